What follows belongs to an exercise in optimizing a design on an open flow for small area; a production flow would make more cautious choices.
The RTL was checked by simulation tests, not by an equivalence proof against the original design.
The runs stand in the order in which they began. Some may have run side by side, so a run need not build on the results above it, and the first need not be the original design.
Not every run is shown, and edits may drop behaviour that the tests do not exercise.
In run 7 the design's own scripts or RTL, not TritonCTS, make the clock network.
The flow treats the clock pin as an ideal source. Dropping or thinning the clock tree relies on that and would not hold on a real chip.
No activity file was given, so power comes from the tool's default toggle rates.

==> flow/design.v <==
module debounce_ctl (
    input  wire        clk,
    input  wire        rst,
    input  wire        in_valid,
    output wire        in_ready,
    input  wire [7:0]  op,
    input  wire [31:0] period,
    input  wire [9:0]  sample,
    input  wire [31:0] num,
    input  wire [31:0] den,
    input  wire        pin_init,
    output reg         resp_valid,
    output reg         resp_ok,
    output reg         ev_reset,
    output reg         ev_reset_warm,
    output reg         ev_persist,
    output wire [7:0]  persist_val,
    output reg         ev_pulse,
    output reg         ev_diag_liveness,
    output reg         ev_diag_count,
    output wire [8:0]  diag_n,
    output reg         ev_diag_lockdown,
    output reg         ev_act,
    output reg         ev_ind,
    output reg         ev_rearm,
    output reg         act,
    output reg         ind,
    output reg         locked,
    output reg         pwm_valid,
    output wire [31:0] pwm_on,
    output wire [31:0] pwm_off
);
    localparam [1:0] FG_IDLE = 2'd0, FG_READY = 2'd1, FG_ON = 2'd2, FG_OFF = 2'd3;
    localparam [4:0] F_NONE = 5'd0,
                     F_E0 = 5'd1, F_E1 = 5'd2, F_E2 = 5'd3,
                     F_D0 = 5'd4, F_D1 = 5'd5, F_D2 = 5'd6,
                     F_L0 = 5'd7,
                     F_W0 = 5'd8,  F_W1 = 5'd9,  F_W2 = 5'd10, F_W3 = 5'd11, F_W4 = 5'd12,
                     F_W5 = 5'd13, F_W6 = 5'd14, F_W7 = 5'd15, F_W8 = 5'd16;
    localparam [2:0] S_IDLE = 3'd0, S_MUL = 3'd1, S_DIV = 3'd2, S_FIN = 3'd3, S_TAKE = 3'd4;
    reg        booted;
    reg        pin_level;
    reg        edge_en, edge_pend;
    reg        deb_armed, deb_pend;
    reg [1:0]  deb_count;
    reg [2:0]  tc;              
    reg        wdt_pend;
    reg        liv_armed, liv_pend;
    reg        liv_count;
    reg        pwm_enabled;
    reg [1:0]  fg;
    reg [4:0]  fs;
    reg        store_valid;
    reg [2:0]  store_val;       
    reg [31:0] P, ON, R;
    reg [2:0]  state;
    reg [4:0]  cnt;
    assign persist_val = {5'd0, store_val};
    assign diag_n      = {6'd0, tc};
    assign pwm_on      = ON;
    assign pwm_off     = R;
    wire fg_free  = (fs == F_NONE) && (fg == FG_IDLE);
    wire sampled  = (op == 8'h24);
    wire in_range = (den != 32'd0) && !num[31] && (num <= den);
    wire split    = booted && fg_free && pwm_enabled &&
                    (sampled || (op == 8'h25 && in_range));
    assign in_ready = (state == S_TAKE) || (state == S_IDLE && !split);
    wire take = in_valid && in_ready;
    wire [31:0] a = sampled ? {22'd0, sample} : num;
    wire [31:0] d = sampled ? 32'd1023 : den;
    wire        pbit = P[cnt];
    reg  [32:0] ax, ay;
    reg         acin;
    always @* begin
        case (state)
        S_MUL:   begin ax = {1'b0, R};        ay = {1'b0, pbit ? a : 32'd0}; acin = 1'b0; end
        S_DIV:   begin ax = {R, ON[31]};      ay = ~{1'b0, d};               acin = 1'b1; end
        default: begin ax = {1'b0, P};        ay = ~{1'b0, ON};              acin = 1'b1; end
        endcase
    end
    wire [33:0] sum = {1'b0, ax} + {1'b0, ay} + {33'd0, acin};
    wire        ge  = sum[33];
    always @(posedge clk) begin
        case (state)
        S_IDLE: if (in_valid && split) begin
            R   <= {1'b0, d[31:1]};
            cnt <= 5'd0;
        end
        S_MUL: begin
            R   <= sum[32:1];
            ON  <= {sum[0], ON[31:1]};
            cnt <= cnt + 5'd1;
        end
        S_DIV: begin
            R   <= ge ? sum[31:0] : ax[31:0];
            ON  <= {ON[30:0], ge};
            cnt <= cnt + 5'd1;
        end
        S_FIN: begin
            R   <= sum[31:0];
        end
        default: ;
        endcase
        if (take && !rst && op == 8'h20 && booted && fg_free)
            P <= period;
        if (take && !rst && (op == 8'h00 || op == 8'h01))
            P <= 32'd1000;
    end
    always @(posedge clk) begin
        if (rst) begin
            state       <= S_IDLE;
            booted      <= 1'b0;
            store_valid <= 1'b0;
            act         <= 1'b0;
            ind         <= 1'b0;
            locked      <= 1'b0;
            pwm_valid   <= 1'b0;
            resp_valid  <= 1'b0;
        end else begin
            resp_valid       <= 1'b0;
            resp_ok          <= 1'b0;
            ev_reset         <= 1'b0;
            ev_reset_warm    <= 1'b0;
            ev_persist       <= 1'b0;
            ev_pulse         <= 1'b0;
            ev_diag_liveness <= 1'b0;
            ev_diag_count    <= 1'b0;
            ev_diag_lockdown <= 1'b0;
            ev_act           <= 1'b0;
            ev_ind           <= 1'b0;
            ev_rearm         <= 1'b0;
            case (state)
            S_IDLE: if (in_valid && split) state <= S_MUL;
            S_MUL:  if (cnt == 5'd31) state <= S_DIV;
            S_DIV:  if (cnt == 5'd31) state <= S_FIN;
            S_FIN:  state <= S_TAKE;
            default: if (in_valid) state <= S_IDLE;
            endcase
            if (take) begin
                resp_valid <= 1'b1;
                if (op == 8'h00 || op == 8'h01) begin
                    resp_ok       <= 1'b1;
                    ev_reset      <= 1'b1;
                    ev_reset_warm <= op[0];
                    booted        <= 1'b1;
                    pin_level     <= pin_init;
                    edge_en       <= 1'b1;
                    edge_pend     <= 1'b0;
                    deb_armed     <= 1'b0;
                    deb_count     <= 2'd0;
                    deb_pend      <= 1'b0;
                    locked        <= 1'b0;
                    wdt_pend      <= 1'b0;
                    liv_armed     <= 1'b0;
                    liv_count     <= 1'b0;
                    liv_pend      <= 1'b0;
                    ind           <= 1'b0;
                    pwm_enabled   <= 1'b1;
                    pwm_valid     <= 1'b0;
                    act           <= 1'b0;
                    fg            <= FG_IDLE;
                    fs            <= F_NONE;
                    if (!op[0]) begin
                        tc          <= 3'd0;
                        store_valid <= 1'b1;
                        store_val   <= 3'd0;
                        ev_persist  <= 1'b1;
                    end else begin
                        tc <= store_valid ? store_val : 3'd0;
                    end
                end else if (booted) begin
                    case (op)
                    8'h10, 8'h18: begin
                        resp_ok   <= 1'b1;
                        pin_level <= !pin_level;
                        if (edge_en || op[3]) edge_pend <= 1'b1;
                    end
                    8'h11: begin resp_ok <= 1'b1; deb_pend <= 1'b1; end
                    8'h12: begin resp_ok <= 1'b1; liv_pend <= 1'b1; end
                    8'h13: begin resp_ok <= 1'b1; wdt_pend <= 1'b1; end
                    8'h14: begin resp_ok <= 1'b1; store_valid <= 1'b0; end
                    8'h20: if (fg_free) begin
                        resp_ok   <= 1'b1;
                        pwm_valid <= 1'b0;
                    end
                    8'h21: if (fg_free) begin
                        resp_ok     <= 1'b1;
                        pwm_enabled <= 1'b1;
                    end
                    8'h22: if (fg_free) begin
                        resp_ok     <= 1'b1;
                        pwm_enabled <= 1'b0;
                        act         <= 1'b0;
                        ev_act      <= 1'b1;
                    end
                    8'h23: if (fg_free) begin
                        resp_ok <= 1'b1;
                        if (pwm_enabled) begin
                            pwm_enabled <= 1'b0;
                            act         <= 1'b0;
                            ev_act      <= 1'b1;
                        end else begin
                            pwm_enabled <= 1'b1;
                        end
                    end
                    8'h24, 8'h25: if (fg_free) begin
                        resp_ok <= 1'b1;
                        if (state == S_TAKE) begin
                            pwm_valid <= 1'b1;
                            fg        <= FG_READY;
                        end
                    end
                    8'h26: if (fs == F_NONE && fg == FG_READY) begin
                        resp_ok <= 1'b1;
                        act     <= 1'b1;
                        ev_act  <= 1'b1;
                        fg      <= FG_ON;
                    end
                    8'h27: if (fs == F_NONE && fg == FG_ON) begin
                        resp_ok <= 1'b1;
                        act     <= 1'b0;
                        ev_act  <= 1'b1;
                        fg      <= FG_OFF;
                    end
                    8'h28: if (fs == F_NONE && fg == FG_OFF) begin
                        resp_ok <= 1'b1;
                        fg      <= FG_IDLE;
                    end
                    8'h30: if (edge_pend && edge_en && fs == F_NONE) begin
                        resp_ok   <= 1'b1;
                        edge_pend <= 1'b0;
                        fs        <= F_E0;
                    end
                    8'h31: if (deb_pend && deb_armed && fs == F_NONE) begin
                        resp_ok  <= 1'b1;
                        deb_pend <= 1'b0;
                        fs       <= F_D0;
                    end
                    8'h32: if (liv_pend && liv_armed && fs == F_NONE) begin
                        resp_ok  <= 1'b1;
                        liv_pend <= 1'b0;
                        fs       <= F_L0;
                    end
                    8'h33: if (wdt_pend && fs == F_NONE) begin
                        resp_ok  <= 1'b1;
                        wdt_pend <= 1'b0;
                        fs       <= F_W0;
                    end
                    8'h3F: if (fs != F_NONE) begin
                        resp_ok <= 1'b1;
                        case (fs)
                        F_E0: begin edge_en <= 1'b0; fs <= F_E1; end
                        F_E1: begin deb_armed <= 1'b1; deb_count <= 2'd0; fs <= F_E2; end
                        F_E2: begin
                            ev_pulse         <= pin_level;
                            ev_diag_liveness <= pin_level;
                            fs               <= F_NONE;
                        end
                        F_D0: begin
                            if (deb_count == 2'd2) begin
                                deb_count <= 2'd0;
                                fs        <= F_D1;
                            end else begin
                                deb_count <= deb_count + 2'd1;
                                fs        <= F_NONE;
                            end
                        end
                        F_D1: begin edge_en <= 1'b1; fs <= F_D2; end
                        F_D2: begin deb_armed <= 1'b0; fs <= F_NONE; end
                        F_L0: begin
                            if (liv_count) begin
                                liv_count <= 1'b0;
                                ind       <= !ind;
                                ev_ind    <= 1'b1;
                            end else begin
                                liv_count <= 1'b1;
                            end
                            fs <= F_NONE;
                        end
                        F_W0: begin
                            if (locked) begin
                                fs <= F_W8;
                            end else begin
                                tc <= tc + 3'd1;
                                fs <= F_W1;
                            end
                        end
                        F_W1: begin ev_diag_count <= 1'b1; fs <= F_W2; end
                        F_W2: begin
                            if (tc != 3'd5) begin
                                store_valid <= 1'b1;
                                store_val   <= tc;
                                ev_persist  <= 1'b1;
                                fs          <= F_W8;
                            end else begin
                                locked <= 1'b1;
                                fs     <= F_W3;
                            end
                        end
                        F_W3: begin ev_diag_lockdown <= 1'b1; fs <= F_W4; end
                        F_W4: begin edge_en <= 1'b0; fs <= F_W5; end
                        F_W5: begin deb_armed <= 1'b0; deb_count <= 2'd0; fs <= F_W6; end
                        F_W6: begin
                            pwm_enabled <= 1'b0;
                            act         <= 1'b0;
                            ev_act      <= 1'b1;
                            fs          <= F_W7;
                        end
                        F_W7: begin liv_armed <= 1'b1; liv_count <= 1'b0; fs <= F_W8; end
                        default: begin ev_rearm <= 1'b1; fs <= F_NONE; end
                        endcase
                    end
                    default: ;
                    endcase
                end
            end
        end
    end
endmodule
==> flow/run.sh <==
#!/bin/bash
# synth_recipe.tcl (not shown) runs the flow's synth.tcl, then flattens the netlist and writes it again
# the make line also repeats each setting of config.mk as NAME=value (left out here)
make -C /OpenROAD-flow-scripts/flow DESIGN_CONFIG=/design/flow/config.mk WORK_HOME=/design/flow/orfs CLKGATE_MAP_FILE= SYNTH_SCRIPT=/design/flow/synth_recipe.tcl finish
==> flow/config.mk <==
export PLATFORM = sky130hd
export DESIGN_NAME = debounce_ctl
export DESIGN_NICKNAME = debounce_ctl
export VERILOG_FILES = /design/flow/design.v
export SDC_FILE = /design/flow/constraint.sdc
export NUM_CORES = 4
export LEC_CHECK = 0
export CAP_MARGIN = 20
export CORE_MARGIN = 2
export CORE_UTILIZATION = 40
export SLEW_MARGIN = 20
==> flow/constraint.sdc <==
create_clock -name core_clock -period 10.0 [get_ports {clk}]
set_input_delay 2.0000 -clock core_clock [delete_from_list [all_inputs] [get_ports {clk}]]
set_output_delay 2.0000 -clock core_clock [all_outputs]
set_load 0.01 [all_outputs]
==> results of run 1 <==
## per-layer routing
metal	vias to the layer above	track usage [%]	wire (µm)	share of wire (%)
li1	5885	-	-	-
met1	6013	42.1	20600	45
met2	722	43.6	20300	44
met3	81	4.73	4340	9.4
met4	0	8.50	1140	2.4
met5	-	0	0	0
## synth_stat cells (21+ instances only)
cell	instances	area share [%]
sky130_fd_sc_hd__nand2_1	237	7.4
sky130_fd_sc_hd__nor3_1	47	2.0
sky130_fd_sc_hd__a221oi_1	29	2.1
sky130_fd_sc_hd__nand3_1	38	1.6
sky130_fd_sc_hd__nor2_1	90	2.8
sky130_fd_sc_hd__or3_1	27	1.4
sky130_fd_sc_hd__clkbuf_1	76	2.4
sky130_fd_sc_hd__o21ai_0	93	3.9
sky130_fd_sc_hd__ha_1	68	7.1
sky130_fd_sc_hd__a21oi_1	193	8.0
sky130_fd_sc_hd__dfxtp_1	42	7.0
sky130_fd_sc_hd__a211oi_1	22	1.4
sky130_fd_sc_hd__nand4_1	21	1.1
sky130_fd_sc_hd__xnor2_1	22	1.6
sky130_fd_sc_hd__inv_1	63	2.0
sky130_fd_sc_hd__edfxtp_1	104	26
## worst max-delay path by stage
stage,from,to,slack [ns],cells past startpoint
2_1_floorplan,den[17],cnt[0],3.72,9
3_3_place_gp,op[4],R[7],1.91,19
3_5_place_dp,op[4],R[8],1.84,19
4_1_cts,op[4],R[9],2.26,19
5_1_grt,op[4],R[7],1.69,19
6_report,op[4],R[8],2.09,19
## sequential cells by signal, indices dropped and copies added, names as in the netlist, 3 cells and up
register / flops
ON: 32
P: 32
R: 32
cnt: 5
fs: 5
state: 3
store_val: 3
tc: 3
## worst register-to-register path: cells and delay by family (launching register included)
| kind | cells | cell delay, ns |
|---|---|---|
| buf+inv | 3 | 1.53 |
| simple gates | 3 | 1.15 |
| fa+ha+maj | 1 | 0.35 |
| flops | 1 | 0.64 |
| compound gates | 11 | 2.71 |
## stage by stage
step	hold WS (ns)	util (%)	area, µm²
CTS	0.488	50.5	15000
global placement	0.474	48.4	14300
global route	0.509	50.5	15000
floorplan	0.452	-	12100
finish	0.482	50.5	15000
detailed placement	0.475	48.4	14400
## final cells by class
cell class | instances | area (µm²)
clock buffers | 18 | 429
clock inverters | 14 | 171
fillers | 2867 | 14700
inverters | 67 | 251
multi-input cells | 1184 | 7440
flip-flops and latches | 146 | 3970
well taps | 390 | 488
repair buffers | 226 | 2230
## kinds of logic (layout without fill, tap and decap cells)
family | Yosys count | after routing | synth area share [%]
AND/OR/NAND/NOR | 542 | 542 | 21.1
AO/OA/AOI/OAI | 508 | 508 | 27.4
buffers and inverters | 174 | 325 | 6.01
flip-flops | 146 | 146 | 32.9
adder cells (fa/ha/maj) | 70 | 70 | 7.40
XOR/XNOR | 32 | 32 | 2.33
multiplexers | 21 | 21 | 2.81
other | 1 | 11 | 0.0311
## power breakdown
part,internal (W),switching (W)
Combinational,0.0000752,0.0000774
Clock,0.000358,0.000316
Sequential,0.000645,0.00000354
==> reports/qor_table.md, run 1 <==
| Stage | Metric | Reported |
|---|---|---|
| sta | Portion of the clock cycle consumed by the worst path in the final layout | 79.1% |
| power and ir drop | Pwr dens | 98.5 nW/µm² |
| routing | Count of TritonRoute iterations in the first routing pass | 8 |
| floorplanning | Core Rows | 63 |
| synth | Synthesized instance count | 1494 |
| clock network | Root buffer selected by CTS | sky130_fd_sc_hd__clkbuf_16 |
| floorplanning | Total core area | 29600 µm² |
| final layout | Synth-to-layout area growth | 24.4% |
| routing | DR WL/cell | 22.7 µm |
| final layout | Number of nets in the layout | 1830 |
| global routing | Pin count of the biggest net entering global routing | 59 |
| sta | Worst slew slack as a fraction of its limit | 30.5% |
| sta | Post-Route Setup TNS | 0 ns |
| final layout | Commonest cells after routing, fill and taps aside | sky130_fd_sc_hd__nand2_1 (237), sky130_fd_sc_hd__clkdlybuf4s50_1 (204), sky130_fd_sc_hd__a21oi_1 (191), sky130_fd_sc_hd__edfxtp_1 (104), sky130_fd_sc_hd__o21ai_0 (92) |
| synth | Mean instance size in the synthesized netlist | 8.06 µm² |
| worst setup path | CP max stage delay | 0.82 ns |
| global routing | Number of global-route vias before repair | 11600 |
| final layout | Final cell count without fillers | 2045 |
| clock network | TritonCTS Sinks | 146 |
| worst setup path | WP data arrival | 8.20 ns |
| worst setup path | Type of destination of the critical path | flip-flop |
| floorplanning | Overall die height | 177 µm |
| synth | Number of flops mapped to enable cells by yosys | 104 |
| clock network | CTS tree | built |
| synth | Count of distinct cell types in the synthesized netlist | 86 |
| sta | Fmax | 126 MHz |
| placed design | Pre-CTS setup slack | 1.84 ns |
| final layout | Share of layout cells above drive strength 1 | 6.89% |
| final layout | Antenna Cells | 0 |
| worst setup path | Critical Path Most Common Cell | sky130_fd_sc_hd__a21oi_1 |
| synth | Async set-reset flop share out of synthesis | 0% |
| run | Max-cap check violation count | 0 |
| routing | Routed via count divided by cell count | 6.21 |
| clock network | TritonCTS buffer count | 17 |
| worst setup path | Startpoint of the worst-slack reg-to-reg timing path | state[1] |
| placed design | Routability Congestion | 0.951 |
| min path | Hold Crit Start | pwm_valid |
| sta | Number of failing setup endpoints in the final timing report | 0 |
| floorplanning | Top-level I/O count | 216 |
| worst setup path | Category of the critical setup timing path | primary input to flip-flop |
| sta | Hold violation count in the final report | 0 |
| worst setup path | Required time reported for the critical path endpoint | 10.29 ns |
| global routing | Global-route wire length before repair | 69500 µm |
| power and ir drop | Design Power | 0.00148 W |
| clock network | Count of hold-fix buffers inserted at cts | 0 |
| placed design | Cell count after placement | 2012 |
| worst setup path | Largest fanout of any net on the critical path | 23 |
| global routing | Total Routing Usage GR | 28.8% |
| sta | Max-slew violation total from the final report | 0 |
| clock network | CTS clock-pin slew for the worst setup and hold paths | 0.08 ns |
| synth | Yosys reg bits | 146 |
| worst setup path | Critical Path Slowest Stage Cell | sky130_fd_sc_hd__nor2_2 |
| min path | Worst hold path type | flip-flop to flip-flop |
| run status | Status | no timing/DRC/antenna violations |
| clock network | Quantity of gates resized following cts | 0 |
| clock network | Worst-skew pair later-pin latency | 0.45 ns |
| clock network | Maximum buffer depth of the clock tree | 2 |
| sta | Final worst slack | 2.09 ns |
| worst setup path | Number of buffers and inverters on the critical path | 2 |
| synth | Most used flip-flop cell after synthesis | sky130_fd_sc_hd__edfxtp_1 |
| routing | DRC errors left | 0 |
| routing | DRT iter0 DRCs | 1394 |
| sta | Period minus WS final | 7.91 ns |
| placed design | DP Wirelength | 35300 µm |
| floorplanning | Die area | 31500 µm² |
| synth | Number of warnings reported in the yosys synthesis log | 1 |
| floorplanning | Die Span X | 177 µm |
| sta | Worst Max-Slew Pin Slew | 1.04 ns |
| worst setup path | Cell count of the worst reg-to-reg path | 18 |
| synth | Seq/Total Area, Yosys | 32.9% |
| sta | RSZ-0062 raised after global routing | no |
| floorplanning | Effective utilization at floorplan | 40.6% |
| worst setup path | Endpoint of the worst register-to-register path | R[8] |
| global routing | Initial antenna violation count | 0 |
| power and ir drop | Leakage Power | 5.69 nW |
| worst setup path | Crit-path leading delay family | simple AND/OR/NAND/NOR gates |
| synth | Post-synthesis instance area | 12000 µm² |
| worst setup path | Worst reg-to-reg setup slack | 3.47 ns |
| routing | Wire length after detailed routing | 46400 µm |
| routing | Total via count after detailed routing | 12700 |
| clock network | Htree depth | 4 |
| worst setup path | Setup crit start kind | primary input |
| routing | DRT antenna net count | 0 |
| placed design | Count of port buffers added during placement | 204 |
| min path | Worst hold path depth | 2 |
| global routing | Overall overflow remaining after global route | 0 |
| min path | Hold endpoint | pwm_valid |
| worst setup path | Chain of cells forming the critical path | clkdlybuf4s50_1, nand3b_2, nor3b_4, nand2_1, buf_4, nand2_1, o21ai_0, a221oi_1, a21oi_1, ha_1, and2_1, a221oi_1, a211oi_2, a221oi_2, o21ai_4, nor2_2, a221o_1, a21oi_1, a21oi_1 |
| power and ir drop | Maximum resistive drop on vdd | 0.110 mV |
| sta | Final Skew | 0.0168 ns |
| clock network | Post-CTS setup buffer count | 0 |
| final layout | Most common cell after layout, fill and taps aside | sky130_fd_sc_hd__nand2_1 |
==> inputs of run 2 (changes only) <==
==> flow/design.v (replaced) <==
module debounce_ctl (
    input  wire        clk,
    input  wire        rst,
    input  wire        in_valid,
    output wire        in_ready,
    input  wire [7:0]  op,
    input  wire [31:0] period,
    input  wire [9:0]  sample,
    input  wire [31:0] num,
    input  wire [31:0] den,
    input  wire        pin_init,
    output reg         resp_valid,
    output reg         resp_ok,
    output reg         ev_reset,
    output reg         ev_reset_warm,
    output reg         ev_persist,
    output wire [7:0]  persist_val,
    output reg         ev_pulse,
    output reg         ev_diag_liveness,
    output reg         ev_diag_count,
    output wire [8:0]  diag_n,
    output reg         ev_diag_lockdown,
    output reg         ev_act,
    output reg         ev_ind,
    output reg         ev_rearm,
    output reg         act,
    output reg         ind,
    output reg         locked,
    output reg         pwm_valid,
    output wire [31:0] pwm_on,
    output wire [31:0] pwm_off
);
    localparam [1:0] FG_IDLE = 2'd0, FG_READY = 2'd1, FG_ON = 2'd2, FG_OFF = 2'd3;
    localparam [4:0] F_NONE = 5'd0,
                     F_E0 = 5'd1, F_E1 = 5'd2, F_E2 = 5'd3,
                     F_D0 = 5'd4, F_D1 = 5'd5, F_D2 = 5'd6,
                     F_L0 = 5'd7,
                     F_W0 = 5'd8,  F_W1 = 5'd9,  F_W2 = 5'd10, F_W3 = 5'd11, F_W4 = 5'd12,
                     F_W5 = 5'd13, F_W6 = 5'd14, F_W7 = 5'd15, F_W8 = 5'd16;
    localparam [6:0] ROT_DIV0 = 7'd64, ROT_RND = 7'd98, ROT_OFF = 7'd99;
    reg        booted;
    reg        pin_level;
    reg        edge_en, edge_pend;
    reg        deb_armed, deb_pend;
    reg [1:0]  deb_count;
    reg [2:0]  tc;              
    reg        wdt_pend;
    reg        liv_armed, liv_pend;
    reg        liv_count;
    reg        pwm_enabled;
    reg [1:0]  fg;
    reg [4:0]  fs;
    reg        store_valid;
    reg [2:0]  store_val;       
    reg [31:0] P_r, L_r, R_r;
    reg [2:0]  ph;
    reg        busy, arm;
    reg [6:0]  rot;
    reg        cy, l_sb, r_sb, pc, pb, rs, dz;
    assign persist_val = {5'd0, store_val};
    assign diag_n      = {6'd0, tc};
    assign pwm_on      = L_r;
    assign pwm_off     = R_r;
    wire [3:0] Lh = L_r[3:0];
    wire [3:0] Rh = R_r[3:0];
    wire [3:0] Ph = P_r[3:0];
    wire       c0 = (ph == 3'd0);
    wire       c7 = (ph == 3'd7);
    wire [3:0] num_dig = num[{ph, 2'b00} +: 4];
    wire [3:0] den_dig = den[{ph, 2'b00} +: 4];
    wire [3:0] per_dig = period[{ph, 2'b00} +: 4];
    wire [3:0] smp_dig = (ph == 3'd0) ? sample[3:0] :
                         (ph == 3'd1) ? sample[7:4] :
                         (ph == 3'd2) ? {2'b00, sample[9:8]} : 4'd0;
    wire [3:0] k1023   = (ph == 3'd0 || ph == 3'd1) ? 4'hF : (ph == 3'd2) ? 4'h3 : 4'h0;
    wire [3:0] k1000   = (ph == 3'd0) ? 4'h8 : (ph == 3'd1) ? 4'hE : (ph == 3'd2) ? 4'h3 : 4'h0;
    wire       sampled = !op[0];
    wire [3:0] a_dig   = sampled ? smp_dig : num_dig;
    wire [3:0] d_dig   = sampled ? k1023 : den_dig;
    wire m_mul  = busy && !rot[6];
    wire m_half = rot[0];
    wire m_div  = busy && rot[6] && (rot < ROT_RND);
    wire m_div0 = busy && (rot == ROT_DIV0);
    wire m_rnd  = busy && (rot == ROT_RND);
    wire m_off  = busy && (rot == ROT_OFF);
    wire first  = (rot[5:1] == 5'd0);
    wire sub    = !rs;
    reg  [3:0] ax, ay;
    reg        acin;
    always @* begin
        if (m_mul) begin
            ax   = first ? 4'd0 : {Lh[2:0], (c0 && !m_half) ? 1'b0 : l_sb};
            ay   = (!m_half && pb) ? a_dig : 4'd0;
            acin = (c0 && !m_half) ? 1'b0 : cy;
        end else if (m_div) begin
            ax   = {Rh[2:0], c0 ? l_sb : r_sb};
            ay   = d_dig ^ {4{sub}};
            acin = c0 ? sub : cy;
        end else if (m_rnd) begin
            ax   = Lh;
            ay   = 4'd0;
            acin = c0 ? !rs : cy;
        end else if (m_off) begin
            ax   = Ph;
            ay   = ~Lh;
            acin = c0 ? 1'b1 : cy;
        end else begin                        
            ax   = num_dig;
            ay   = ~den_dig;
            acin = c0 ? 1'b0 : cy;
        end
    end
    wire [4:0] sum = {1'b0, ax} + {1'b0, ay} + {4'd0, acin};
    wire       gt  = sum[4];                  
    wire fg_free  = (fs == F_NONE) && (fg == FG_IDLE);
    wire den_nz   = (dz && !c0) || (den_dig != 4'd0);
    wire in_range = !num[31] && !gt && den_nz;
    wire split    = booted && fg_free && pwm_enabled &&
                    (op == 8'h24 || (op == 8'h25 && in_range));
    wire arm_now  = arm || (c0 && in_valid);
    assign in_ready = c7 && (busy ? m_off : (arm_now && !split));
    wire take = in_valid && in_ready;
    wire ld_per = !busy && arm_now && in_valid && booted && fg_free && op == 8'h20;
    wire ld_rst = !busy && arm_now && in_valid && (op == 8'h00 || op == 8'h01);
    always @(posedge clk) begin
        cy   <= sum[4];
        l_sb <= Lh[3];
        r_sb <= Rh[3];
        pc   <= Ph[3];
        if (c7) pb <= Ph[3];
        dz   <= den_nz;
        if (m_mul && !m_half)
            P_r <= {Ph[2:0], pc, P_r[31:4]};
        else if (ld_per)
            P_r <= {per_dig, P_r[31:4]};
        else if (ld_rst)
            P_r <= {k1000, P_r[31:4]};
        else
            P_r <= {Ph, P_r[31:4]};
        if (m_mul)
            L_r <= {Rh, L_r[31:4]};
        else if (m_div)
            L_r <= {Lh[2:0], c0 ? (!m_div0 && !rs) : l_sb, L_r[31:4]};
        else if (m_rnd)
            L_r <= {sum[3:0], L_r[31:4]};
        else
            L_r <= {Lh, L_r[31:4]};
        if (m_mul || (m_div && !m_div0) || m_off)
            R_r <= {sum[3:0], R_r[31:4]};
        else
            R_r <= {Rh, R_r[31:4]};
        if (m_div && !m_div0) begin
            if (c7) rs <= Rh[3] ^ sub ^ sum[4];
        end else if (m_mul) begin
            rs <= 1'b0;
        end
        if (rst) begin
            ph   <= 3'd0;
            busy <= 1'b0;
            arm  <= 1'b0;
        end else begin
            ph  <= ph + 3'd1;
            arm <= arm_now && !c7;
            if (busy) begin
                if (c7) begin
                    rot <= rot + 7'd1;
                    if (m_off) busy <= 1'b0;
                end
            end else if (c7 && arm_now && in_valid && split) begin
                busy <= 1'b1;
                rot  <= 7'd0;
            end
        end
    end
    reg        n_booted, n_pin_level, n_edge_en, n_edge_pend;
    reg        n_deb_armed, n_deb_pend;
    reg [1:0]  n_deb_count;
    reg [2:0]  n_tc;
    reg        n_locked, n_wdt_pend;
    reg        n_liv_armed, n_liv_pend, n_liv_count;
    reg        n_ind, n_act, n_pwm_enabled, n_pwm_valid;
    reg [1:0]  n_fg;
    reg [4:0]  n_fs;
    reg        n_store_valid;
    reg [2:0]  n_store_val;
    reg        m_ok, m_reset, m_persist, m_pulse, m_diag_count, m_diag_lockdown;
    reg        m_act, m_ind, m_rearm;
    always @* begin
        n_booted      = booted;
        n_pin_level   = pin_level;
        n_edge_en     = edge_en;
        n_edge_pend   = edge_pend;
        n_deb_armed   = deb_armed;
        n_deb_pend    = deb_pend;
        n_deb_count   = deb_count;
        n_tc          = tc;
        n_locked      = locked;
        n_wdt_pend    = wdt_pend;
        n_liv_armed   = liv_armed;
        n_liv_pend    = liv_pend;
        n_liv_count   = liv_count;
        n_ind         = ind;
        n_act         = act;
        n_pwm_enabled = pwm_enabled;
        n_pwm_valid   = pwm_valid;
        n_fg          = fg;
        n_fs          = fs;
        n_store_valid = store_valid;
        n_store_val   = store_val;
        m_ok = 1'b0; m_reset = 1'b0; m_persist = 1'b0; m_pulse = 1'b0;
        m_diag_count = 1'b0; m_diag_lockdown = 1'b0; m_act = 1'b0; m_ind = 1'b0;
        m_rearm = 1'b0;
        if (op == 8'h00 || op == 8'h01) begin
            m_ok          = 1'b1;
            m_reset       = 1'b1;
            n_booted      = 1'b1;
            n_pin_level   = pin_init;
            n_edge_en     = 1'b1;
            n_edge_pend   = 1'b0;
            n_deb_armed   = 1'b0;
            n_deb_count   = 2'd0;
            n_deb_pend    = 1'b0;
            n_locked      = 1'b0;
            n_wdt_pend    = 1'b0;
            n_liv_armed   = 1'b0;
            n_liv_count   = 1'b0;
            n_liv_pend    = 1'b0;
            n_ind         = 1'b0;
            n_pwm_enabled = 1'b1;
            n_pwm_valid   = 1'b0;
            n_act         = 1'b0;
            n_fg          = FG_IDLE;
            n_fs          = F_NONE;
            if (!op[0]) begin
                n_tc          = 3'd0;
                n_store_valid = 1'b1;
                n_store_val   = 3'd0;
                m_persist     = 1'b1;
            end else begin
                n_tc = store_valid ? store_val : 3'd0;
            end
        end else if (booted) begin
            case (op)
            8'h10, 8'h18: begin
                m_ok        = 1'b1;
                n_pin_level = !pin_level;
                if (edge_en || op[3]) n_edge_pend = 1'b1;
            end
            8'h11: begin m_ok = 1'b1; n_deb_pend = 1'b1; end
            8'h12: begin m_ok = 1'b1; n_liv_pend = 1'b1; end
            8'h13: begin m_ok = 1'b1; n_wdt_pend = 1'b1; end
            8'h14: begin m_ok = 1'b1; n_store_valid = 1'b0; end
            8'h20: if (fg_free) begin
                m_ok        = 1'b1;
                n_pwm_valid = 1'b0;
            end
            8'h21: if (fg_free) begin
                m_ok          = 1'b1;
                n_pwm_enabled = 1'b1;
            end
            8'h22, 8'h23: if (fg_free) begin
                m_ok = 1'b1;
                if (pwm_enabled || !op[0]) begin
                    n_pwm_enabled = 1'b0;
                    n_act         = 1'b0;
                    m_act         = 1'b1;
                end else begin
                    n_pwm_enabled = 1'b1;
                end
            end
            8'h24, 8'h25: if (fg_free) begin
                m_ok = 1'b1;
                if (busy) begin
                    n_pwm_valid = 1'b1;
                    n_fg        = FG_READY;
                end
            end
            8'h26: if (fs == F_NONE && fg == FG_READY) begin
                m_ok  = 1'b1;
                n_act = 1'b1;
                m_act = 1'b1;
                n_fg  = FG_ON;
            end
            8'h27: if (fs == F_NONE && fg == FG_ON) begin
                m_ok  = 1'b1;
                n_act = 1'b0;
                m_act = 1'b1;
                n_fg  = FG_OFF;
            end
            8'h28: if (fs == F_NONE && fg == FG_OFF) begin
                m_ok = 1'b1;
                n_fg = FG_IDLE;
            end
            8'h30: if (edge_pend && edge_en && fs == F_NONE) begin
                m_ok        = 1'b1;
                n_edge_pend = 1'b0;
                n_fs        = F_E0;
            end
            8'h31: if (deb_pend && deb_armed && fs == F_NONE) begin
                m_ok       = 1'b1;
                n_deb_pend = 1'b0;
                n_fs       = F_D0;
            end
            8'h32: if (liv_pend && liv_armed && fs == F_NONE) begin
                m_ok       = 1'b1;
                n_liv_pend = 1'b0;
                n_fs       = F_L0;
            end
            8'h33: if (wdt_pend && fs == F_NONE) begin
                m_ok       = 1'b1;
                n_wdt_pend = 1'b0;
                n_fs       = F_W0;
            end
            8'h3F: if (fs != F_NONE) begin
                m_ok = 1'b1;
                case (fs)
                F_E0: begin n_edge_en = 1'b0; n_fs = F_E1; end
                F_E1: begin n_deb_armed = 1'b1; n_deb_count = 2'd0; n_fs = F_E2; end
                F_E2: begin m_pulse = pin_level; n_fs = F_NONE; end
                F_D0: begin
                    if (deb_count == 2'd2) begin
                        n_deb_count = 2'd0;
                        n_fs        = F_D1;
                    end else begin
                        n_deb_count = deb_count + 2'd1;
                        n_fs        = F_NONE;
                    end
                end
                F_D1: begin n_edge_en = 1'b1; n_fs = F_D2; end
                F_D2: begin n_deb_armed = 1'b0; n_fs = F_NONE; end
                F_L0: begin
                    if (liv_count) begin
                        n_liv_count = 1'b0;
                        n_ind       = !ind;
                        m_ind       = 1'b1;
                    end else begin
                        n_liv_count = 1'b1;
                    end
                    n_fs = F_NONE;
                end
                F_W0: begin
                    if (locked) begin
                        n_fs = F_W8;
                    end else begin
                        n_tc = tc + 3'd1;
                        n_fs = F_W1;
                    end
                end
                F_W1: begin m_diag_count = 1'b1; n_fs = F_W2; end
                F_W2: begin
                    if (tc != 3'd5) begin
                        n_store_valid = 1'b1;
                        n_store_val   = tc;
                        m_persist     = 1'b1;
                        n_fs          = F_W8;
                    end else begin
                        n_locked = 1'b1;
                        n_fs     = F_W3;
                    end
                end
                F_W3: begin m_diag_lockdown = 1'b1; n_fs = F_W4; end
                F_W4: begin n_edge_en = 1'b0; n_fs = F_W5; end
                F_W5: begin n_deb_armed = 1'b0; n_deb_count = 2'd0; n_fs = F_W6; end
                F_W6: begin
                    n_pwm_enabled = 1'b0;
                    n_act         = 1'b0;
                    m_act         = 1'b1;
                    n_fs          = F_W7;
                end
                F_W7: begin n_liv_armed = 1'b1; n_liv_count = 1'b0; n_fs = F_W8; end
                default: begin m_rearm = 1'b1; n_fs = F_NONE; end
                endcase
            end
            default: ;
            endcase
        end
    end
    always @(posedge clk) begin
        resp_ok          <= m_ok;
        ev_reset         <= m_reset;
        ev_reset_warm    <= op[0];
        ev_persist       <= m_persist;
        ev_pulse         <= m_pulse;
        ev_diag_liveness <= m_pulse;
        ev_diag_count    <= m_diag_count;
        ev_diag_lockdown <= m_diag_lockdown;
        ev_act           <= m_act;
        ev_ind           <= m_ind;
        ev_rearm         <= m_rearm;
        if (take) begin
            booted      <= n_booted;
            pin_level   <= n_pin_level;
            edge_en     <= n_edge_en;
            edge_pend   <= n_edge_pend;
            deb_armed   <= n_deb_armed;
            deb_pend    <= n_deb_pend;
            deb_count   <= n_deb_count;
            tc          <= n_tc;
            locked      <= n_locked;
            wdt_pend    <= n_wdt_pend;
            liv_armed   <= n_liv_armed;
            liv_pend    <= n_liv_pend;
            liv_count   <= n_liv_count;
            ind         <= n_ind;
            act         <= n_act;
            pwm_enabled <= n_pwm_enabled;
            pwm_valid   <= n_pwm_valid;
            fg          <= n_fg;
            fs          <= n_fs;
            store_valid <= n_store_valid;
            store_val   <= n_store_val;
        end
        if (rst) begin
            booted      <= 1'b0;
            store_valid <= 1'b0;
            act         <= 1'b0;
            ind         <= 1'b0;
            locked      <= 1'b0;
            pwm_valid   <= 1'b0;
            resp_valid  <= 1'b0;
        end else begin
            resp_valid  <= take;
        end
    end
endmodule
==> run 2 against run 1 <==
  * Combinational power grew 36%
  * Critical endpoint is now in_ready
  * Sequential power increased by 2%
  * Critical path type is now primary input to output port
  * Clock power down 5.9%
  * Hold slack worse by 0.16 ns
  * Largest cell class unchanged
  * Routed wire length fell by 50%
  * Critical path depth fell by 5
==> reports/qor_table.md, run 2 <==
| Stage | Metric | Reported | Delta |
|---|---|---|---|
| routing | DRT antenna net count | 0 | unchanged |
| final layout | Share of layout cells above drive strength 1 | 9.42% | +2.5 points |
| sta | Max-slew violation total from the final report | 0 | unchanged |
| sta | Final worst slack | 1.38 ns | -0.710 ns |
| min path | Worst hold path type | flip-flop to flip-flop |  |
| floorplanning | Top-level I/O count | 216 | unchanged |
| synth | Post-synthesis instance area | 7580 µm² | -37% |
| global routing | Overall overflow remaining after global route | 0 | unchanged |
| synth | Share of the synthesized area in the top cell type | 32.5% | +6.6 points |
| sta | Post-Route Setup TNS | 0 ns | unchanged |
| clock network | Htree depth | 4 | unchanged |
| global routing | Global-route wire length before repair | 36100 µm | -48% |
| routing | Count of TritonRoute iterations in the first routing pass | 5 | -3 |
| floorplanning | Total core area | 18600 µm² | -37% |
| worst setup path | Type of destination of the critical path | output port |  |
| worst setup path | CP max stage delay | 0.79 ns | -0.03 ns |
| worst setup path | Category of the critical setup timing path | primary input to output port |  |
| power and ir drop | Part of the total power dissipated in combinational logic | 13.8% | +3.5 points |
| synth | Seq/Total Area, Yosys | 46.0% | +13 points |
| global routing | Number of global-route vias before repair | 6725 | -42% |
| routing | DRT iter0 DRCs | 413 | -70% |
| clock network | TritonCTS Sinks | 157 | +7.5% |
| placed design | Pre-CTS setup slack | 1.41 ns | -0.433 ns |
| sta | Worst slew slack as a fraction of its limit | 28.7% | -1.8 points |
| floorplanning | Overall die height | 142 µm | -20% |
| final layout | Antenna Cells | 0 | unchanged |
| sta | Portion of the clock cycle consumed by the worst path in the final layout | 86.2% | +7.1 points |
| final layout | Synth-to-layout area growth | 35.8% |  |
| worst setup path | WP data arrival | 6.62 ns | -1.58 ns |
| routing | Total via count after detailed routing | 6725 | -47% |
| clock network | CTS tree | built |  |
| min path | Worst hold path depth | 0 | -2 |
| placed design | Count of port buffers added during placement | 204 | unchanged |
| synth | Biggest area consumer among synthesized cells | sky130_fd_sc_hd__dfxtp_1 |  |
| clock network | Quantity of gates resized following cts | 0 | unchanged |
| worst setup path | Setup crit start kind | primary input |  |
| sta | Number of failing setup endpoints in the final timing report | 0 | unchanged |
| power and ir drop | Clock network power share | 42.1% | -3.6 points |
| final layout | Number of nets in the layout | 1066 | -42% |
| synth | Mean instance size in the synthesized netlist | 10.1 µm² | +26% |
| synth | Yosys reg bits | 157 | +7.5% |
| power and ir drop | Leakage Power | 3.68 nW | -35% |
| routing | DR WL/cell | 19.8 µm | -13% |
| global routing | Total Routing Usage GR | 23.2% | -5.7 points |
| power and ir drop | Switching power | 0.000407 W | +2.6% |
| synth | Most used flip-flop cell after synthesis | sky130_fd_sc_hd__dfxtp_1 |  |
| floorplanning | Core Rows | 50 | -21% |
| worst setup path | Required time reported for the critical path endpoint | 8.00 ns | -2.29 ns |
| power and ir drop | Internal power component | 0.00110 W | +2.0% |
| final layout | Filler cell count | 1677 | -42% |
| power and ir drop | Switching portion of total power | 27.0% | +0.11 points |
| synth | Most frequently used cell type in the post-synthesis netlist | sky130_fd_sc_hd__dfxtp_1 |  |
| sta | Worst Max-Slew Pin Slew | 1.06 ns | +0.0180 ns |
| placed design | DP Wirelength | 17300 µm | -51% |
| final layout | Largest registers ranked by flip-flop count | L_r: 32 flops, P_r: 32 flops, R_r: 32 flops |  |
| synth | Largest cells by area after synthesis | sky130_fd_sc_hd__dfxtp_1 (32%), sky130_fd_sc_hd__edfxtp_1 (13%), sky130_fd_sc_hd__mux4_2 (6.2%), sky130_fd_sc_hd__nand2_1 (2.7%), sky130_fd_sc_hd__mux2i_1 (2.6%) |  |
| power and ir drop | Sequential share of power | 44.1% | about the same |
| clock network | Count of hold-fix buffers inserted at cts | 0 | unchanged |
| power and ir drop | Pwr dens | 147 nW/µm² | +49% |
| global routing | Pin count of the biggest net entering global routing | 38 | -36% |
| final layout | Commonest cells after routing, fill and taps aside | sky130_fd_sc_hd__clkdlybuf4s50_1 (204), sky130_fd_sc_hd__dfxtp_1 (122), sky130_fd_sc_hd__nand2_1 (54), sky130_fd_sc_hd__nor2_1 (45), sky130_fd_sc_hd__a21oi_1 (36) |  |
| worst setup path | Cell count of the worst reg-to-reg path | 12 | -6 |
| floorplanning | Die area | 20100 µm² | -36% |
| worst setup path | Chain of cells forming the critical path | clkdlybuf4s50_1, mux4_2, mux2_2, a22oi_1, o2111ai_1, a32o_1, fa_1, fa_1, a21o_1, a2111oi_0, o211ai_1, a21oi_1, a21oi_1, clkdlybuf4s50_1 |  |
| sta | Period minus WS final | 8.62 ns | +0.710 ns |
| synth | Async set-reset flop share out of synthesis | 0% | unchanged |
| floorplanning | Die Span X | 142 µm | -20% |
| global routing | Initial antenna violation count | 0 | unchanged |
| clock network | TritonCTS buffer count | 17 | unchanged |
| placed design | Routability Congestion | 0.908 | -4.5% |
| routing | DRC errors left | 0 | unchanged |
| clock network | Worst-skew pair later-pin latency | 0.43 ns | -0.02 ns |
| routing | Wire length after detailed routing | 23300 µm | -50% |
| synth | Number of warnings reported in the yosys synthesis log | 1 | unchanged |
| run | Max-cap check violation count | 0 | unchanged |
| worst setup path | Largest fanout of any net on the critical path | 3 | -87% |
| sta | Fmax | 116 MHz | -8.2% |
| sta | Hold violation count in the final report | 0 | unchanged |
| floorplanning | Effective utilization at floorplan | 40.7% | about the same |
| sta | RSZ-0062 raised after global routing | no |  |
| synth | Number of flops mapped to enable cells by yosys | 34 | -67% |
| synth | Synthesized instance count | 749 | -50% |
| synth | Count of distinct cell types in the synthesized netlist | 83 | -3.5% |
| clock network | CTS clock-pin slew for the worst setup and hold paths | 0.07 ns | about the same |
| power and ir drop | Maximum resistive drop on vdd | 0.123 mV | +11% |
| clock network | Post-CTS setup buffer count | 0 | unchanged |
| synth | Top post-synthesis cells by count | sky130_fd_sc_hd__dfxtp_1 (123), sky130_fd_sc_hd__nand2_1 (54), sky130_fd_sc_hd__nor2_1 (45) |  |
| sta | Final Skew | 0.0103 ns | -0.00644 ns |
| final layout | Most common cell after layout, fill and taps aside | sky130_fd_sc_hd__clkdlybuf4s50_1 |  |
| run status | Status | no timing/DRC/antenna violations |  |
| clock network | Maximum buffer depth of the clock tree | 2 | unchanged |
| clock network | Root buffer selected by CTS | sky130_fd_sc_hd__clkbuf_16 |  |
| routing | Routed via count divided by cell count | 5.70 | -8.2% |
| worst setup path | Critical Path Slowest Stage Cell | sky130_fd_sc_hd__a2111oi_0 |  |
-- run 2: cell count changes after synthesis, sizes merged, moves of 54 or more --
cell,previous run,this run
dfxtp,42,123
edfxtp,104,34
o21ai,95,30
ha,68,14
nand2,238,54
a21oi,193,36
-- run 2: layout make-up --
class	count	area [µm²]	share of cell area (%)
Sequential cell	157	3480	33.9
Clock buffer	18	429	4.17
Clock inverter	14	145	1.41
Multi-Input combinational cell	521	3750	36.5
Timing Repair Buffer	212	2100	20.4
Inverter	23	86.3	0.839
Tap cell	234	293	2.84
-- run 2: layer usage --
metal	share of wire (%)	routed length (µm)	global-route usage, %
met4	3.6	836	10.8
met2	50	11600	40.0
met3	5.9	1380	4.69
met5	0	0	0
met1	41	9490	27.8
-- run 2: kinds of logic after synthesis --
logic type,after synthesis,synth area share (%)
flip-flops,157,46.0
other,1,0.0495
multiplexers,51,10.4
AND/OR/NAND/NOR,253,18.3
AO/OA/AOI/OAI,175,15.8
XOR/XNOR,15,1.73
buffers and inverters,81,5.00
adder cells (fa/ha/maj),16,2.84
-- run 2: critical path: cells and delay by family --
kind | cells | cell delay [ns]
compound gates | 8 | 2.04
fa+ha+maj | 2 | 0.87
buf+inv | 2 | 0.92
mux | 2 | 0.78
-- run 2: power groups by stage --
stage	combinational (W)	sequential, W	clock [W]
2_1_floorplan	0.000123	0.000674	0
6_report	0.000208	0.000665	0.000634
3_3_place_gp	0.000207	0.000679	0
3_5_place_dp	0.000208	0.000680	0
5_1_grt	0.000225	0.000666	0.000671
4_1_cts	0.000209	0.000665	0.000649
-- run 2: metrics by stage --
| stage | hold WS (ns) | std cells | util, % | power (W) | area (µm²) |
|---|---|---|---|---|---|
| 4_1_cts | 0.328 | 1179 | 55.2 | 0.00152 | 10300 |
| 5_1_grt | 0.329 | 1179 | 55.2 | 0.00156 | 10300 |
| 6_report | 0.325 | 1179 | 55.2 | 0.00151 | 10300 |
| 2_1_floorplan | 0.310 | 759 | - | 0.000798 | 7620 |
| 3_3_place_gp | 0.311 | 1147 | 52.1 | 0.000887 | 9720 |
| 3_5_place_dp | 0.312 | 1147 | 52.1 | 0.000888 | 9720 |
-- run 2: final timing paths --
kind            from      endpoint  slack, ns
min reg2reg   P_r[7]        P_r[3]       0.32
max          num[28]      in_ready       1.38
max reg2reg    ph[1]  store_val[1]       4.43
min           P_r[7]        P_r[3]       0.32
==> inputs of run 3 (changes only) <==
==> flow/flow/run.sh (new file) <==
#!/bin/bash
# Standard ORFS layout (standard.sh), with two changes to what the
# layout adds around the design:
#  - port buffers are the smallest buffer (buf_1) instead of the default pick;
#  - clock tree built from small clock buffers, without dummy loads.
set -euo pipefail
export BUFFER_PORTS_ARGS="-buffer_cell sky130_fd_sc_hd__buf_1"
export CTS_ARGS="-sink_clustering_enable -repair_clock_nets -dont_use_dummy_load -buf_list {sky130_fd_sc_hd__clkbuf_2 sky130_fd_sc_hd__clkbuf_4 sky130_fd_sc_hd__clkbuf_8}"
bash standard.sh > standard_sh.log 2>&1
==> flow/standard.sh (new file) <==
#!/bin/bash
# synth_recipe.tcl (not shown) runs the flow's synth.tcl, then flattens the netlist and writes it again
# the make line also repeats each setting of config.mk as NAME=value (left out here)
make -C /OpenROAD-flow-scripts/flow DESIGN_CONFIG=/design/flow/config.mk WORK_HOME=/design/flow/orfs CLKGATE_MAP_FILE= SYNTH_SCRIPT=/design/flow/synth_recipe.tcl "${@:-finish}"
removed: flow/run.sh
==> run 3 against run 2 <==
  * Critical path depth unchanged
  * Still clean
  * Highest routed layer unchanged
  * Sequential share of layout area grew 6.3 points
  * Final cell count fell by 1.3%
  * Clock power shrank 44%
  * Global-route usage shrank 2.2 points
  * First-iteration DRC count rose by 38%
==> reports/qor_table.md, run 3 <==
| Stage | Metric | Reported | Delta |
|---|---|---|---|
| sta | Worst slew slack as a fraction of its limit | 33.2% | +4.5 points |
| floorplanning | Die area | 20100 µm² | unchanged |
| global routing | Global-route wire length before repair | 33000 µm | -8.6% |
| clock network | Worst-skew pair later-pin latency | 0.47 ns | +0.04 ns |
| routing | DR WL/cell | 18.1 µm | -8.2% |
| final layout | Share of layout cells above drive strength 1 | 8.06% | -1.4 points |
| synth | Mean instance size in the synthesized netlist | 10.1 µm² | unchanged |
| global routing | Total Routing Usage GR | 21.0% | -2.2 points |
| power and ir drop | Clock network power share | 29.5% | -13 points |
| final layout | Number of nets in the layout | 1066 | unchanged |
| clock network | CTS clock-pin slew for the worst setup and hold paths | 0.07 ns | about the same |
| sta | Final worst slack | 1.97 ns | +0.595 ns |
| clock network | Maximum buffer depth of the clock tree | 2 | unchanged |
| min path | Worst hold path type | flip-flop to flip-flop |  |
| power and ir drop | Pwr dens | 137 nW/µm² | -6.3% |
| final layout | Footprint of the multi-input gates | 3750 µm² | unchanged |
| clock network | TritonCTS buffer count | 17 | unchanged |
| power and ir drop | Maximum resistive drop on vdd | 0.102 mV | -17% |
| routing | DRC errors left | 0 | unchanged |
| clock network | Post-CTS setup buffer count | 0 | unchanged |
| power and ir drop | Internal power component | 0.000883 W | -20% |
| synth | Post-synthesis instance area | 7580 µm² | unchanged |
| sta | RSZ-0062 raised after global routing | no |  |
| global routing | Overall overflow remaining after global route | 0 | unchanged |
| floorplanning | Top-level I/O count | 216 | unchanged |
| power and ir drop | Part of the total power dissipated in combinational logic | 14.6% | +0.8 points |
| sta | Hold violation count in the final report | 0 | unchanged |
| sta | Final Skew | 0.0454 ns | +0.0351 ns |
| placed design | Count of port buffers added during placement | 204 | unchanged |
| power and ir drop | Leakage Power | 3.00 nW | -18% |
| global routing | Number of global-route vias before repair | 6251 | -7.0% |
| power and ir drop | Sequential share of power | 55.8% | +12 points |
| run | Max-cap check violation count | 0 | unchanged |
| final layout | Most common cell after layout, fill and taps aside | sky130_fd_sc_hd__buf_1 |  |
| global routing | Initial antenna violation count | 0 | unchanged |
| synth | Largest cells by area after synthesis | sky130_fd_sc_hd__dfxtp_1 (32%), sky130_fd_sc_hd__edfxtp_1 (13%), sky130_fd_sc_hd__mux4_2 (6.2%), sky130_fd_sc_hd__nand2_1 (2.7%), sky130_fd_sc_hd__mux2i_1 (2.6%) |  |
| floorplanning | Overall die height | 142 µm | unchanged |
| final layout | Final cell count without fillers | 1164 | -1.3% |
| routing | DRT antenna net count | 0 | unchanged |
| routing | Count of TritonRoute iterations in the first routing pass | 5 | unchanged |
| routing | DRT iter0 DRCs | 570 | +38% |
| clock network | TritonCTS Sinks | 157 | unchanged |
| final layout | Area taken by flip-flops and latches | 3480 µm² | unchanged |
| routing | Wire length after detailed routing | 21100 µm | -9.4% |
| power and ir drop | Switching power | 0.000308 W | -24% |
| final layout | Antenna Cells | 0 | unchanged |
| global routing | Pin count of the biggest net entering global routing | 38 | unchanged |
| clock network | Count of hold-fix buffers inserted at cts | 0 | unchanged |
| sta | Max-slew violation total from the final report | 0 | unchanged |
| clock network | Htree depth | 4 | unchanged |
| synth | Most frequently used cell type in the post-synthesis netlist | sky130_fd_sc_hd__dfxtp_1 |  |
| synth | Async set-reset flop share out of synthesis | 0% | unchanged |
| worst setup path | Largest fanout of any net on the critical path | 18 | +15 |
| synth | Yosys reg bits | 157 | unchanged |
| synth | Share of the synthesized area in the top cell type | 32.5% | unchanged |
| clock network | Root buffer selected by CTS | sky130_fd_sc_hd__clkbuf_8 |  |
| final layout | Commonest cells after routing, fill and taps aside | sky130_fd_sc_hd__buf_1 (204), sky130_fd_sc_hd__dfxtp_1 (122), sky130_fd_sc_hd__nand2_1 (54), sky130_fd_sc_hd__nor2_1 (45), sky130_fd_sc_hd__a21oi_1 (36) |  |
| sta | Portion of the clock cycle consumed by the worst path in the final layout | 80.3% | -5.9 points |
| worst setup path | Category of the critical setup timing path | primary input to output port |  |
| synth | Count of distinct cell types in the synthesized netlist | 83 | unchanged |
| sta | Post-Route Setup TNS | 0 ns | unchanged |
| routing | Total via count after detailed routing | 6561 | -2.4% |
| floorplanning | Total core area | 18600 µm² | unchanged |
| final layout | Synth-to-layout area growth | 14.5% |  |
| synth | Number of flops mapped to enable cells by yosys | 34 | unchanged |
| synth | Biggest area consumer among synthesized cells | sky130_fd_sc_hd__dfxtp_1 |  |
| sta | Fmax | 125 MHz | +7.4% |
| worst setup path | Type of destination of the critical path | output port |  |
| routing | Routed via count divided by cell count | 5.64 | -1.2% |
| sta | Worst Max-Slew Pin Slew | 0.988 ns | -0.0721 ns |
| clock network | Quantity of gates resized following cts | 0 | unchanged |
| sta | Number of failing setup endpoints in the final timing report | 0 | unchanged |
| clock network | CTS tree | built |  |
| floorplanning | Core Rows | 50 | unchanged |
| floorplanning | Effective utilization at floorplan | 40.7% | unchanged |
| worst setup path | WP data arrival | 6.03 ns | -0.59 ns |
| placed design | Pre-CTS setup slack | 2.09 ns | +0.683 ns |
| final layout | Filler cell count | 1829 | +9.1% |
| worst setup path | Setup crit start kind | primary input |  |
| placed design | Cell count after placement | 1147 | unchanged |
| worst setup path | Required time reported for the critical path endpoint | 8.00 ns | about the same |
| floorplanning | Die Span X | 142 µm | unchanged |
| placed design | DP Wirelength | 15700 µm | -9.3% |
| synth | Synthesized instance count | 749 | unchanged |
| final layout | Largest registers ranked by flip-flop count | L_r: 32 flops, P_r: 32 flops, R_r: 32 flops |  |
| synth | Top post-synthesis cells by count | sky130_fd_sc_hd__dfxtp_1 (123), sky130_fd_sc_hd__nand2_1 (54), sky130_fd_sc_hd__nor2_1 (45) |  |
| placed design | Routability Congestion | 0.940 | +3.4% |
| synth | Number of warnings reported in the yosys synthesis log | 1 | unchanged |
| sta | Worst slack on hold paths | 0.316 ns | -0.00844 ns |
| synth | Seq/Total Area, Yosys | 46.0% | unchanged |
| run status | Status | no timing/DRC/antenna violations |  |
| sta | Period minus WS final | 8.03 ns | -0.595 ns |
| synth | Most used flip-flop cell after synthesis | sky130_fd_sc_hd__dfxtp_1 |  |
| power and ir drop | Switching portion of total power | 25.9% | -1.1 points |
## run 3: cell count changes in the layout (fill, tap and decap cells not counted), sizes merged
cell,change
buf,+204
clkbuf,-1
clkdlybuf4s50,-204
clkinv,-4
clkinvlp,-2
inv,-8
## run 3: logic make-up (layout without fill, tap and decap cells)
group | count (synthesis) | after routing | synth area share, %
adder cells (fa/ha/maj) | 16 | 16 | 2.84
XOR/XNOR | 15 | 15 | 1.73
AO/OA/AOI/OAI | 175 | 175 | 15.8
other | 1 | 11 | 0.0495
flip-flops | 157 | 157 | 46.0
buffers and inverters | 81 | 252 | 5.00
AND/OR/NAND/NOR | 253 | 253 | 18.3
multiplexers | 51 | 51 | 10.4
## run 3: final cells by class
type                    count  area share (%)
multi-input cells         521            43.3
well taps                 234            3.37
clock buffers              17            2.70
flip-flops and latches    157            40.2
repair buffers            212            9.52
inverters                  23           0.995
## run 3: stage by stage
stage,cell area (µm²),utilization (%),total power [W]
final,8680,46.5,0.00119
after floorplan,7620,-,0.000798
after detailed placement,8440,45.3,0.000852
after global routing,8680,46.5,0.00124
after global placement,8440,45.3,0.000852
after CTS,8680,46.5,0.00120
## run 3: critical path: stages
cell	delay (ns)
sky130_fd_sc_hd__buf_1	0.44
sky130_fd_sc_hd__buf_4	0.34
sky130_fd_sc_hd__inv_1	0.18
sky130_fd_sc_hd__o21bai_1	0.20
sky130_fd_sc_hd__mux2i_1	0.20
sky130_fd_sc_hd__o32ai_1	0.12
sky130_fd_sc_hd__fa_1	0.46
sky130_fd_sc_hd__fa_1	0.42
sky130_fd_sc_hd__a21o_1	0.19
sky130_fd_sc_hd__a2111oi_0	0.85
sky130_fd_sc_hd__o211ai_1	0.15
sky130_fd_sc_hd__a21oi_1	0.17
sky130_fd_sc_hd__a21oi_1	0.13
sky130_fd_sc_hd__buf_1	0.15
## run 3: worst paths after layout
check / from / to / slack (ns) / cells past startpoint
max: op[0] / in_ready / 1.97 / 14
min: P_r[5] / P_r[1] / 0.32 / 0
max reg2reg: ph[1] / tc[1] / 4.31 / 12
min reg2reg: P_r[5] / P_r[1] / 0.32 / 0
## run 3: power groups by stage
| stage | Clock, W | Combinational (W) | Sequential (W) |
|---|---|---|---|
| after global placement | 0 | 0.000172 | 0.000679 |
| after global routing | 0.000385 | 0.000190 | 0.000667 |
| after floorplan | 0 | 0.000123 | 0.000674 |
| final | 0.000352 | 0.000174 | 0.000665 |
| after detailed placement | 0 | 0.000172 | 0.000680 |
| after CTS | 0.000364 | 0.000173 | 0.000666 |
## run 3: per-layer routing
metal	GRT usage (%)	up-vias	part of all wire, %
met5	0	-	0
met1	27.5	3123	43
met3	4.96	36	6.8
met2	34.7	280	48
met4	6.05	0	1.9
li1	-	3122	-
==> inputs of run 4 (changes only) <==
==> flow/design.v (replaced) <==
module debounce_ctl (
    input  wire        clk,
    input  wire        rst,
    input  wire        in_valid,
    output wire        in_ready,
    input  wire [7:0]  op,
    input  wire [31:0] period,
    input  wire [9:0]  sample,
    input  wire [31:0] num,
    input  wire [31:0] den,
    input  wire        pin_init,
    output reg         resp_valid,
    output reg         resp_ok,
    output reg         ev_reset,
    output reg         ev_reset_warm,
    output reg         ev_persist,
    output wire [7:0]  persist_val,
    output reg         ev_pulse,
    output reg         ev_diag_liveness,
    output reg         ev_diag_count,
    output wire [8:0]  diag_n,
    output reg         ev_diag_lockdown,
    output reg         ev_act,
    output reg         ev_ind,
    output reg         ev_rearm,
    output reg         act,
    output reg         ind,
    output reg         locked,
    output reg         pwm_valid,
    output wire [31:0] pwm_on,
    output wire [31:0] pwm_off
);
    localparam [1:0] FG_IDLE = 2'd0, FG_READY = 2'd1, FG_ON = 2'd2, FG_OFF = 2'd3;
    localparam [4:0] F_NONE = 5'd0,
                     F_E0 = 5'd1, F_E1 = 5'd2, F_E2 = 5'd3,
                     F_D0 = 5'd4, F_D1 = 5'd5, F_D2 = 5'd6,
                     F_L0 = 5'd7,
                     F_W0 = 5'd8,  F_W1 = 5'd9,  F_W2 = 5'd10, F_W3 = 5'd11, F_W4 = 5'd12,
                     F_W5 = 5'd13, F_W6 = 5'd14, F_W7 = 5'd15, F_W8 = 5'd16,
                     F_UNB = 5'd31;     
    localparam [6:0] ROT_DIV0 = 7'd64, ROT_RND = 7'd98, ROT_OFF = 7'd99;
    reg        pin_level;
    reg        edge_en, edge_pend;
    reg        deb_armed, deb_pend;
    reg [1:0]  deb_count;
    reg [2:0]  tc;              
    reg        wdt_pend;
    reg        liv_armed, liv_pend;
    reg        liv_count;
    reg        pwm_enabled;
    reg [1:0]  fg;
    reg [4:0]  fs;
    reg        store_valid;
    reg [2:0]  store_val;       
    reg [31:0] P_r, L_r, R_r;
    reg [7:0]  ph;              
    reg        busy, arm;
    reg [6:0]  rot;
    reg        cy, l_sb, r_sb, pc, pb, rs, dz;
    assign persist_val = {5'd0, store_val};
    assign diag_n      = {6'd0, tc};
    assign pwm_on      = L_r;
    assign pwm_off     = R_r;
    wire [3:0] Lh = L_r[3:0];
    wire [3:0] Rh = R_r[3:0];
    wire [3:0] Ph = P_r[3:0];
    wire       c0 = ph[0];
    wire       c7 = ph[7];
    function [3:0] dig;
        input [31:0] w;
        input [7:0]  s;
        integer k;
        begin
            dig = 4'd0;
            for (k = 0; k < 8; k = k + 1)
                dig = dig | (w[4*k +: 4] & {4{s[k]}});
        end
    endfunction
    wire [3:0] num_dig = dig(num, ph);
    wire [3:0] den_dig = dig(den, ph);
    wire [3:0] per_dig = dig(period, ph);
    wire [3:0] smp_dig = dig({22'd0, sample}, ph);
    wire [3:0] k1023   = {2'b00, {2{ph[0] | ph[1] | ph[2]}}} | {2{ph[0] | ph[1]}} << 2;
    wire [3:0] k1000   = dig(32'd1000, ph);
    wire       sampled = !op[0];
    wire [3:0] a_dig   = sampled ? smp_dig : num_dig;
    wire [3:0] d_dig   = sampled ? k1023 : den_dig;
    wire m_mul  = busy && !rot[6];
    wire m_half = rot[0];
    wire m_div  = busy && rot[6] && (rot < ROT_RND);
    wire m_div0 = busy && (rot == ROT_DIV0);
    wire m_rnd  = busy && (rot == ROT_RND);
    wire m_off  = busy && (rot == ROT_OFF);
    wire first  = (rot[5:1] == 5'd0);
    wire sub    = !rs;
    reg  [3:0] ax, ay;
    reg        acin;
    always @* begin
        if (m_mul) begin
            ax   = first ? 4'd0 : {Lh[2:0], (c0 && !m_half) ? 1'b0 : l_sb};
            ay   = (!m_half && pb) ? a_dig : 4'd0;
            acin = (c0 && !m_half) ? 1'b0 : cy;
        end else if (m_div) begin
            ax   = {Rh[2:0], c0 ? l_sb : r_sb};
            ay   = d_dig ^ {4{sub}};
            acin = c0 ? sub : cy;
        end else if (m_rnd) begin
            ax   = Lh;
            ay   = 4'd0;
            acin = c0 ? !rs : cy;
        end else if (m_off) begin
            ax   = Ph;
            ay   = ~Lh;
            acin = c0 ? 1'b1 : cy;
        end else begin                        
            ax   = num_dig;
            ay   = ~den_dig;
            acin = c0 ? 1'b0 : cy;
        end
    end
    wire [4:0] sum = {1'b0, ax} + {1'b0, ay} + {4'd0, acin};
    wire       gt  = sum[4];                  
    wire booted   = (fs != F_UNB);
    wire fg_free  = (fs == F_NONE) && (fg == FG_IDLE);
    wire den_nz   = (dz && !c0) || (den_dig != 4'd0);
    wire in_range = !num[31] && !gt && den_nz;
    wire split    = fg_free && pwm_enabled &&
                    (op == 8'h24 || (op == 8'h25 && in_range));
    wire arm_now  = arm || (c0 && in_valid);
    assign in_ready = c7 && (busy ? m_off : (arm_now && !split));
    wire take = in_valid && in_ready;
    wire ld_per = !busy && arm_now && in_valid && fg_free && op == 8'h20;
    wire ld_rst = !busy && arm_now && in_valid && (op == 8'h00 || op == 8'h01);
    always @(posedge clk) begin
        cy   <= sum[4];
        l_sb <= Lh[3];
        r_sb <= Rh[3];
        pc   <= Ph[3];
        if (c7) pb <= Ph[3];
        dz   <= den_nz;
        if (m_mul && !m_half)
            P_r <= {Ph[2:0], pc, P_r[31:4]};
        else if (ld_per)
            P_r <= {per_dig, P_r[31:4]};
        else if (ld_rst)
            P_r <= {k1000, P_r[31:4]};
        else
            P_r <= {Ph, P_r[31:4]};
        if (m_mul)
            L_r <= {Rh, L_r[31:4]};
        else if (m_div)
            L_r <= {Lh[2:0], c0 ? (!m_div0 && !rs) : l_sb, L_r[31:4]};
        else if (m_rnd)
            L_r <= {sum[3:0], L_r[31:4]};
        else
            L_r <= {Lh, L_r[31:4]};
        if (m_mul || (m_div && !m_div0) || m_off)
            R_r <= {sum[3:0], R_r[31:4]};
        else
            R_r <= {Rh, R_r[31:4]};
        if (m_div && !m_div0) begin
            if (c7) rs <= Rh[3] ^ sub ^ sum[4];
        end else if (m_mul) begin
            rs <= 1'b0;
        end
        if (rst) begin
            ph   <= 8'd1;
            busy <= 1'b0;
            arm  <= 1'b0;
        end else begin
            ph  <= {ph[6:0], ph[7]};
            arm <= arm_now && !c7;
            if (busy) begin
                if (c7) begin
                    rot <= rot + 7'd1;
                    if (m_off) busy <= 1'b0;
                end
            end else if (c7 && arm_now && in_valid && split) begin
                busy <= 1'b1;
                rot  <= 7'd0;
            end
        end
    end
    wire nf   = (fs == F_NONE);
    wire b    = booted;
    wire rm   = (op[7:1] == 7'd0);                        
    wire o2x  = (op[7:4] == 4'h2);
    wire o3x  = (op[7:4] == 4'h3);
    wire a_edge  = ({op[7:4], op[2:0]} == 7'h08);         
    wire a_dtick = (op == 8'h11);
    wire a_ltick = (op == 8'h12);
    wire a_wtick = (op == 8'h13);
    wire a_wipe  = (op == 8'h14);
    wire ffb     = fg_free && o2x;
    wire a_cfg   = ffb && (op[3:0] == 4'h0);
    wire a_en    = ffb && (op[3:0] == 4'h1);
    wire a_dis   = ffb && (op[3:0] == 4'h2 || (op[3:0] == 4'h3 && pwm_enabled));
    wire a_tgl   = ffb && (op[3:0] == 4'h3);
    wire a_run   = ffb && (op[3:1] == 3'd2);
    wire nfb     = nf && o2x;
    wire a_act   = nfb && (op[3:0] == 4'h6) && (fg == FG_READY);
    wire a_onel  = nfb && (op[3:0] == 4'h7) && (fg == FG_ON);
    wire a_offel = nfb && (op[3:0] == 4'h8) && (fg == FG_OFF);
    wire svb     = nf && o3x;
    wire a_svcE  = svb && (op[3:0] == 4'h0) && edge_pend && edge_en;
    wire a_svcD  = svb && (op[3:0] == 4'h1) && deb_pend && deb_armed;
    wire a_svcL  = svb && (op[3:0] == 4'h2) && liv_pend && liv_armed;
    wire a_svcW  = svb && (op[3:0] == 4'h3) && wdt_pend;
    wire st      = !nf && booted && (op == 8'h3F);
    wire sE0 = st && fs == F_E0, sE1 = st && fs == F_E1, sE2 = st && fs == F_E2;
    wire sD0 = st && fs == F_D0, sD1 = st && fs == F_D1, sD2 = st && fs == F_D2;
    wire sL0 = st && fs == F_L0;
    wire sW0 = st && fs == F_W0, sW1 = st && fs == F_W1, sW2 = st && fs == F_W2;
    wire sW3 = st && fs == F_W3, sW4 = st && fs == F_W4, sW5 = st && fs == F_W5;
    wire sW6 = st && fs == F_W6, sW7 = st && fs == F_W7, sW8 = st && fs == F_W8;
    wire tc5   = (tc == 3'd5);
    wire deb2  = (deb_count == 2'd2);
    wire store_w = sW2 && !tc5;
    wire cold  = rm && !op[0];
    wire m_ok = rm || (b && (a_edge || a_dtick || a_ltick || a_wtick || a_wipe)) ||
                (ffb && op[3:0] <= 4'h5) || a_act || a_onel || a_offel ||
                a_svcE || a_svcD || a_svcL || a_svcW || st;
    wire m_reset         = rm;
    wire m_persist       = cold || store_w;
    wire m_pulse         = sE2 && pin_level;
    wire m_diag_count    = sW1;
    wire m_diag_lockdown = sW3;
    wire m_act           = a_dis || a_act || a_onel || sW6;
    wire m_ind           = sL0 && liv_count;
    wire m_rearm         = sW8;
    wire       n_pin_level   = rm ? pin_init : (pin_level ^ a_edge);
    wire       n_edge_en     = rm || (edge_en && !(sE0 || sW4)) || sD1;
    wire       n_edge_pend   = !rm && ((edge_pend && !a_svcE) || (a_edge && (edge_en || op[3])));
    wire       n_deb_pend    = !rm && ((deb_pend && !a_svcD) || a_dtick);
    wire       n_liv_pend    = !rm && ((liv_pend && !a_svcL) || a_ltick);
    wire       n_wdt_pend    = !rm && ((wdt_pend && !a_svcW) || a_wtick);
    wire       n_deb_armed   = !rm && ((deb_armed && !(sD2 || sW5)) || sE1);
    wire [1:0] n_deb_count   = (rm || sE1 || sW5 || (sD0 && deb2)) ? 2'd0 :
                               sD0 ? deb_count + 2'd1 : deb_count;
    wire [2:0] n_tc          = rm ? ((op[0] && store_valid) ? store_val : 3'd0) :
                               (sW0 && !locked) ? tc + 3'd1 : tc;
    wire       n_locked      = !rm && (locked || (sW2 && tc5));
    wire       n_liv_armed   = !rm && (liv_armed || sW7);
    wire       n_liv_count   = !rm && !sW7 && (liv_count ^ sL0);
    wire       n_ind         = !rm && (ind ^ (sL0 && liv_count));
    wire       n_act         = !rm && !a_dis && !sW6 && !a_onel && (act || a_act);
    wire       n_pwm_enabled = rm || (pwm_enabled && !a_dis && !sW6) || a_en || (a_tgl && !pwm_enabled);
    wire       n_pwm_valid   = !rm && !a_cfg && (pwm_valid || (a_run && busy));
    wire [1:0] n_fg          = (rm || a_offel) ? FG_IDLE : a_act ? FG_ON : a_onel ? FG_OFF :
                               (a_run && busy) ? FG_READY : fg;
    reg  [4:0] n_fs;
    always @* begin
        if (rm)          n_fs = F_NONE;
        else if (a_svcE) n_fs = F_E0;
        else if (a_svcD) n_fs = F_D0;
        else if (a_svcL) n_fs = F_L0;
        else if (a_svcW) n_fs = F_W0;
        else if (st) begin
            case (fs)
            F_E0: n_fs = F_E1;
            F_E1: n_fs = F_E2;
            F_D0: n_fs = deb2 ? F_D1 : F_NONE;
            F_D1: n_fs = F_D2;
            F_W0: n_fs = locked ? F_W8 : F_W1;
            F_W1: n_fs = F_W2;
            F_W2: n_fs = tc5 ? F_W3 : F_W8;
            F_W3: n_fs = F_W4;
            F_W4: n_fs = F_W5;
            F_W5: n_fs = F_W6;
            F_W6: n_fs = F_W7;
            F_W7: n_fs = F_W8;
            default: n_fs = F_NONE;
            endcase
        end else         n_fs = fs;
    end
    wire       n_store_valid = cold || (store_valid && !a_wipe) || store_w;
    wire [2:0] n_store_val   = cold ? 3'd0 : store_w ? tc : store_val;
    always @(posedge clk) begin
        resp_ok          <= m_ok;
        ev_reset         <= m_reset;
        ev_reset_warm    <= op[0];
        ev_persist       <= m_persist;
        ev_pulse         <= m_pulse;
        ev_diag_liveness <= m_pulse;
        ev_diag_count    <= m_diag_count;
        ev_diag_lockdown <= m_diag_lockdown;
        ev_act           <= m_act;
        ev_ind           <= m_ind;
        ev_rearm         <= m_rearm;
        if (take) begin
            pin_level   <= n_pin_level;
            edge_en     <= n_edge_en;
            edge_pend   <= n_edge_pend;
            deb_armed   <= n_deb_armed;
            deb_pend    <= n_deb_pend;
            deb_count   <= n_deb_count;
            tc          <= n_tc;
            locked      <= n_locked;
            wdt_pend    <= n_wdt_pend;
            liv_armed   <= n_liv_armed;
            liv_pend    <= n_liv_pend;
            liv_count   <= n_liv_count;
            ind         <= n_ind;
            act         <= n_act;
            pwm_enabled <= n_pwm_enabled;
            pwm_valid   <= n_pwm_valid;
            fg          <= n_fg;
            fs          <= n_fs;
            store_valid <= n_store_valid;
            store_val   <= n_store_val;
        end
        if (rst) begin
            fs          <= F_UNB;
            store_valid <= 1'b0;
            act         <= 1'b0;
            ind         <= 1'b0;
            locked      <= 1'b0;
            pwm_valid   <= 1'b0;
            resp_valid  <= 1'b0;
        end else begin
            resp_valid  <= take;
        end
    end
endmodule
--- a/flow/flow/run.sh
+++ b/flow/flow/run.sh
@@ -4,3 +4,4 @@
 #  - port buffers are the smallest buffer (buf_1) instead of the default pick;
-#  - clock tree built from small clock buffers, without dummy loads.
+#  - the clock tree is built from small clock buffers, without dummy loads.
+# Tool output: standard_sh.log here, and ORFS's own logs under orfs/logs.
 set -euo pipefail
--- a/flow/config.mk
+++ b/flow/config.mk
@@ -7,5 +7,5 @@
 export LEC_CHECK = 0
-export CAP_MARGIN = 20
+export CAP_MARGIN = 0
 export CORE_MARGIN = 2
 export CORE_UTILIZATION = 40
-export SLEW_MARGIN = 20
+export SLEW_MARGIN = 0
==> run 4 against run 3 <==
  * Routed wire length shrank 11%
  * Non-clock buffer count fell by 2
  * Sequential share of layout area up 4.0 points
  * Hold slack better by 0.0028 ns
  * Still clean
  * Fmax is 13% higher
  * Die area down 9.2%
  * Utilization rose by 1.1 points
  * Area after synthesis down 9.4%
  * Largest power group unchanged
  * Combinational power shrank 43%
  * Largest cell class is now sequential cells
  * Design area shrank 8.3%
==> reports/qor_table.md, run 4 <==
| Stage | Metric | Reported | Delta |
|---|---|---|---|
| run status | Status | no timing/DRC/antenna violations |  |
| power and ir drop | Internal power component | 0.000860 W | -2.6% |
| sta | Max-slew violation total from the final report | 0 | unchanged |
| synth | Synthesized instance count | 701 | -6.4% |
| sta | Number of failing setup endpoints in the final timing report | 0 | unchanged |
| synth | Seq/Total Area, Yosys | 51.2% | +5.2 points |
| floorplanning | Overall die height | 135 µm | -4.7% |
| synth | Share of the synthesized area in the top cell type | 38.5% | +6.0 points |
| final layout | Synth-to-layout area growth | 15.9% |  |
| final layout | Antenna Cells | 0 | unchanged |
| worst setup path | Required time reported for the critical path endpoint | 8.00 ns | about the same |
| routing | DRT antenna net count | 0 | unchanged |
| routing | Count of TritonRoute iterations in the first routing pass | 5 | unchanged |
| sta | RSZ-0062 raised after global routing | no |  |
| sta | Fmax | 140 MHz | +13% |
| worst setup path | Worst reg-to-reg setup slack | 4.83 ns | +0.52 ns |
| power and ir drop | Maximum resistive drop on vdd | 0.0725 mV | -29% |
| clock network | Quantity of gates resized following cts | 0 | unchanged |
| synth | Count of distinct cell types in the synthesized netlist | 75 | -9.6% |
| worst setup path | WP data arrival | 5.13 ns | -0.90 ns |
| sta | Portion of the clock cycle consumed by the worst path in the final layout | 71.3% | -9.0 points |
| min path | Hold Crit Start | P_r[25] |  |
| clock network | CTS tree | built |  |
| routing | DR WL/cell | 17.0 µm | -6.3% |
| sta | Post-Route Setup TNS | 0 ns | unchanged |
| power and ir drop | Design Power | 0.00112 W | -6.0% |
| global routing | Overall overflow remaining after global route | 0 | unchanged |
| clock network | CTS clock-pin slew for the worst setup and hold paths | 0.08 ns | about the same |
| worst setup path | Cell count of the worst reg-to-reg path | 18 | +6 |
| floorplanning | Die Span X | 135 µm | -4.7% |
| synth | Top post-synthesis cells by count | sky130_fd_sc_hd__dfxtp_1 (132), sky130_fd_sc_hd__nand2_1 (62), sky130_fd_sc_hd__nor2_1 (53) |  |
| synth | Async set-reset flop share out of synthesis | 0% | unchanged |
| worst setup path | Startpoint of the worst-slack reg-to-reg timing path | busy |  |
| min path | Worst hold path depth | 0 | unchanged |
| placed design | DP Wirelength | 13900 µm | -12% |
| global routing | Initial antenna violation count | 0 | unchanged |
| worst setup path | Endpoint of the worst register-to-register path | fs[1] |  |
| routing | DRC errors left | 0 | unchanged |
| global routing | Global-route wire length before repair | 29000 µm | -12% |
| placed design | Count of port buffers added during placement | 204 | unchanged |
| routing | Routed via count divided by cell count | 5.35 | -5.0% |
| sta | Worst Max-Slew Pin Slew | 0.791 ns | -0.197 ns |
| final layout | Most common cell after layout, fill and taps aside | sky130_fd_sc_hd__buf_1 |  |
| clock network | Post-CTS setup buffer count | 0 | unchanged |
| clock network | Htree depth | 4 | unchanged |
| final layout | Largest registers ranked by flip-flop count | L_r: 32 flops, P_r: 32 flops, R_r: 32 flops |  |
| sta | Worst slew slack as a fraction of its limit | 46.8% | +14 points |
| synth | Mean instance size in the synthesized netlist | 9.79 µm² | -3.2% |
| final layout | Number of nets in the layout | 1020 | -4.3% |
| worst setup path | Type of destination of the critical path | output port |  |
| routing | Total via count after detailed routing | 5932 | -9.6% |
| synth | Yosys reg bits | 161 | +2.5% |
| final layout | Share of layout cells above drive strength 1 | 5.52% | -2.5 points |
| synth | Most used flip-flop cell after synthesis | sky130_fd_sc_hd__dfxtp_1 |  |
| clock network | Root buffer selected by CTS | sky130_fd_sc_hd__clkbuf_8 |  |
| synth | Largest cells by area after synthesis | sky130_fd_sc_hd__dfxtp_1 (38%), sky130_fd_sc_hd__edfxtp_1 (13%), sky130_fd_sc_hd__a22oi_1 (5.5%), sky130_fd_sc_hd__nand2_1 (3.4%), sky130_fd_sc_hd__nor2_1 (2.9%) |  |
| power and ir drop | Leakage Power | 2.98 nW | -0.88% |
| global routing | Total Routing Usage GR | 20.4% | -0.59 points |
| power and ir drop | Switching power | 0.000261 W | -16% |
| routing | DRT iter0 DRCs | 372 | -35% |
| synth | Number of flops mapped to enable cells by yosys | 29 | -15% |
| min path | Hold endpoint | P_r[21] |  |
| clock network | Maximum buffer depth of the clock tree | 2 | unchanged |
| placed design | Routability Congestion | 0.869 | -7.5% |
| final layout | Commonest cells after routing, fill and taps aside | sky130_fd_sc_hd__buf_1 (204), sky130_fd_sc_hd__dfxtp_1 (132), sky130_fd_sc_hd__nand2_1 (62), sky130_fd_sc_hd__nor2_1 (53), sky130_fd_sc_hd__a22oi_1 (50) |  |
| clock network | Worst-skew pair later-pin latency | 0.45 ns | -0.02 ns |
| global routing | Number of global-route vias before repair | 5707 | -8.7% |
| floorplanning | Effective utilization at floorplan | 41.1% | +0.45 points |
| power and ir drop | Clock network power share | 30.7% | +1.2 points |
| worst setup path | Largest fanout of any net on the critical path | 4 | -14 |
| sta | Hold violation count in the final report | 0 | unchanged |
| min path | Worst hold path type | flip-flop to flip-flop |  |
| final layout | Layout Utilization | 47.6% | +1.1 points |
| synth | Most frequently used cell type in the post-synthesis netlist | sky130_fd_sc_hd__dfxtp_1 |  |
| sta | Final Skew | 0.0448 ns | -0.000640 ns |
| power and ir drop | Pwr dens | 141 nW/µm² | +2.6% |
| routing | Wire length after detailed routing | 18800 µm | -11% |
| clock network | TritonCTS buffer count | 17 | unchanged |
| global routing | Pin count of the biggest net entering global routing | 23 | -39% |
| power and ir drop | Sequential share of power | 60.4% | +4.6 points |
| clock network | Count of hold-fix buffers inserted at cts | 0 | unchanged |
| worst setup path | Category of the critical setup timing path | primary input to output port |  |
| power and ir drop | Part of the total power dissipated in combinational logic | 8.9% | -5.7 points |
| synth | Post-synthesis instance area | 6860 µm² | -9.4% |
| floorplanning | Die area | 18200 µm² | -9.2% |
| floorplanning | Core Rows | 47 | -6.0% |
| clock network | TritonCTS Sinks | 161 | +2.5% |
| run | Max-cap check violation count | 0 | unchanged |
| worst setup path | Setup crit start kind | primary input |  |
| power and ir drop | Switching portion of total power | 23.3% | -2.6 points |
| floorplanning | Top-level I/O count | 216 | unchanged |
| floorplanning | Total core area | 16700 µm² | -10% |
| synth | Number of warnings reported in the yosys synthesis log | 1 | unchanged |
| synth | Biggest area consumer among synthesized cells | sky130_fd_sc_hd__dfxtp_1 |  |
| sta | Period minus WS final | 7.13 ns | -0.900 ns |
run 4: changes by cell type after synthesis, sizes merged, moves of 9 or more:
| cell | change |
|---|---|
| mux4 | -21 |
| dfxtp | +9 |
| o21ai | +11 |
| a21o | -11 |
| clkbuf | -10 |
| nand2 | +9 |
| a22oi | +43 |
run 4: worst max-delay path by stage:
| stage | end | slack [ns] | start | cells past startpoint |
|---|---|---|---|---|
| floorplan | in_ready | 3.21 | op[0] | 15 |
| global placement | in_ready | 2.89 | num[0] | 18 |
| detailed placement | in_ready | 2.81 | num[0] | 18 |
| CTS | in_ready | 2.80 | num[0] | 18 |
| global route | in_ready | 2.52 | num[4] | 18 |
| finish | in_ready | 2.87 | num[0] | 18 |
run 4: power groups by stage:
stage | logic (W) | registers (W) | clock network (W)
floorplan | 0.0000612 | 0.000690 | 0
global placement | 0.0000990 | 0.000691 | 0
detailed placement | 0.0000996 | 0.000691 | 0
CTS | 0.000100 | 0.000676 | 0.000358
global route | 0.000112 | 0.000677 | 0.000382
finish | 0.000100 | 0.000676 | 0.000344
run 4: area by class of cell:
type,count,area [µm²]
well taps,220,275
clock buffers,17,234
multi-input cells,481,3050
flip-flops and latches,161,3510
fillers,1648,8750
inverters,19,71.3
repair buffers,210,811
run 4: cell families after synthesis:
| kind of cell | after synthesis | share of synthesized area [%] |
|---|---|---|
| and+or+nand+nor | 248 | 19.5 |
| AOI/OAI and AO/OA | 180 | 17.7 |
| DFF | 161 | 51.2 |
| buffers and inverters | 69 | 4.96 |
| xor gates and xnor gates | 15 | 1.91 |
| muxes | 15 | 2.24 |
| adders and majority gates | 12 | 2.41 |
| other | 1 | 0.0546 |
run 4: through the flow:
step / hold slack [ns] / cells / setup slack, ns / instance area, µm²
2_1_floorplan: 0.310 / 711 / 3.21 / 6900
3_3_place_gp: 0.311 / 1091 / 2.89 / 7720
3_5_place_dp: 0.312 / 1091 / 2.81 / 7720
4_1_cts: 0.324 / 1108 / 2.80 / 7950
5_1_grt: 0.318 / 1108 / 2.52 / 7950
6_report: 0.319 / 1108 / 2.87 / 7950
run 4: critical path: stages:
cell and delay [ns]:
sky130_fd_sc_hd__buf_1 0.08, sky130_fd_sc_hd__a22oi_1 0.18, sky130_fd_sc_hd__nand4_1 0.21, sky130_fd_sc_hd__mux2i_1 0.18, sky130_fd_sc_hd__nand2_1 0.07, sky130_fd_sc_hd__o211ai_1 0.12, sky130_fd_sc_hd__o21ai_0 0.12, sky130_fd_sc_hd__a32o_1 0.24
sky130_fd_sc_hd__fa_1 0.44, sky130_fd_sc_hd__inv_1 0.08, sky130_fd_sc_hd__fa_1 0.19, sky130_fd_sc_hd__nand2b_1 0.13, sky130_fd_sc_hd__a21oi_2 0.09, sky130_fd_sc_hd__o41ai_2 0.43, sky130_fd_sc_hd__nand3_1 0.13, sky130_fd_sc_hd__o21ai_0 0.17
sky130_fd_sc_hd__a21oi_1 0.08, sky130_fd_sc_hd__buf_1 0.18
run 4: metal layers:
metal / part of all wire [%] / global-route usage, % / wire, µm / up-vias
met2: 49 / 35.5 / 9180 / 235
met4: 1.0 / 5.56 / 188 / 0
met5: 0 / 0 / 0 / -
li1: - / - / - / 2895
met1: 43 / 25.6 / 8170 / 2785
met3: 6.8 / 4.43 / 1290 / 17
==> inputs of run 5 (changes only) <==
--- a/flow/design.v
+++ b/flow/design.v
@@ -52,4 +52,4 @@
     reg [4:0]  fs;
-    reg        store_valid;
-    reg [2:0]  store_val;       
+    localparam [1:0] ST_EQ = 2'd0, ST_M1 = 2'd1, ST_INV = 2'd2;
+    reg [1:0]  st_rel;
     reg [31:0] P_r, L_r, R_r;
@@ -58,4 +58,4 @@
     reg [6:0]  rot;
-    reg        cy, l_sb, r_sb, pc, pb, rs, dz;
-    assign persist_val = {5'd0, store_val};
+    reg        cy, l_sb, x_sb, pb, rs, dz;
+    assign persist_val = {5'd0, tc};      
     assign diag_n      = {6'd0, tc};
@@ -103,3 +103,3 @@
         end else if (m_div) begin
-            ax   = {Rh[2:0], c0 ? l_sb : r_sb};
+            ax   = {Rh[2:0], c0 ? l_sb : x_sb};
             ay   = d_dig ^ {4{sub}};
@@ -136,4 +136,3 @@
         l_sb <= Lh[3];
-        r_sb <= Rh[3];
-        pc   <= Ph[3];
+        x_sb <= m_div ? Rh[3] : Ph[3];      
         if (c7) pb <= Ph[3];
@@ -141,3 +140,3 @@
         if (m_mul && !m_half)
-            P_r <= {Ph[2:0], pc, P_r[31:4]};
+            P_r <= {Ph[2:0], x_sb, P_r[31:4]};
         else if (ld_per)
@@ -239,3 +238,3 @@
                                sD0 ? deb_count + 2'd1 : deb_count;
-    wire [2:0] n_tc          = rm ? ((op[0] && store_valid) ? store_val : 3'd0) :
+    wire [2:0] n_tc          = rm ? ((op[0] && st_rel != ST_INV) ? tc - {2'd0, st_rel[0]} : 3'd0) :
                                (sW0 && !locked) ? tc + 3'd1 : tc;
@@ -275,4 +274,5 @@
     end
-    wire       n_store_valid = cold || (store_valid && !a_wipe) || store_w;
-    wire [2:0] n_store_val   = cold ? 3'd0 : store_w ? tc : store_val;
+    wire [1:0] n_st_rel      = (cold || store_w || (rm && st_rel != ST_INV)) ? ST_EQ :
+                               a_wipe ? ST_INV :
+                               (sW0 && !locked && st_rel == ST_EQ) ? ST_M1 : st_rel;
     always @(posedge clk) begin
@@ -289,23 +289,23 @@
         ev_rearm         <= m_rearm;
+        pin_level   <= (take && rm) ? pin_init : (pin_level ^ (take && a_edge));
+        edge_en     <= (edge_en && !(take && (sE0 || sW4))) || (take && (rm || sD1));
+        edge_pend   <= (edge_pend && !(take && (rm || a_svcE))) || (take && a_edge && (edge_en || op[3]));
+        deb_pend    <= (deb_pend && !(take && (rm || a_svcD))) || (take && a_dtick);
+        liv_pend    <= (liv_pend && !(take && (rm || a_svcL))) || (take && a_ltick);
+        wdt_pend    <= (wdt_pend && !(take && (rm || a_svcW))) || (take && a_wtick);
+        deb_armed   <= (deb_armed && !(take && (rm || sD2 || sW5))) || (take && sE1);
+        locked      <= (locked && !(take && rm)) || (take && sW2 && tc5);
+        liv_armed   <= (liv_armed && !(take && rm)) || (take && sW7);
+        liv_count   <= (liv_count && !(take && (rm || sW7))) ^ (take && sL0);
+        ind         <= (ind && !(take && rm)) ^ (take && sL0 && liv_count);
+        act         <= (act && !(take && (rm || a_dis || sW6 || a_onel))) || (take && a_act);
+        pwm_enabled <= (pwm_enabled && !(take && (a_dis || sW6))) ||
+                       (take && (rm || a_en || (a_tgl && !pwm_enabled)));
+        pwm_valid   <= (pwm_valid && !(take && (rm || a_cfg))) || (take && a_run && busy);
         if (take) begin
-            pin_level   <= n_pin_level;
-            edge_en     <= n_edge_en;
-            edge_pend   <= n_edge_pend;
-            deb_armed   <= n_deb_armed;
-            deb_pend    <= n_deb_pend;
             deb_count   <= n_deb_count;
             tc          <= n_tc;
-            locked      <= n_locked;
-            wdt_pend    <= n_wdt_pend;
-            liv_armed   <= n_liv_armed;
-            liv_pend    <= n_liv_pend;
-            liv_count   <= n_liv_count;
-            ind         <= n_ind;
-            act         <= n_act;
-            pwm_enabled <= n_pwm_enabled;
-            pwm_valid   <= n_pwm_valid;
             fg          <= n_fg;
             fs          <= n_fs;
-            store_valid <= n_store_valid;
-            store_val   <= n_store_val;
+            st_rel      <= n_st_rel;
         end
@@ -313,3 +313,3 @@
             fs          <= F_UNB;
-            store_valid <= 1'b0;
+            st_rel      <= ST_INV;
             act         <= 1'b0;
==> run 5 against run 4 <==
  * Still clean
  * Via count up 1.4%
  * Fmax up 3.0%
  * Non-clock buffer count down 2
  * Routed wire length up 0.79%
  * Worst setup slack better by 0.21 ns
  * Flip-flop and latch count down 3
  * First-iteration DRC count up 20%
  * Largest cell class unchanged
  * Largest power group unchanged
  * Highest routed layer unchanged
==> reports/qor_table.md, run 5 <==
| Stage | Metric | Reported | Delta |
|---|---|---|---|
| routing | DRT antenna net count | 0 | unchanged |
| min path | Hold endpoint | P_r[22] |  |
| floorplanning | Die Span X | 133 µm | -1.5% |
| min path | Worst hold path depth | 0 | unchanged |
| sta | Hold violation count in the final report | 0 | unchanged |
| floorplanning | Core Rows | 47 | unchanged |
| routing | DR WL/cell | 17.0 µm | +0.33% |
| global routing | Pin count of the biggest net entering global routing | 28 | +22% |
| worst setup path | Largest fanout of any net on the critical path | 4 | unchanged |
| synth | Synthesized-area fraction occupied by ao, oa, aoi and oai cells | 19.7% | +2.0 points |
| synth | Count of distinct cell types in the synthesized netlist | 65 | -13% |
| power and ir drop | Maximum resistive drop on vdd | 0.0785 mV | +8.3% |
| synth | Top post-synthesis cells by count | sky130_fd_sc_hd__dfxtp_1 (142), sky130_fd_sc_hd__nor2_1 (66), sky130_fd_sc_hd__nand2_1 (57) |  |
| clock network | Maximum buffer depth of the clock tree | 2 | unchanged |
| synth | Number of warnings reported in the yosys synthesis log | 1 | unchanged |
| routing | Routed via count divided by cell count | 5.40 | +0.93% |
| sta | Fmax | 145 MHz | +3.0% |
| final layout | Area taken by flip-flops and latches | 3320 µm² | -5.4% |
| worst setup path | WP data arrival | 4.92 ns | -0.21 ns |
| global routing | Initial antenna violation count | 0 | unchanged |
| synth | Mean instance size in the synthesized netlist | 9.33 µm² | -4.7% |
| clock network | Quantity of gates resized following cts | 0 | unchanged |
| final layout | Antenna Cells | 0 | unchanged |
| global routing | Global-route wire length before repair | 30000 µm | +3.6% |
| placed design | Routability Congestion | 0.879 | +1.2% |
| power and ir drop | Pwr dens | 140 nW/µm² | -0.74% |
| final layout | Share of layout cells above drive strength 1 | 4.03% | -1.5 points |
| power and ir drop | Internal power component | 0.000829 W | -3.7% |
| floorplanning | Die area | 17700 µm² | -3.0% |
| clock network | Worst-skew pair later-pin latency | 0.46 ns | about the same |
| power and ir drop | Part of the total power dissipated in combinational logic | 8.3% | -0.6 points |
| sta | Final Skew | 0.0353 ns | -0.00951 ns |
| synth | Async set-reset flop share out of synthesis | 0% | unchanged |
| worst setup path | Type of destination of the critical path | output port |  |
| routing | DRC errors left | 0 | unchanged |
| floorplanning | Effective utilization at floorplan | 40.6% | -0.54 points |
| sta | RSZ-0062 raised after global routing | no |  |
| sta | Post-Route Setup TNS | 0 ns | unchanged |
| clock network | Post-CTS setup buffer count | 0 | unchanged |
| synth | XOR/XNOR share of the synthesized area | 1.71% | -0.20 points |
| min path | Hold Crit Start | P_r[26] |  |
| synth | Most used flip-flop cell after synthesis | sky130_fd_sc_hd__dfxtp_1 |  |
| routing | Met2 wire len | 8960 µm | -2.4% |
| routing | Total via count after detailed routing | 6014 | +1.4% |
| synth | Biggest area consumer among synthesized cells | sky130_fd_sc_hd__dfxtp_1 |  |
| clock network | CTS clock-pin slew for the worst setup and hold paths | 0.07 ns | about the same |
| routing | Highest signal layer in the routed design | met4 |  |
| floorplanning | Overall die height | 133 µm | -1.5% |
| synth | Seq/Total Area, Yosys | 49.9% | -1.3 points |
| routing | Wire length after detailed routing | 19000 µm | +0.79% |
| sta | Worst slew slack as a fraction of its limit | 24.0% | -23 points |
| final layout | Footprint of the multi-input gates | 3020 µm² | -0.86% |
| clock network | Htree depth | 4 | unchanged |
| floorplanning | Top-level I/O count | 216 | unchanged |
| synth | Yosys reg bits | 158 | -1.9% |
| sta | Worst Max-Slew Pin Slew | 1.13 ns | +0.340 ns |
| synth | Share of the synthesized area in the top cell type | 42.7% | +4.2 points |
| clock network | TritonCTS buffer count | 17 | unchanged |
| synth | Synthesized instance count | 713 | +1.7% |
| clock network | Count of hold-fix buffers inserted at cts | 0 | unchanged |
| worst setup path | Required time reported for the critical path endpoint | 8.00 ns | about the same |
| global routing | Overall overflow remaining after global route | 0 | unchanged |
| placed design | Count of port buffers added during placement | 204 | unchanged |
| final layout | Largest registers ranked by flip-flop count | L_r: 32 flops, P_r: 32 flops, R_r: 32 flops |  |
| worst setup path | Startpoint of the worst-slack reg-to-reg timing path | rot[3] |  |
| power and ir drop | Clock network power share | 32.0% | +1.3 points |
| synth | Simple logic cell fraction of the synthesized area | 17.9% | -1.6 points |
| routing | Count of TritonRoute iterations in the first routing pass | 5 | unchanged |
| synth | Most frequently used cell type in the post-synthesis netlist | sky130_fd_sc_hd__dfxtp_1 |  |
| sta | Max-slew violation total from the final report | 0 | unchanged |
| worst setup path | Category of the critical setup timing path | primary input to output port |  |
| synth | Combinational family with the most area after synthesis | compound AO/OA/AOI/OAI gates |  |
| power and ir drop | Leakage Power | 2.92 nW | -2.0% |
| synth | Post-synthesis instance area | 6660 µm² | -3.0% |
| min path | Worst hold path type | flip-flop to flip-flop |  |
| final layout | Filler cell count | 1633 | -0.91% |
| routing | Met3 routed WL | 1070 µm | -17% |
| synth | Largest cells by area after synthesis | sky130_fd_sc_hd__dfxtp_1 (43%), sky130_fd_sc_hd__edfxtp_1 (7.2%), sky130_fd_sc_hd__a22oi_1 (5.6%), sky130_fd_sc_hd__nor2_1 (3.7%), sky130_fd_sc_hd__nand2_1 (3.2%) |  |
| routing | DRT iter0 DRCs | 447 | +20% |
| synth | Share of synthesized cell area in full adder, half adder and majority cells | 2.67% | +0.26 points |
| final layout | Synth-to-layout area growth | 16.0% |  |
| run status | Status | no timing/DRC/antenna violations |  |
| global routing | Total Routing Usage GR | 21.7% | +1.3 points |
| final layout | Most common cell after layout, fill and taps aside | sky130_fd_sc_hd__buf_1 |  |
| worst setup path | Worst reg-to-reg setup slack | 4.70 ns | -0.13 ns |
| floorplanning | Total core area | 16400 µm² | -1.8% |
| power and ir drop | Switching portion of total power | 23.3% | +0.029 points |
| routing | Met1 WL | 8630 µm | +5.7% |
| power and ir drop | Switching power | 0.000251 W | -3.5% |
| clock network | CTS tree | built |  |
| final layout | Number of nets in the layout | 1026 | +0.59% |
| run | Max-cap check violation count | 0 | unchanged |
| sta | Worst slack on hold paths | 0.320 ns | +0.00118 ns |
| worst setup path | Endpoint of the worst register-to-register path | st_rel[1] |  |
| worst setup path | Cell count of the worst reg-to-reg path | 17 | -1 |
| power and ir drop | Sequential share of power | 59.8% | -0.6 points |
| placed design | DP Wirelength | 14100 µm | +1.9% |
| synth | Fraction of synthesized area in multiplexers | 2.80% | +0.56 points |
| clock network | TritonCTS Sinks | 158 | -1.9% |
| sta | Period minus WS final | 6.92 ns | -0.210 ns |
| clock network | Root buffer selected by CTS | sky130_fd_sc_hd__clkbuf_8 |  |
| sta | Number of failing setup endpoints in the final timing report | 0 | unchanged |
| sta | Portion of the clock cycle consumed by the worst path in the final layout | 69.2% | -2.1 points |
| global routing | Number of global-route vias before repair | 5732 | +0.44% |
| worst setup path | Setup crit start kind | primary input |  |
| synth | Number of flops mapped to enable cells by yosys | 16 | -45% |
| final layout | Commonest cells after routing, fill and taps aside | sky130_fd_sc_hd__buf_1 (204), sky130_fd_sc_hd__dfxtp_1 (142), sky130_fd_sc_hd__nor2_1 (66), sky130_fd_sc_hd__nand2_1 (57), sky130_fd_sc_hd__a22oi_1 (50) |  |
## run 5: area by class of cell
class	count	share of cell area, %
clock buffer	17	3.03
inverter	19	0.924
multi-input combinational	491	39.1
sequential	158	43.0
tap	220	3.57
timing repair buffer	208	10.3
## run 5: worst max-delay path, stage by stage
cell	delay (ns)
sky130_fd_sc_hd__buf_1	0.08
sky130_fd_sc_hd__a22oi_1	0.19
sky130_fd_sc_hd__nand4_1	0.23
sky130_fd_sc_hd__mux2i_1	0.21
sky130_fd_sc_hd__nand2_1	0.08
sky130_fd_sc_hd__o211ai_1	0.12
sky130_fd_sc_hd__o21ai_0	0.12
sky130_fd_sc_hd__a32o_1	0.26
sky130_fd_sc_hd__fa_1	0.44
sky130_fd_sc_hd__inv_1	0.08
sky130_fd_sc_hd__fa_1	0.20
sky130_fd_sc_hd__nor2b_1	0.05
sky130_fd_sc_hd__o21ai_0	0.14
sky130_fd_sc_hd__nand2b_1	0.15
sky130_fd_sc_hd__nor2_1	0.15
sky130_fd_sc_hd__nand3_1	0.09
sky130_fd_sc_hd__a21o_1	0.20
sky130_fd_sc_hd__buf_1	0.12
## run 5: stage by stage
step / instances / setup WS [ns] / power (W) / util (%) / cell area (µm²)
global placement: 1096 / 3.13 / 0.000748 / 45.6 / 7490
detailed placement: 1096 / 3.09 / 0.000748 / 45.6 / 7490
finish: 1113 / 3.08 / 0.00108 / 47.1 / 7720
global route: 1113 / 2.68 / 0.00112 / 47.1 / 7720
floorplan: 723 / 3.66 / 0.000714 / - / 6690
CTS: 1113 / 3.08 / 0.00109 / 47.1 / 7720
## run 5: how the worst max path moves through the flow
stage | from | to
CTS | num[4] | in_ready
floorplan | op[0] | in_ready
global route | num[4] | in_ready
finish | num[4] | in_ready
global placement | num[8] | in_ready
detailed placement | num[4] | in_ready
## run 5: routing by layer
layer  track usage, %  vias to the layer above
li1                 -                     2932
met1             28.1                     2825
met2             36.3                      235
met3             4.37                       22
met4             6.99                        0
met5                0                        -
## run 5: cell families (layout without fill, tap and decap cells)
family | after synthesis | after routing
flip-flops | 158 | 158
buffers and inverters | 74 | 244
adder cells (fa/ha/maj) | 13 | 13
AND/OR/NAND/NOR | 239 | 239
multiplexers | 18 | 18
other | 1 | 11
XOR/XNOR | 13 | 13
AO/OA/AOI/OAI | 197 | 197
## run 5: power by group through the flow
stage               clock network (W)   logic, W  registers, W
finish                       0.000345  0.0000892      0.000645
global route                 0.000378  0.0000991      0.000646
CTS                          0.000355  0.0000887      0.000645
detailed placement                  0  0.0000880      0.000660
global placement                    0  0.0000881      0.000660
floorplan                           0  0.0000565      0.000657
==> inputs of run 6 (changes only) <==
==> flow/flow/run.sh (replaced) <==
#!/bin/bash
# Standard ORFS layout (standard.sh), with three changes to what the
# layout adds around the design:
#  - port buffers are the smallest buffer (buf_1) instead of the default pick;
#  - the clock tree is built from small clock buffers, without dummy loads;
#  - the constant outputs share one tie cell (flow/onetie.tcl, run after
#    the floorplan step's repair_tie_fanout).
# Tool output: standard_sh.log here, and ORFS's own logs under orfs/logs.
set -euo pipefail
export BUFFER_PORTS_ARGS="-buffer_cell sky130_fd_sc_hd__buf_1"
export CTS_ARGS="-sink_clustering_enable -repair_clock_nets -dont_use_dummy_load -buf_list {sky130_fd_sc_hd__clkbuf_2 sky130_fd_sc_hd__clkbuf_4 sky130_fd_sc_hd__clkbuf_8}"
export POST_FLOORPLAN_TCL="$PWD/flow/onetie.tcl"
bash standard.sh > standard_sh.log 2>&1
==> flow/flow/onetie.tcl (new file) <==
# Constant outputs: after repair_tie_fanout has given each constant load its
# own tie cell, drive all loads of each constant (low, high) from one tie cell.
proc my_merge_ties {} {
  set block [ord::get_db_block]
  foreach pin {LO HI} {
    set keep_net ""
    foreach inst [$block getInsts] {
      if {[[$inst getMaster] getName] ne "sky130_fd_sc_hd__conb_1"} { continue }
      set net [[$inst findITerm $pin] getNet]
      if {$net eq "NULL"} { continue }
      set other [[$inst findITerm [expr {$pin eq "LO" ? "HI" : "LO"}]] getNet]
      if {$other ne "NULL"} { continue }
      if {$keep_net eq ""} { set keep_net $net; continue }
      foreach it [$net getITerms] {
        if {[$it getInst] eq $inst} { continue }
        $it disconnect
        $it connect $keep_net
      }
      foreach bt [$net getBTerms] {
        $bt disconnect
        $bt connect $keep_net
      }
      [$inst findITerm $pin] disconnect
      odb::dbInst_destroy $inst
      odb::dbNet_destroy $net
    }
  }
  set n 0
  foreach inst [$block getInsts] { if {[[$inst getMaster] getName] eq "sky130_fd_sc_hd__conb_1"} { incr n } }
  puts "tie cells after merging: $n"
}
my_merge_ties
==> run 6 against run 5 <==
  * Register-to-register slack gained 0.23 ns
  * First-iteration DRC count is 1.6% higher
  * Die area unchanged
  * Via count about the same
  * Area after synthesis unchanged
  * Total power is 0.24% lower
  * Design area fell by 0.26%
  * Critical endpoint unchanged
  * Largest cell class unchanged
==> reports/qor_table.md, run 6 <==
| Stage | Metric | Reported | Delta |
|---|---|---|---|
| clock network | Root buffer selected by CTS | sky130_fd_sc_hd__clkbuf_8 |  |
| floorplanning | Top-level I/O count | 216 | unchanged |
| floorplanning | Total core area | 16400 µm² | unchanged |
| routing | DRT antenna net count | 0 | unchanged |
| clock network | CTS tree | built |  |
| sta | Number of failing setup endpoints in the final timing report | 0 | unchanged |
| worst setup path | Largest fanout of any net on the critical path | 4 | unchanged |
| synth | Seq/Total Area, Yosys | 49.9% | unchanged |
| sta | Final Skew | 0.0435 ns | +0.00822 ns |
| placed design | DP Wirelength | 13700 µm | -3.5% |
| clock network | Quantity of gates resized following cts | 0 | unchanged |
| floorplanning | Overall die height | 133 µm | unchanged |
| worst setup path | Required time reported for the critical path endpoint | 8.00 ns | about the same |
| clock network | CTS clock-pin slew for the worst setup and hold paths | 0.08 ns | about the same |
| synth | Fraction of synthesized area in multiplexers | 2.80% | unchanged |
| placed design | Cell count after placement | 1088 | -0.73% |
| clock network | Maximum buffer depth of the clock tree | 2 | unchanged |
| clock network | Htree depth | 4 | unchanged |
| sta | RSZ-0062 raised after global routing | no |  |
| clock network | TritonCTS Sinks | 158 | unchanged |
| placed design | Routability Congestion | 0.917 | +4.3% |
| clock network | Count of hold-fix buffers inserted at cts | 0 | unchanged |
| synth | Simple logic cell fraction of the synthesized area | 17.9% | unchanged |
| placed design | Count of port buffers added during placement | 204 | unchanged |
| final layout | Most common cell after layout, fill and taps aside | sky130_fd_sc_hd__buf_1 |  |
| synth | Synthesized instance count | 713 | unchanged |
| clock network | TritonCTS buffer count | 17 | unchanged |
| final layout | Filler cell count | 1663 | +1.8% |
| sta | Post-Route Setup TNS | 0 ns | unchanged |
| final layout | Commonest cells after routing, fill and taps aside | sky130_fd_sc_hd__buf_1 (204), sky130_fd_sc_hd__dfxtp_1 (142), sky130_fd_sc_hd__nor2_1 (66), sky130_fd_sc_hd__nand2_1 (57), sky130_fd_sc_hd__a22oi_1 (50) |  |
| routing | DR WL/cell | 16.8 µm | -1.2% |
| power and ir drop | Leakage Power | 2.89 nW | -0.78% |
| synth | Post-synthesis instance area | 6660 µm² | unchanged |
| power and ir drop | Maximum resistive drop on vdd | 0.0867 mV | +10% |
| run status | Status | no timing/DRC/antenna violations |  |
| synth | Synthesized-area fraction occupied by ao, oa, aoi and oai cells | 19.7% | unchanged |
| final layout | Number of nets in the layout | 1018 | -0.78% |
| synth | Largest cells by area after synthesis | sky130_fd_sc_hd__dfxtp_1 (43%), sky130_fd_sc_hd__edfxtp_1 (7.2%), sky130_fd_sc_hd__a22oi_1 (5.6%), sky130_fd_sc_hd__nor2_1 (3.7%), sky130_fd_sc_hd__nand2_1 (3.2%) |  |
| global routing | Total Routing Usage GR | 21.1% | -0.57 points |
| synth | Number of warnings reported in the yosys synthesis log | 1 | unchanged |
| routing | DRC errors left | 0 | unchanged |
| placed design | Post-Place Cell Area | 7460 µm² | -0.30% |
| synth | Async set-reset flop share out of synthesis | 0% | unchanged |
| worst setup path | Category of the critical setup timing path | primary input to output port |  |
| synth | Most frequently used cell type in the post-synthesis netlist | sky130_fd_sc_hd__dfxtp_1 |  |
| floorplanning | Effective utilization at floorplan | 40.6% | unchanged |
| worst setup path | WP data arrival | 4.90 ns | -0.02 ns |
| global routing | Overall overflow remaining after global route | 0 | unchanged |
| synth | Number of flops mapped to enable cells by yosys | 16 | unchanged |
| routing | DRT iter0 DRCs | 454 | +1.6% |
| final layout | Layout Utilization | 46.9% | -0.12 points |
| final layout | Final cell count without fillers | 1106 | -0.63% |
| synth | Share of the synthesized area in the top cell type | 42.7% | unchanged |
| min path | Worst hold path type | flip-flop to flip-flop |  |
| worst setup path | Type of destination of the critical path | output port |  |
| synth | Share of synthesized cell area in full adder, half adder and majority cells | 2.67% | unchanged |
| global routing | Global-route wire length before repair | 29500 µm | -1.7% |
| synth | Mean instance size in the synthesized netlist | 9.33 µm² | unchanged |
| global routing | Initial antenna violation count | 0 | unchanged |
| routing | Total via count after detailed routing | 6017 | +0.050% |
| synth | Combinational family with the most area after synthesis | compound AO/OA/AOI/OAI gates |  |
| floorplanning | Die Span X | 133 µm | unchanged |
| sta | Max-slew violation total from the final report | 0 | unchanged |
| clock network | Worst-skew pair later-pin latency | 0.46 ns | about the same |
| floorplanning | Core Rows | 47 | unchanged |
| global routing | Number of global-route vias before repair | 5745 | +0.23% |
| sta | Hold violation count in the final report | 0 | unchanged |
| sta | Fmax | 145 MHz | +0.20% |
| final layout | Share of layout cells above drive strength 1 | 4.29% | +0.26 points |
| power and ir drop | Pwr dens | 140 nW/µm² | about the same |
| floorplanning | Die area | 17700 µm² | unchanged |
| worst setup path | Setup crit start kind | primary input |  |
| routing | Wire length after detailed routing | 18600 µm | -1.8% |
| global routing | Pin count of the biggest net entering global routing | 28 | unchanged |
| run | Max-cap check violation count | 0 | unchanged |
| sta | Portion of the clock cycle consumed by the worst path in the final layout | 69.0% | -0.14 points |
| synth | Top post-synthesis cells by count | sky130_fd_sc_hd__dfxtp_1 (142), sky130_fd_sc_hd__nor2_1 (66), sky130_fd_sc_hd__nand2_1 (57) |  |
| synth | Count of distinct cell types in the synthesized netlist | 65 | unchanged |
| routing | Routed via count divided by cell count | 5.44 | +0.68% |
| final layout | Final std cell area, no fill | 7700 µm² | -0.26% |
| synth | Most used flip-flop cell after synthesis | sky130_fd_sc_hd__dfxtp_1 |  |
| final layout | Largest registers ranked by flip-flop count | L_r: 32 flops, P_r: 32 flops, R_r: 32 flops |  |
| clock network | Post-CTS setup buffer count | 0 | unchanged |
| sta | Worst slew slack as a fraction of its limit | 28.3% | +4.3 points |
| synth | Yosys reg bits | 158 | unchanged |
| final layout | Synth-to-layout area growth | 15.7% |  |
| synth | XOR/XNOR share of the synthesized area | 1.71% | unchanged |
| routing | Count of TritonRoute iterations in the first routing pass | 5 | unchanged |
| sta | Period minus WS final | 6.90 ns | -0.0136 ns |
| sta | Worst Max-Slew Pin Slew | 1.07 ns | -0.0641 ns |
| synth | Biggest area consumer among synthesized cells | sky130_fd_sc_hd__dfxtp_1 |  |
-- run 6: layer usage --
metal,share of wire [%],track usage (%),up-vias
li1,-,-,2925
met1,44,26.7,2819
met2,48,35.5,253
met3,6.7,5.36,20
met4,1.3,6.21,0
met5,0,0,-
-- run 6: worst paths after layout --
check          start  cells after the start  slack (ns)         to
max           num[0]                     18        3.10   in_ready
min          P_r[20]                      0        0.31    P_r[16]
max reg2reg   rot[3]                     17        4.93  st_rel[1]
min reg2reg  P_r[20]                      0        0.31    P_r[16]
-- run 6: critical path, cell delays in order --
cell and delay (ns):
sky130_fd_sc_hd__buf_1 0.08, sky130_fd_sc_hd__a22oi_1 0.29, sky130_fd_sc_hd__nand4_1 0.16, sky130_fd_sc_hd__mux2i_1 0.18, sky130_fd_sc_hd__nand2_1 0.08, sky130_fd_sc_hd__o211ai_1 0.12, sky130_fd_sc_hd__o21ai_0 0.12, sky130_fd_sc_hd__a32o_1 0.23
sky130_fd_sc_hd__fa_1 0.44, sky130_fd_sc_hd__inv_1 0.08, sky130_fd_sc_hd__fa_1 0.20, sky130_fd_sc_hd__nor2b_1 0.05, sky130_fd_sc_hd__o21ai_0 0.14, sky130_fd_sc_hd__nand2b_1 0.16, sky130_fd_sc_hd__nor2_1 0.16, sky130_fd_sc_hd__nand3_1 0.09
sky130_fd_sc_hd__a21o_1 0.18, sky130_fd_sc_hd__buf_1 0.15
-- run 6: logic make-up (layout without fill, tap and decap cells) --
kind of cell	Yosys count	in the layout
buffers and inverters	74	246
adders and majority gates	13	13
other	1	2
AOI/OAI and AO/OA	197	197
muxes	18	18
xor gates and xnor gates	13	13
DFF	158	158
and+or+nand+nor	239	239
-- run 6: layout make-up --
type                       instances  area [µm²]  share of cell area (%)
multi-input combinational        481        2980                    38.7
timing repair buffer             210         811                    10.5
clock buffer                      17         234                    3.04
inverter                          19        71.3                   0.926
tap                              220         275                    3.57
antenna                            1        2.50                  0.0325
sequential                       158        3320                    43.2
-- run 6: where the power goes --
part	internal (W)	total [W]	switching [W]
clock network	0.000150	0.000344	0.000194
registers	0.000642	0.000645	0.00000317
logic	0.0000375	0.0000888	0.0000513
-- run 6: stage by stage --
| step | worst slack [ns] | hold slack [ns] | power (W) |
|---|---|---|---|
| 6_report | 3.10 | 0.311 | 0.00108 |
| 5_1_grt | 2.69 | 0.313 | 0.00113 |
| 4_1_cts | 3.07 | 0.311 | 0.00109 |
| 3_5_place_dp | 3.08 | 0.312 | 0.000747 |
| 3_3_place_gp | 3.11 | 0.311 | 0.000747 |
| 2_1_floorplan | 3.66 | 0.310 | 0.000714 |
==> inputs of run 7 (changes only) <==
==> flow/flow/run.sh (replaced) <==
#!/bin/bash
# Standard ORFS layout (standard.sh), with three changes to what the
# layout adds around the design:
#  - port buffers are the smallest buffer (buf_1) instead of the default pick;
#  - the clock tree is one clkbuf_8 root driving one clkbuf_8 per cluster of
#    about a dozen flip-flops (k-means on their placement; flow/clocktree.tcl,
#    run as the CTS step's PRE hook) instead of TritonCTS's 17-buffer H-tree;
#    the CTS step's legalisation and timing repair run unchanged;
#  - the constant outputs share one tie cell (flow/onetie.tcl, run after
#    the floorplan step's repair_tie_fanout).
# Tool output: standard_sh.log here, and ORFS's own logs under orfs/logs.
set -euo pipefail
export BUFFER_PORTS_ARGS="-buffer_cell sky130_fd_sc_hd__buf_1"
export PRE_CTS_TCL="$PWD/flow/clocktree.tcl"
export FLOW_CLK_PORT=clk
export CLK_CLUSTERS=12
export CLK_LEAF_BUF=sky130_fd_sc_hd__clkbuf_8
export CLK_ROOT_BUF=sky130_fd_sc_hd__clkbuf_8
export POST_FLOORPLAN_TCL="$PWD/flow/onetie.tcl"
bash standard.sh > standard_sh.log 2>&1
==> flow/flow/clocktree.tcl (new file) <==
# Clock tree for a small design: the clock port drives one root buffer, which
# drives one leaf buffer per cluster of flip-flops (k-means on their
# placement). Replaces TritonCTS's H-tree, which for ~150 sinks builds 17
# buffers; the rest of the CTS step (placement legalisation, timing repair)
# runs unchanged.
proc my_manual_clock_tree {} {
  set nclus [expr {[info exists ::env(CLK_CLUSTERS)] ? $::env(CLK_CLUSTERS) : 5}]
  set leafm [expr {[info exists ::env(CLK_LEAF_BUF)] ? $::env(CLK_LEAF_BUF) : "sky130_fd_sc_hd__clkbuf_4"}]
  set rootm [expr {[info exists ::env(CLK_ROOT_BUF)] ? $::env(CLK_ROOT_BUF) : "sky130_fd_sc_hd__clkbuf_8"}]
  set db [ord::get_db]
  set block [ord::get_db_block]
  set clknet [[$block findBTerm $::env(FLOW_CLK_PORT)] getNet]
  set sinks {}
  foreach it [$clknet getITerms] {
    set inst [$it getInst]
    lassign [$inst getLocation] x y
    set m [$inst getMaster]
    lappend sinks [list $it [expr {$x + [$m getWidth] / 2}] [expr {$y + [$m getHeight] / 2}]]
  }
  set n [llength $sinks]
  puts "manual clock tree: $n sinks, $nclus clusters"
  # k-means, seeded with sinks spread along the sorted x order
  set sorted [lsort -integer -index 1 $sinks]
  set cents {}
  for {set k 0} {$k < $nclus} {incr k} {
    set s [lindex $sorted [expr {int(($k + 0.5) * $n / $nclus)}]]
    lappend cents [list [lindex $s 1] [lindex $s 2]]
  }
  for {set iter 0} {$iter < 50} {incr iter} {
    set assign {}
    set sx [lrepeat $nclus 0.0]; set sy [lrepeat $nclus 0.0]; set sc [lrepeat $nclus 0]
    foreach s $sinks {
      set best 0; set bd 1e30
      for {set k 0} {$k < $nclus} {incr k} {
        lassign [lindex $cents $k] cx cy
        set d [expr {abs([lindex $s 1] - $cx) + abs([lindex $s 2] - $cy)}]
        if {$d < $bd} { set bd $d; set best $k }
      }
      lappend assign $best
      lset sx $best [expr {[lindex $sx $best] + [lindex $s 1]}]
      lset sy $best [expr {[lindex $sy $best] + [lindex $s 2]}]
      lset sc $best [expr {[lindex $sc $best] + 1}]
    }
    set newc {}
    for {set k 0} {$k < $nclus} {incr k} {
      if {[lindex $sc $k] > 0} {
        lappend newc [list [expr {[lindex $sx $k] / [lindex $sc $k]}] [expr {[lindex $sy $k] / [lindex $sc $k]}]]
      } else {
        lappend newc [lindex $cents $k]
      }
    }
    set cents $newc
  }
  set rootmaster [$db findMaster $rootm]
  set leafmaster [$db findMaster $leafm]
  set rinst [odb::dbInst_create $block $rootmaster "clkroot_buf"]
  set rnet [odb::dbNet_create $block "clkroot_net"]
  $rnet setSigType CLOCK
  [$rinst findITerm A] connect $clknet
  [$rinst findITerm X] connect $rnet
  set ax 0.0; set ay 0.0
  foreach c $cents { set ax [expr {$ax + [lindex $c 0]}]; set ay [expr {$ay + [lindex $c 1]}] }
  $rinst setLocation [expr {int($ax / $nclus)}] [expr {int($ay / $nclus)}]
  $rinst setPlacementStatus PLACED
  for {set k 0} {$k < $nclus} {incr k} {
    set linst [odb::dbInst_create $block $leafmaster "clkleaf_buf_$k"]
    set lnet [odb::dbNet_create $block "clkleaf_net_$k"]
    $lnet setSigType CLOCK
    [$linst findITerm A] connect $rnet
    [$linst findITerm X] connect $lnet
    lassign [lindex $cents $k] cx cy
    $linst setLocation [expr {int($cx)}] [expr {int($cy)}]
    $linst setPlacementStatus PLACED
    set cnt 0
    foreach s $sinks a $assign {
      if {$a == $k} {
        set it [lindex $s 0]
        $it disconnect
        $it connect $lnet
        incr cnt
      }
    }
    puts "  cluster $k: $cnt sinks at ([expr {int($cx)}], [expr {int($cy)}])"
  }
  set_propagated_clock [all_clocks]
}
my_manual_clock_tree
rename clock_tree_synthesis my_unused_clock_tree_synthesis
proc clock_tree_synthesis {args} { puts "clock tree built by the PRE_CTS hook" }
--- a/flow/config.mk
+++ b/flow/config.mk
@@ -9,3 +9,3 @@
 export CORE_MARGIN = 2
-export CORE_UTILIZATION = 40
+export CORE_UTILIZATION = 65
 export SLEW_MARGIN = 0
==> run 7 against run 6 <==
  * Still clean
  * Area after synthesis stayed put
  * Sequential power about the same
  * Clock skew rose by 0.0057 ns
  * Via count rose by 4.0%
  * Final cell count fell by 8.7%
  * Design area shrank 2.6%
  * First-iteration DRC count is 5.9% higher
  * Hold slack lost 0.020 ns
  * Utilization grew 29 points
  * Worst setup slack lost 0.24 ns
  * Critical path depth shrank 3
  * Sequential share of layout area increased by 1.1 points
==> reports/qor_table.md, run 7 <==
| Stage | Metric | Reported | Delta |
|---|---|---|---|
| power and ir drop | Leakage Power | 2.85 nW | -1.6% |
| run status | Status | no timing/DRC/antenna violations |  |
| routing | Total via count after detailed routing | 6259 | +4.0% |
| worst setup path | Required time reported for the critical path endpoint | 8.00 ns | about the same |
| final layout | Antenna Cells | 0 | -1 |
| final layout | Commonest cells after routing, fill and taps aside | sky130_fd_sc_hd__buf_1 (204), sky130_fd_sc_hd__dfxtp_1 (142), sky130_fd_sc_hd__nor2_1 (66), sky130_fd_sc_hd__nand2_1 (57), sky130_fd_sc_hd__a22oi_1 (50) |  |
| synth | Share of the synthesized area in the top cell type | 42.7% | unchanged |
| final layout | Number of nets in the layout | 1010 | -0.79% |
| floorplanning | Die Span X | 105 µm | -21% |
| power and ir drop | Pwr dens | 138 nW/µm² | -1.6% |
| floorplanning | Total core area | 9860 µm² | -40% |
| synth | Mean instance size in the synthesized netlist | 9.33 µm² | unchanged |
| final layout | Most common cell after layout, fill and taps aside | sky130_fd_sc_hd__buf_1 |  |
| worst setup path | Category of the critical setup timing path | primary input to output port |  |
| synth | Number of flops mapped to enable cells by yosys | 16 | unchanged |
| synth | Most frequently used cell type in the post-synthesis netlist | sky130_fd_sc_hd__dfxtp_1 |  |
| placed design | Post-Place Cell Area | 7330 µm² | -1.9% |
| min path | Hold Crit Start | P_r[29] |  |
| routing | DRT iter0 DRCs | 481 | +5.9% |
| sta | Final Skew | 0.0492 ns | +0.00572 ns |
| routing | DRC errors left | 0 | unchanged |
| routing | DR WL/cell | 18.8 µm | +12% |
| routing | Count of TritonRoute iterations in the first routing pass | 7 | +2 |
| sta | Worst Max-Slew Pin Slew | 1.14 ns | +0.0772 ns |
| floorplanning | Die area | 11100 µm² | -37% |
| synth | Async set-reset flop share out of synthesis | 0% | unchanged |
| worst setup path | Startpoint of the worst-slack reg-to-reg timing path | rot[3] |  |
| global routing | Global-route wire length before repair | 30300 µm | +2.8% |
| final layout | Layout Utilization | 76.1% | +29 points |
| worst setup path | Largest fanout of any net on the critical path | 22 | +18 |
| synth | Yosys reg bits | 158 | unchanged |
| worst setup path | Number of buffers and inverters on the critical path | 3 | unchanged |
| floorplanning | Core Rows | 36 | -23% |
| sta | Worst slew slack as a fraction of its limit | 23.7% | -4.5 points |
| synth | Seq/Total Area, Yosys | 49.9% | unchanged |
| clock network | Worst-skew pair later-pin latency | 0.45 ns | about the same |
| global routing | Overall overflow remaining after global route | 0 | unchanged |
| sta | Period minus WS final | 7.14 ns | +0.243 ns |
| min path | Worst hold path type | flip-flop to flip-flop |  |
| global routing | Pin count of the biggest net entering global routing | 28 | unchanged |
| clock network | Quantity of gates resized following cts | 0 | unchanged |
| floorplanning | Overall die height | 105 µm | -21% |
| placed design | Routability Congestion | 0.945 | +3.1% |
| sta | Max-slew violation total from the final report | 0 | unchanged |
| clock network | Count of hold-fix buffers inserted at cts | 0 | unchanged |
| worst setup path | Setup crit start kind | primary input |  |
| placed design | DP Wirelength | 14100 µm | +3.4% |
| synth | Largest cells by area after synthesis | sky130_fd_sc_hd__dfxtp_1 (43%), sky130_fd_sc_hd__edfxtp_1 (7.2%), sky130_fd_sc_hd__a22oi_1 (5.6%), sky130_fd_sc_hd__nor2_1 (3.7%), sky130_fd_sc_hd__nand2_1 (3.2%) |  |
| global routing | Initial antenna violation count | 0 | unchanged |
| sta | RSZ-0062 raised after global routing | no |  |
| routing | Routed via count divided by cell count | 6.20 | +14% |
| sta | Number of failing setup endpoints in the final timing report | 0 | unchanged |
| final layout | Final std cell area, no fill | 7500 µm² | -2.6% |
| worst setup path | Origin of the worst setup path | op[0] |  |
| global routing | Total Routing Usage GR | 33.4% | +12 points |
| sta | Portion of the clock cycle consumed by the worst path in the final layout | 71.4% | +2.4 points |
| placed design | Pre-CTS setup slack | 2.96 ns | -0.112 ns |
| worst setup path | Type of destination of the critical path | output port |  |
| power and ir drop | Maximum resistive drop on vdd | 0.140 mV | +62% |
| synth | Count of distinct cell types in the synthesized netlist | 65 | unchanged |
| worst setup path | Critical Path Slowest Stage Cell | sky130_fd_sc_hd__buf_1 |  |
| clock network | CTS clock-pin slew for the worst setup and hold paths | 0.11 ns | +0.03 ns |
| sta | Fmax | 140 MHz | -3.4% |
| routing | DRT antenna net count | 0 | unchanged |
| floorplanning | Top-level I/O count | 216 | unchanged |
| sta | Final worst slack | 2.86 ns | -0.243 ns |
| final layout | Share of layout cells above drive strength 1 | 3.42% | -0.87 points |
| sta | Worst slack on hold paths | 0.291 ns | -0.0196 ns |
| clock network | Post-CTS setup buffer count | 0 | unchanged |
| routing | Wire length after detailed routing | 19000 µm | +2.1% |
| worst setup path | Crit-path leading delay family | buffers and inverters |  |
| synth | Number of warnings reported in the yosys synthesis log | 1 | unchanged |
| worst setup path | CP max stage delay | 0.75 ns | +0.31 ns |
| sta | Post-Route Setup TNS | 0 ns | unchanged |
| sta | Hold violation count in the final report | 0 | unchanged |
| placed design | Count of port buffers added during placement | 204 | unchanged |
| synth | Top post-synthesis cells by count | sky130_fd_sc_hd__dfxtp_1 (142), sky130_fd_sc_hd__nor2_1 (66), sky130_fd_sc_hd__nand2_1 (57) |  |
| final layout | Synth-to-layout area growth | 12.8% |  |
| worst setup path | WP data arrival | 5.14 ns | +0.24 ns |
| floorplanning | Effective utilization at floorplan | 67.5% | +27 points |
| synth | Most used flip-flop cell after synthesis | sky130_fd_sc_hd__dfxtp_1 |  |
| run | Max-cap check violation count | 0 | unchanged |
| final layout | Filler cell count | 719 | -57% |
| synth | Post-synthesis instance area | 6660 µm² | unchanged |
| synth | Biggest area consumer among synthesized cells | sky130_fd_sc_hd__dfxtp_1 |  |
| worst setup path | Chain of cells forming the critical path | buf_1, nor4_1, a21oi_1, xor2_1, o21ai_0, fa_1, inv_1, fa_1, nor2b_1, o21ai_0, nand2b_1, nor2_1, nand3_1, a21o_1, buf_1 |  |
| global routing | Number of global-route vias before repair | 6178 | +7.5% |
| synth | Synthesized instance count | 713 | unchanged |
| final layout | Largest registers ranked by flip-flop count | L_r: 32 flops, P_r: 32 flops, R_r: 32 flops |  |
-- run 7: kinds of logic (layout without fill, tap and decap cells) --
| family | after synthesis | after routing | share of synthesized area (%) |
|---|---|---|---|
| buf+inv | 74 | 238 | 5.23 |
| flops | 158 | 158 | 49.9 |
| xor+xnor | 13 | 13 | 1.71 |
| compound gates | 197 | 197 | 19.7 |
| mux | 18 | 18 | 2.80 |
| other cells | 1 | 1 | 0.0563 |
| simple gates | 239 | 239 | 17.9 |
| fa+ha+maj | 13 | 13 | 2.67 |
-- run 7: worst paths after layout --
| check | slack [ns] | to | cells after the start |
|---|---|---|---|
| hold reg to reg | 0.29 | P_r[25] | 0 |
| setup / recovery | 2.86 | in_ready | 15 |
| setup reg to reg | 4.55 | st_rel[1] | 17 |
| hold / removal | 0.29 | P_r[25] | 0 |
-- run 7: power breakdown --
group | internal (W) | switching (W)
registers | 0.000641 | 0.00000480
clock network | 0.000116 | 0.000184
logic | 0.0000367 | 0.0000503
-- run 7: area by class of cell --
class / instances / area, µm² / share of cell area (%)
multi-input cells: 481 / 2980 / 39.8
well taps: 133 / 166 / 2.22
flip-flops and latches: 158 / 3320 / 44.3
repair buffers: 206 / 781 / 10.4
plain buffers: 13 / 179 / 2.38
inverters: 19 / 71.3 / 0.950
-- run 7: per-stage QoR --
stage	total power, W	instances
finish	0.00103	1010
global route	0.00107	1010
CTS	0.00104	1010
floorplan	0.000714	723
global placement	0.000742	997
detailed placement	0.000745	997
-- run 7: routing by layer --
metal  vias to the layer above  part of all wire, %  global-route usage [%]  wire length, µm
met5                         -                    0                       0                0
met4                         0                  3.3                    12.2              628
met3                        52                  8.6                    3.37             1630
met2                       396                   50                    59.0             9580
met1                      2900                   38                    42.2             7180
li1                       2911                    -                       -                -

-- port drivers added, routing unchanged --
How much do the figures lean on ideal ports? The routed layouts below were timed once more, with nothing changed but the port constraints.
Step 1 sets driving cells, clkbuf_16 on the clock port and buf_2 on the other inputs (assumed; they add their load-dependent delay and slew).
Step 2 also shifts input and output timing later by t, the mid clock arrival at the registers, as if the neighbouring blocks saw the same clock.
a / b / c = ideal / step 1 / step 2; a / b = the first two.
run	t, ns	setup slack, ns	clock arrival spread, ns	worst register clock-pin slew, ns	cell pins on the clock port's net
run 1	0.488	2.089 / 2.118 / 1.630	0.016 / 0.016	0.08 / 0.08	1
run 2	0.469	1.379 / 1.359 / 1.359	0.011 / 0.010	0.07 / 0.07	1
run 3	0.488	1.974 / 1.952 / 1.952	0.049 / 0.048	0.11 / 0.11	1
run 4	0.470	2.875 / 2.851 / 2.851	0.045 / 0.045	0.11 / 0.11	1
run 5	0.484	3.085 / 3.065 / 3.065	0.036 / 0.036	0.09 / 0.09	1
run 6	0.472	3.098 / 3.078 / 3.078	0.044 / 0.044	0.10 / 0.10	1
run 7	0.466	2.856 / 2.825 / 2.825	0.050 / 0.050	0.11 / 0.11	1
After both steps every run listed still meets setup and hold. The setup slack of run 1, which loses most, moves by +0.029 ns with the drivers and by -0.459 ns with both steps.
